This is an optimization exercise on Yosys and OpenROAD, whose aim is small area, not a production implementation.
At most, simulation tests tie the RTL to the original design; equivalence was not proved.
The runs stand in the order in which they began. Some may have run side by side, so a run need not build on the results above it, and the first need not be the original design.
Some runs may be left out. An edit can pass the tests and still lose a function that they never use.
No functional check of the RTL was part of runs 3 and 4.
No activity file was given, so power comes from the tool's default toggle rates.

==> config.mk <==
export PLATFORM = sky130hd
export DESIGN_NAME = pdm_codec
export DESIGN_NICKNAME = pdm_codec
export VERILOG_FILES = /design/flow/design.v
export SDC_FILE = /design/flow/constraint.sdc
export NUM_CORES = 4
export LEC_CHECK = 0
export CAP_MARGIN = 20
export CORE_MARGIN = 2
export CORE_UTILIZATION = 40
export SLEW_MARGIN = 20
==> constraint.sdc <==
create_clock -name core_clock -period 15.0 [get_ports {clk}]
set_input_delay 3.0000 -clock core_clock [delete_from_list [all_inputs] [get_ports {clk}]]
set_output_delay 3.0000 -clock core_clock [all_outputs]
set_load 0.01 [all_outputs]
==> design.v <==
module pdm_frame_encoder (
    input  wire         clk,
    input  wire         rst,
    input  wire [1:0]   enc_cmd,
    input  wire [447:0] enc_din,
    output reg          enc_ack,
    output reg          tx_valid,
    output reg  [7:0]   tx_data,
    output reg          enc_busy,
    output reg  [5:0]   enc_idx,
    output reg          enc_range_warn
);
    localparam [1:0] CMD_LOAD = 2'd1;
    localparam [1:0] CMD_EMIT = 2'd2;
    localparam [7:0] HEADER   = 8'hAA;
    reg [447:0] enc_set;
    reg [7:0]   enc_xor;
    wire [7:0] fbyte [0:56];
    assign fbyte[0] = HEADER;
    genvar c;
    generate
        for (c = 0; c < 8; c = c + 1) begin : g_rec
            assign fbyte[1 + 7*c + 0] = enc_set[56*c +  7 : 56*c +  0];
            assign fbyte[1 + 7*c + 1] = enc_set[56*c + 15 : 56*c +  8];
            assign fbyte[1 + 7*c + 2] = enc_set[56*c + 23 : 56*c + 16];
            assign fbyte[1 + 7*c + 3] = enc_set[56*c + 31 : 56*c + 24];
            assign fbyte[1 + 7*c + 4] = enc_set[56*c + 39 : 56*c + 32];
            assign fbyte[1 + 7*c + 5] = enc_set[56*c + 47 : 56*c + 40];
            assign fbyte[1 + 7*c + 6] = {4'h0, enc_set[56*c + 51 : 56*c + 48]};
        end
    endgenerate
    reg din_valid;
    integer i;
    always @(*) begin
        din_valid = 1'b1;
        for (i = 0; i < 8; i = i + 1) begin
            if (enc_din[56*i +: 16] > 16'd16000)
                din_valid = 1'b0;
            if (enc_din[56*i + 16 +: 16] > 16'd50000)
                din_valid = 1'b0;
            if ($signed(enc_din[56*i + 32 +: 16]) < -16'sd400)
                din_valid = 1'b0;
            if ($signed(enc_din[56*i + 32 +: 16]) > 16'sd1250)
                din_valid = 1'b0;
            if (enc_din[56*i + 52 +: 4] != 4'h0)
                din_valid = 1'b0;
        end
    end
    wire [7:0] cur_byte = (enc_idx == 6'd57) ? enc_xor : fbyte[enc_idx];
    always @(posedge clk) begin
        if (rst) begin
            enc_set        <= 448'd0;
            enc_xor        <= 8'h00;
            enc_busy       <= 1'b0;
            enc_idx        <= 6'd0;
            enc_range_warn <= 1'b0;
            enc_ack        <= 1'b0;
            tx_valid       <= 1'b0;
            tx_data        <= 8'h00;
        end else begin
            enc_ack  <= 1'b0;
            tx_valid <= 1'b0;
            tx_data  <= 8'h00;
            case (enc_cmd)
                CMD_LOAD: begin
                    if (!enc_busy) begin
                        enc_set        <= enc_din;
                        enc_busy       <= 1'b1;
                        enc_idx        <= 6'd0;
                        enc_xor        <= 8'h00;
                        enc_range_warn <= ~din_valid;
                        enc_ack        <= 1'b1;
                    end
                end
                CMD_EMIT: begin
                    if (enc_busy) begin
                        tx_valid <= 1'b1;
                        tx_data  <= cur_byte;
                        if (enc_idx == 6'd57) begin
                            enc_busy <= 1'b0;
                            enc_idx  <= 6'd0;
                            enc_xor  <= 8'h00;
                        end else begin
                            enc_idx  <= enc_idx + 6'd1;
                            enc_xor  <= enc_xor ^ cur_byte;
                        end
                    end
                end
                default: ;
            endcase
        end
    end
endmodule
module pdm_frame_decoder #(
    parameter [31:0] LINK_TIMEOUT_MS = 32'd300
) (
    input  wire         clk,
    input  wire         rst,
    input  wire [1:0]   rx_cmd,
    input  wire [7:0]   rx_data,
    input  wire [31:0]  rx_dt_ms,
    output reg  [1:0]   rx_result,
    output wire [447:0] snap_out,
    output reg          snap_valid,
    output reg          link_status,
    output reg  [31:0]  snap_time_ms,
    output reg  [18:0]  total_current_ma,
    output reg  [15:0]  system_voltage_mv
);
    localparam [1:0] CMD_BYTE = 2'd1;
    localparam [1:0] CMD_TIME = 2'd2;
    localparam [1:0] RES_ACCEPTED  = 2'd0;
    localparam [1:0] RES_BADHEADER = 2'd1;
    localparam [1:0] RES_PENDING   = 2'd2;
    localparam [1:0] RES_CHECKSUM  = 2'd3;
    localparam [7:0] HEADER = 8'hAA;
    reg [7:0]   rx_win [0:57];
    reg [5:0]   rx_cnt;
    reg [447:0] snap;
    reg [31:0]  silence_ms;
    reg [31:0]  rx_clock_ms;
    assign snap_out = snap;
    reg [7:0] win_xor;
    integer j;
    always @(*) begin
        win_xor = rx_data;
        for (j = 0; j < 57; j = j + 1)
            win_xor = win_xor ^ rx_win[j];
    end
    wire hdr_ok = (rx_win[0] == HEADER);
    wire ck_ok  = (win_xor == 8'h00);
    reg [447:0] parsed;
    integer c, k;
    always @(*) begin
        for (c = 0; c < 8; c = c + 1) begin
            for (k = 0; k < 6; k = k + 1)
                parsed[56*c + 8*k +: 8] = rx_win[1 + 7*c + k];
            parsed[56*c + 48 +: 8] = rx_win[1 + 7*c + 6] & 8'h0F;
        end
    end
    wire [32:0] silence_sum = {1'b0, silence_ms} + {1'b0, rx_dt_ms};
    wire [31:0] silence_sat = silence_sum[32] ? 32'hFFFF_FFFF : silence_sum[31:0];
    integer m;
    always @(posedge clk) begin
        if (rst) begin
            for (m = 0; m < 58; m = m + 1)
                rx_win[m] <= 8'h00;
            rx_cnt       <= 6'd0;
            snap         <= 448'd0;
            snap_valid   <= 1'b0;
            link_status  <= 1'b0;
            silence_ms   <= 32'd0;
            rx_clock_ms  <= 32'd0;
            snap_time_ms <= 32'd0;
            rx_result    <= RES_PENDING;
        end else begin
            rx_result <= RES_PENDING;
            case (rx_cmd)
                CMD_BYTE: begin
                    rx_win[rx_cnt] <= rx_data;
                    if (rx_cnt != 6'd57) begin
                        rx_cnt    <= rx_cnt + 6'd1;
                        rx_result <= RES_PENDING;
                    end else if (hdr_ok && ck_ok) begin
                        snap         <= parsed;
                        snap_valid   <= 1'b1;
                        snap_time_ms <= rx_clock_ms;
                        link_status  <= 1'b1;
                        silence_ms   <= 32'd0;
                        rx_cnt       <= 6'd0;
                        rx_result    <= RES_ACCEPTED;
                    end else begin
                        for (m = 0; m < 56; m = m + 1)
                            rx_win[m] <= rx_win[m + 1];
                        rx_win[56] <= rx_data;
                        rx_cnt     <= 6'd57;
                        rx_result  <= hdr_ok ? RES_CHECKSUM : RES_BADHEADER;
                    end
                end
                CMD_TIME: begin
                    rx_clock_ms <= rx_clock_ms + rx_dt_ms;
                    silence_ms  <= silence_sat;
                    if (silence_sat > LINK_TIMEOUT_MS)
                        link_status <= 1'b0;
                end
                default: ;
            endcase
        end
    end
    wire [15:0] vmax01 = (snap[56*0 +: 16] > snap[56*1 +: 16]) ? snap[56*0 +: 16] : snap[56*1 +: 16];
    wire [15:0] vmax23 = (snap[56*2 +: 16] > snap[56*3 +: 16]) ? snap[56*2 +: 16] : snap[56*3 +: 16];
    wire [15:0] vmax45 = (snap[56*4 +: 16] > snap[56*5 +: 16]) ? snap[56*4 +: 16] : snap[56*5 +: 16];
    wire [15:0] vmax67 = (snap[56*6 +: 16] > snap[56*7 +: 16]) ? snap[56*6 +: 16] : snap[56*7 +: 16];
    wire [15:0] vmax03 = (vmax01 > vmax23) ? vmax01 : vmax23;
    wire [15:0] vmax47 = (vmax45 > vmax67) ? vmax45 : vmax67;
    integer n;
    always @(*) begin
        total_current_ma = 19'd0;
        for (n = 0; n < 8; n = n + 1)
            total_current_ma = total_current_ma + {3'b000, snap[56*n + 16 +: 16]};
        system_voltage_mv = (vmax03 > vmax47) ? vmax03 : vmax47;
    end
endmodule
module pdm_codec (
    input  wire         clk,
    input  wire         rst,
    input  wire [1:0]   enc_cmd,
    input  wire [447:0] enc_din,
    output wire         enc_ack,
    output wire         tx_valid,
    output wire [7:0]   tx_data,
    output wire         enc_busy,
    output wire [5:0]   enc_idx,
    output wire         enc_range_warn,
    input  wire [1:0]   rx_cmd,
    input  wire [7:0]   rx_data,
    input  wire [31:0]  rx_dt_ms,
    output wire [1:0]   rx_result,
    output wire [447:0] snap_out,
    output wire         snap_valid,
    output wire         link_status,
    output wire [31:0]  snap_time_ms,
    output wire [18:0]  total_current_ma,
    output wire [15:0]  system_voltage_mv
);
    pdm_frame_encoder u_enc (
        .clk            (clk),
        .rst            (rst),
        .enc_cmd        (enc_cmd),
        .enc_din        (enc_din),
        .enc_ack        (enc_ack),
        .tx_valid       (tx_valid),
        .tx_data        (tx_data),
        .enc_busy       (enc_busy),
        .enc_idx        (enc_idx),
        .enc_range_warn (enc_range_warn)
    );
    pdm_frame_decoder #(
        .LINK_TIMEOUT_MS (32'd300)
    ) u_dec (
        .clk               (clk),
        .rst               (rst),
        .rx_cmd            (rx_cmd),
        .rx_data           (rx_data),
        .rx_dt_ms          (rx_dt_ms),
        .rx_result         (rx_result),
        .snap_out          (snap_out),
        .snap_valid        (snap_valid),
        .link_status       (link_status),
        .snap_time_ms      (snap_time_ms),
        .total_current_ma  (total_current_ma),
        .system_voltage_mv (system_voltage_mv)
    );
endmodule
==> run.sh <==
#!/bin/bash
# synth_recipe.tcl (not shown) runs the flow's synth.tcl, then flattens the netlist and writes it again
# the make line also repeats each setting of config.mk as NAME=value (left out here)
make -C /OpenROAD-flow-scripts/flow DESIGN_CONFIG=/design/flow/config.mk WORK_HOME=/design/flow/orfs CLKGATE_MAP_FILE= SYNTH_SCRIPT=/design/flow/synth_recipe.tcl finish
==> run_results.csv, run 1 <==
group,metric,value,unit
place,pre_cts_slack,3170,ps
timing,setup_viol,0,
global_routing,grt_overflow,0,
clocking,path_clk_slew,60,ps
timing,fin_skew,34.6,ps
logic_synthesis,synth_cell_type_count,82,
timing,rsz0062_at_grt,"false",
setup_path,cpLargestDelayFamily,"compound AO/OA/AOI/OAI gates",
setup_path,crit_path_max_incr_delay,560,ps
place,place_hpwl,272000,microns
run_status,outcome,"finished clean",
setup_path,rrSetupSlack,8510,ps
clocking,cts_resized,0,
setup_path,cpMaxStageDelayCell,"a31o_2",
clocking,cts_setup_buffers,0,
clocking,cts_hold_buffers,0,
die,die_x,428,microns
drt,vias,67274,
die,num_io_pins,1031,
finish,syn2layout_area_growth,23.5,%
clocking,clock_latency,840,ps
logic_synthesis,avgSynthCellArea,8.83,sq um
setup_path,start_kind,"register",
timing,hold_ws,452,ps
clocking,cts_tree,"done",
logic_synthesis,ys_ff_latch,1420,
logic_synthesis,yosysTopAreaCell,"dfxtp_1",
drt,wl,349000,microns
hold_path,hold_class,"register to register",
logic_synthesis,async_flop_share,0,%
logic_synthesis,ys.flop_type,"dfxtp_1",
finish,layout-drive-gt1-share,4.58,%
clocking,htree_levels,4,
logic_synthesis,syn-cell-area,72100,sq um
timing,fin_crit,12610,ps
clocking,clockBufferDepth,3,
global_routing,grt_pass1_wl,481000,microns
setup_path,critPathCaptureType,"primary output",
pwr,p_leak,32.4,nW
global_routing,grt_pass1_vias,63084,
drt,wl_per_cell,30.5,microns
logic_synthesis,syn-instance-count,8163,
finish,fin_cells,11441,
place,portBuffers,998,
pwr,powerDensity,107,nW/um^2
timing,fin_tns_setup,0,ps
setup_path,worstPathArrival,9610,ps
setup_path,r2r_end,"u_dec.snap[424]",
die,rows,155,
timing,relSlewSlack,12.4,%
timing,hold_viol,0,
pwr,total_power,0.00954,W
logic_synthesis,synth_top_area_share,26.8,%
setup_path,cp_num_buf_inv,4,
timing,fin_crit_sh,84.1,%
die,core,179000,sq um
drt,drc,0,
die,dieHeight,428,microns
setup_path,r2r-start,"u_dec.rx_win[40][0]",
die,die-area,184000,sq um
logic_synthesis,yosys_warnings,2,
timing,layout_setup_ws,2390,ps
hold_path,whs_path_depth,2,
setup_path,reg2reg_depth,12,
setup_path,critical_path_required,12000,ps
setup_path,criticalPathCategory,"register to primary output",
setup_path,cp_common_cell,"o21a_1",
drt,drtPass1Iterations,9,
pwr,peakVddDrop,0.0982,mV
place,routabilityCongestion,1.00,
hold_path,hp-start,"u_dec.snap[95]",
drt,ant_nets,0,
die,initial_core_util,40.3,%
finish,nFillCells,17149,
hold_path,hold-path-endpoint,"u_dec.snap[95]",
drt,via_per_inst,5.88,
run,maxCapViolCount,0,
timing,worstMarginPinSlew,1310,ps
global_routing,grt_max_degree,233,
global_routing,grt_usage,36.5,%
global_routing,antenna_found_initial,17,
timing,max_freq,79.3,MHz
finish,num-nets-final,9746,
logic_synthesis,synth_edf_count,456,
clocking,numCtsBuffers,163,
clocking,root_buffer,"clkbuf_16",
setup_path,critPathLaunch,"u_dec.snap[169]",
drt,drtIter0Drc,8907,
place,dp.cells,11135,
clocking,cts_sinks,1420,
setup_path,worstSetupPathDepth,37,
logic_synthesis,synth-seq-area-share,45.8,%
setup_path,cp_max_fo,17,
timing,drv_slew,0,
logic_synthesis,synth.top_cells.by_area,"dfxtp_1 (27%), edfxtp_1 (19%), nand2_1 (12%)",
-- report_power, final --
group,internal [W],total (W),switching [W]
Clock,0.00239,0.00410,0.00171
Sequential,0.00409,0.00425,0.000160
Combinational,0.000508,0.00118,0.000675
Total,0.00699,0.00954,0.00255
-- registers in the layout, indices dropped and copies added, names as in the netlist, 2 cells and up --
signal	cells
u_enc.enc_set	416
u_dec.rx_clock_ms	32
u_dec.rx_cnt	6
u_dec.rx_result	2
u_dec.snap_time_ms	32
u_dec.rx_win	456
u_enc.enc_xor	8
u_enc.enc_idx	6
u_dec.snap	416
u_dec.silence_ms	32
u_enc.tx_data	8
-- per-stage QoR --
step,instance area (sq um),util [%]
after floorplan,72200,-
final,89000,49.8
after global routing,89000,49.8
after global placement,83500,46.7
after detailed placement,83500,46.7
after CTS,88900,49.7
-- cells in the final DEF (no fill, tap or decap), types with 124 or more instances in the layout --
master	count
a21oi_1	1023
a22o_1	327
clkbuf_16	171
clkdlybuf4s50_1	989
dfxtp_1	964
edfxtp_1	456
ha_1	223
inv_1	257
mux2i_1	124
nand2_1	2207
nor2_1	302
o21ai_0	251
xnor2_1	414
-- synth_stat cells, types with 20 or more instances --
cell type  number
nand2b_1       27
inv_1         257
a221oi_1       58
nand2_1      2208
xor2_1         57
nand4_1        85
o21a_1         39
nand3_1        71
buf_4          33
o21bai_1       21
ha_1          224
buf_2          79
nor3_1         59
buf_6          48
a22o_1        327
nor4_1         54
xnor3_1        32
o211ai_1       33
a22oi_1        98
nor2_1        305
fa_1           81
o21ai_0       288
edfxtp_1      456
a21o_1         57
o31ai_1        20
nor2b_1        36
mux2i_1       124
clkbuf_1      349
dfxtp_1       964
a21oi_1      1023
xnor2_1       414
-- final cells by class --
| type | count | area, sq um | area share, % |
|---|---|---|---|
| Timing Repair Buffer | 1115 | 10900 | 12.2 |
| Inverter | 260 | 981 | 1.10 |
| Tap cell | 2355 | 2950 | 3.31 |
| Clock buffer | 254 | 4940 | 5.55 |
| Sequential cell | 1420 | 33000 | 37.1 |
| Antenna cell | 4 | 10.0 | 0.0112 |
| Clock inverter | 46 | 518 | 0.582 |
| Multi-Input combinational cell | 5987 | 35700 | 40.1 |
-- worst max-delay path by stage --
stage                            endpoint  slack (ps)
finish              system_voltage_mv[10]        2390
global route        system_voltage_mv[13]        1970
CTS                 system_voltage_mv[10]        2290
detailed placement  system_voltage_mv[10]        3170
global placement    system_voltage_mv[10]        3080
floorplan           system_voltage_mv[10]        4570
-- worst min-delay path: stages (launching register included) --
cell and delay [ps]:
dfxtp_1 300, nand2_1 50, a21oi_1 50
-- cells by family (layout without fill, tap and decap cells) --
logic type	count (synthesis)	after routing	synth area share (%)
AND/OR/NAND/NOR	2924	2924	16.6
XOR/XNOR	503	503	6.72
other	1	36	0.00520
buffers and inverters	787	1675	4.91
multiplexers	125	125	1.74
flip-flops	1420	1420	45.8
adder cells (fa/ha/maj)	305	305	6.14
AO/OA/AOI/OAI	2098	2098	18.1
-- metal layers --
layer / global-route usage (%) / part of all wire [%]
met1: 46.8 / 39
met2: 56.8 / 44
met3: 7.05 / 9.2
met4: 22.3 / 7.4
met5: 0 / 0.042
==> run 2: changes to the inputs <==
==> design.v (replaced) <==
module pdm_frame_encoder (
    input  wire         clk,
    input  wire         rst,
    input  wire [1:0]   enc_cmd,
    input  wire [447:0] enc_din,
    output reg          enc_ack,
    output reg          tx_valid,
    output reg  [7:0]   tx_data,
    output reg          enc_busy,
    output reg  [5:0]   enc_idx,
    output reg          enc_range_warn
);
    localparam [1:0] CMD_LOAD = 2'd1;
    localparam [1:0] CMD_EMIT = 2'd2;
    localparam [7:0] HEADER   = 8'hAA;
    reg [415:0] enc_set;
    reg [7:0]   enc_xor;
    wire [7:0] fbyte [0:63];
    assign fbyte[0] = HEADER;
    genvar c;
    generate
        for (c = 0; c < 8; c = c + 1) begin : g_rec
            assign fbyte[1 + 7*c + 0] = enc_set[52*c +  7 : 52*c +  0];
            assign fbyte[1 + 7*c + 1] = enc_set[52*c + 15 : 52*c +  8];
            assign fbyte[1 + 7*c + 2] = enc_set[52*c + 23 : 52*c + 16];
            assign fbyte[1 + 7*c + 3] = enc_set[52*c + 31 : 52*c + 24];
            assign fbyte[1 + 7*c + 4] = enc_set[52*c + 39 : 52*c + 32];
            assign fbyte[1 + 7*c + 5] = enc_set[52*c + 47 : 52*c + 40];
            assign fbyte[1 + 7*c + 6] = {4'h0, enc_set[52*c + 51 : 52*c + 48]};
        end
    endgenerate
    assign fbyte[57] = enc_xor;
    assign fbyte[58] = 8'h00;
    assign fbyte[59] = 8'h00;
    assign fbyte[60] = 8'h00;
    assign fbyte[61] = 8'h00;
    assign fbyte[62] = 8'h00;
    assign fbyte[63] = 8'h00;
    reg din_valid;
    integer i;
    always @(*) begin
        din_valid = 1'b1;
        for (i = 0; i < 8; i = i + 1) begin
            if (enc_din[56*i +: 16] > 16'd16000)
                din_valid = 1'b0;
            if (enc_din[56*i + 16 +: 16] > 16'd50000)
                din_valid = 1'b0;
            if ($signed(enc_din[56*i + 32 +: 16]) < -16'sd400)
                din_valid = 1'b0;
            if ($signed(enc_din[56*i + 32 +: 16]) > 16'sd1250)
                din_valid = 1'b0;
            if (enc_din[56*i + 52 +: 4] != 4'h0)
                din_valid = 1'b0;
        end
    end
    reg [415:0] din_packed;
    integer k;
    always @(*)
        for (k = 0; k < 8; k = k + 1)
            din_packed[52*k +: 52] = enc_din[56*k +: 52];
    wire [7:0] cur_byte = fbyte[enc_idx];
    wire       load = (enc_cmd == CMD_LOAD) && !enc_busy;
    wire       emit = (enc_cmd == CMD_EMIT) && enc_busy;
    wire       last = (enc_idx == 6'd57);
    always @(posedge clk) begin
        if (!enc_busy)
            enc_set <= din_packed;
        if (!enc_busy)
            enc_xor <= 8'h00;
        else if (emit)
            enc_xor <= enc_xor ^ cur_byte;
    end
    always @(posedge clk) begin
        if (rst) begin
            enc_busy       <= 1'b0;
            enc_idx        <= 6'd0;
            enc_range_warn <= 1'b0;
            enc_ack        <= 1'b0;
            tx_valid       <= 1'b0;
            tx_data        <= 8'h00;
        end else begin
            enc_ack  <= load;
            tx_valid <= emit;
            tx_data  <= emit ? cur_byte : 8'h00;
            if (load) begin
                enc_busy       <= 1'b1;
                enc_range_warn <= ~din_valid;
            end else if (emit) begin
                if (last) begin
                    enc_busy <= 1'b0;
                    enc_idx  <= 6'd0;
                end else begin
                    enc_idx  <= enc_idx + 6'd1;
                end
            end
        end
    end
endmodule
module pdm_frame_decoder #(
    parameter [31:0] LINK_TIMEOUT_MS = 32'd300
) (
    input  wire         clk,
    input  wire         rst,
    input  wire [1:0]   rx_cmd,
    input  wire [7:0]   rx_data,
    input  wire [31:0]  rx_dt_ms,
    output reg  [1:0]   rx_result,
    output reg  [447:0] snap_out,
    output reg          snap_valid,
    output reg          link_status,
    output wire [31:0]  snap_time_ms,
    output reg  [18:0]  total_current_ma,
    output reg  [15:0]  system_voltage_mv
);
    localparam [1:0] CMD_BYTE = 2'd1;
    localparam [1:0] CMD_TIME = 2'd2;
    localparam [1:0] RES_ACCEPTED  = 2'd0;
    localparam [1:0] RES_BADHEADER = 2'd1;
    localparam [1:0] RES_PENDING   = 2'd2;
    localparam [1:0] RES_CHECKSUM  = 2'd3;
    localparam [7:0] HEADER = 8'hAA;
    reg [455:0] win;           
    reg [5:0]   rx_cnt;
    reg [7:0]   win_xor;
    reg [415:0] snap;          
    reg [31:0]  snap_time;
    reg [8:0]   silence_ms;    
    reg [31:0]  rx_clock_ms;
    wire is_byte = (rx_cmd == CMD_BYTE);
    wire is_time = (rx_cmd == CMD_TIME);
    wire full    = (rx_cnt == 6'd57);
    wire hdr_ok  = (win[7:0] == HEADER);
    wire ck_ok   = (win_xor == rx_data);
    wire accept  = is_byte && full && hdr_ok && ck_ok;
    reg [415:0] parsed;
    integer c;
    always @(*)
        for (c = 0; c < 8; c = c + 1)
            parsed[52*c +: 52] = win[8 + 56*c +: 52];
    wire [9:0] silence_sum = {1'b0, silence_ms} + {1'b0, rx_dt_ms[8:0]};
    wire       timeout     = (|rx_dt_ms[31:9]) || (silence_sum > LINK_TIMEOUT_MS);
    always @(posedge clk) begin
        if (is_byte)
            win <= {rx_data, win[455:8]};
        if (accept)
            snap <= parsed;
        if (accept)
            snap_time <= rx_clock_ms;
        if (accept)
            silence_ms <= 9'd0;
        else if (is_time)
            silence_ms <= silence_sum[8:0];
    end
    always @(posedge clk) begin
        if (rst) begin
            rx_cnt      <= 6'd0;
            win_xor     <= 8'h00;
            snap_valid  <= 1'b0;
            link_status <= 1'b0;
            rx_clock_ms <= 32'd0;
            rx_result   <= RES_PENDING;
        end else begin
            rx_result <= RES_PENDING;
            if (is_byte) begin
                if (!full) begin
                    rx_cnt  <= rx_cnt + 6'd1;
                    win_xor <= win_xor ^ rx_data;
                end else if (accept) begin
                    snap_valid  <= 1'b1;
                    link_status <= 1'b1;
                    rx_cnt      <= 6'd0;
                    win_xor     <= 8'h00;
                    rx_result   <= RES_ACCEPTED;
                end else begin
                    win_xor   <= win_xor ^ win[7:0] ^ rx_data;
                    rx_result <= hdr_ok ? RES_CHECKSUM : RES_BADHEADER;
                end
            end
            if (is_time) begin
                rx_clock_ms <= rx_clock_ms + rx_dt_ms;
                if (timeout)
                    link_status <= 1'b0;
            end
        end
    end
    assign snap_time_ms = snap_valid ? snap_time : 32'd0;
    integer n;
    always @(*) begin
        snap_out = 448'd0;
        for (n = 0; n < 8; n = n + 1)
            snap_out[56*n +: 52] = snap_valid ? snap[52*n +: 52] : 52'd0;
    end
    wire [15:0] vmax01 = (snap_out[56*0 +: 16] > snap_out[56*1 +: 16]) ? snap_out[56*0 +: 16] : snap_out[56*1 +: 16];
    wire [15:0] vmax23 = (snap_out[56*2 +: 16] > snap_out[56*3 +: 16]) ? snap_out[56*2 +: 16] : snap_out[56*3 +: 16];
    wire [15:0] vmax45 = (snap_out[56*4 +: 16] > snap_out[56*5 +: 16]) ? snap_out[56*4 +: 16] : snap_out[56*5 +: 16];
    wire [15:0] vmax67 = (snap_out[56*6 +: 16] > snap_out[56*7 +: 16]) ? snap_out[56*6 +: 16] : snap_out[56*7 +: 16];
    wire [15:0] vmax03 = (vmax01 > vmax23) ? vmax01 : vmax23;
    wire [15:0] vmax47 = (vmax45 > vmax67) ? vmax45 : vmax67;
    always @(*) begin
        total_current_ma = 19'd0;
        for (n = 0; n < 8; n = n + 1)
            total_current_ma = total_current_ma + {3'b000, snap_out[56*n + 16 +: 16]};
        system_voltage_mv = (vmax03 > vmax47) ? vmax03 : vmax47;
    end
endmodule
module pdm_codec (
    input  wire         clk,
    input  wire         rst,
    input  wire [1:0]   enc_cmd,
    input  wire [447:0] enc_din,
    output wire         enc_ack,
    output wire         tx_valid,
    output wire [7:0]   tx_data,
    output wire         enc_busy,
    output wire [5:0]   enc_idx,
    output wire         enc_range_warn,
    input  wire [1:0]   rx_cmd,
    input  wire [7:0]   rx_data,
    input  wire [31:0]  rx_dt_ms,
    output wire [1:0]   rx_result,
    output wire [447:0] snap_out,
    output wire         snap_valid,
    output wire         link_status,
    output wire [31:0]  snap_time_ms,
    output wire [18:0]  total_current_ma,
    output wire [15:0]  system_voltage_mv
);
    pdm_frame_encoder u_enc (
        .clk            (clk),
        .rst            (rst),
        .enc_cmd        (enc_cmd),
        .enc_din        (enc_din),
        .enc_ack        (enc_ack),
        .tx_valid       (tx_valid),
        .tx_data        (tx_data),
        .enc_busy       (enc_busy),
        .enc_idx        (enc_idx),
        .enc_range_warn (enc_range_warn)
    );
    pdm_frame_decoder #(
        .LINK_TIMEOUT_MS (32'd300)
    ) u_dec (
        .clk               (clk),
        .rst               (rst),
        .rx_cmd            (rx_cmd),
        .rx_data           (rx_data),
        .rx_dt_ms          (rx_dt_ms),
        .rx_result         (rx_result),
        .snap_out          (snap_out),
        .snap_valid        (snap_valid),
        .link_status       (link_status),
        .snap_time_ms      (snap_time_ms),
        .total_current_ma  (total_current_ma),
        .system_voltage_mv (system_voltage_mv)
    );
endmodule
==> run 2 against run 1 <==
  * Critical path depth fell by 3
  * Total power fell by 7.1%
  * Hold slack got worse by 42 ps
  * Via count fell by 40%
  * Area after synthesis fell by 18%
  * Clock power fell by 6.3%
  * Register-to-register slack improved by 1800 ps
  * Clock-buffer cell count fell by 63
  * Sequential power rose by 7.1%
==> run_results.csv, run 2 <==
group,metric,value,unit
logic_synthesis,synth_top_area_share,67.0,%
die,die_x,389,microns
finish,nFillCells,12473,
setup_path,cp_max_fo,82,
die,initial_core_util,40.2,%
clocking,clock_latency,800,ps
run_status,outcome,"finished clean",
global_routing,grt_util_met3,6.37,%
global_routing,grt_pass1_vias,39657,
drt,drc,0,
pwr,peakVddDrop,0.0978,mV
finish,syn2layout_area_growth,29.8,%
die,die-area,151000,sq um
finish,mostFrequentLayoutCells,"edfxtp_1 (1320), clkdlybuf4s50_1 (997), nand2_1 (326)",
logic_synthesis,syn-instance-count,4049,
timing,max_freq,81.0,MHz
setup_path,cp_common_cell,"a21oi_1",
global_routing,use_met2,51.8,%
die,dieHeight,389,microns
place,place_hpwl,200000,microns
clocking,numCtsBuffers,151,
timing,fin_skew,40.0,ps
finish,layout-drive-gt1-share,6.67,%
setup_path,criticalPathCategory,"register to primary output",
global_routing,antenna_found_initial,30,
setup_path,critPathCaptureType,"primary output",
setup_path,cpLargestDelayFamily,"compound AO/OA/AOI/OAI gates",
pwr,total_power,0.00886,W
timing,fin_crit_sh,82.3,%
logic_synthesis,synth.most_common_cell,"edfxtp_1",
timing,relSlewSlack,13.2,%
finish,reg.largest.list,"u_dec.win x456, u_dec.snap x416, u_enc.enc_set x416",
pwr,powerDensity,115,nW/um^2
drt,drtIter0Drc,4702,
timing,drv_slew,0,
finish,fin_cells,7235,
finish,largest_register_ffs,456,
setup_path,worstPathArrival,9350,ps
drt,vias,40393,
drt,drtPass1Iterations,6,
finish,num-nets-final,5943,
clocking,path_clk_slew,60,ps
timing,fin_tns_setup,0,ps
place,routabilityCongestion,1.01,
clocking,htree_levels,4,
timing,setup_viol,0,
finish,largest-register,"u_dec.win",
setup_path,cp_num_buf_inv,5,
logic_synthesis,ys_ff_latch,1405,
global_routing,grt_max_degree,174,
clocking,cts_hold_buffers,0,
global_routing,grt_overflow,0,
logic_synthesis,yosysTopAreaCell,"edfxtp_1",
logic_synthesis,synth-seq-area-share,69.9,%
global_routing,grt_usage,32.2,%
timing,hold_viol,0,
clocking,cts_tree,"done",
setup_path,crit_path_max_incr_delay,740,ps
timing,rsz0062_at_grt,"false",
drt,via_per_inst,5.58,
clocking,clockBufferDepth,3,
run,maxCapViolCount,0,
global_routing,top_usage_layer,"met2",
logic_synthesis,avgSynthCellArea,14.6,sq um
clocking,cts_resized,0,
die,rows,141,
pwr,p_leak,29.3,nW
global_routing,use_met1,41.0,%
setup_path,start_kind,"register",
finish,final_common_cell,"edfxtp_1",
drt,wl,246000,microns
drt,wl_per_cell,34.1,microns
logic_synthesis,yosys_warnings,2,
logic_synthesis,async_flop_share,0,%
setup_path,critical_path_required,12000,ps
hold_path,hold_class,"register to register",
logic_synthesis,synth.top_cells.by_area,"edfxtp_1 (67%), ha_1 (4.2%), and2_1 (3.1%)",
timing,fin_crit,12350,ps
place,dp.cells,6948,
logic_synthesis,ys.flop_type,"edfxtp_1",
clocking,cts_setup_buffers,0,
place,portBuffers,998,
die,core,147000,sq um
clocking,cts_sinks,1405,
setup_path,cpMaxStageDelayCell,"dfxtp_4",
logic_synthesis,syn-cell-area,59200,sq um
die,num_io_pins,1031,
global_routing,grt_pass1_wl,331000,microns
clocking,root_buffer,"clkbuf_16",
logic_synthesis,synth_commonest_cells,"edfxtp_1 (1320), nand2_1 (326), inv_1 (305)",
logic_synthesis,synth_cell_type_count,75,
logic_synthesis,synth_edf_count,1320,
drt,ant_nets,0,
timing,worstMarginPinSlew,1300,ps
## run 2: changes by cell type after synthesis, sizes merged, moves of 276 or more
cell,change
nand2,-1882
a21oi,-884
dfxtp,-879
edfxtp,+864
xnor2,-358
a22o,-292
and2,+291
clkbuf,-276
## run 2: power breakdown
part | switching (W) | internal (W) | leakage [nW] | total (W)
sequential | 0.0000877 | 0.00446 | 13.3 | 0.00455
combinational | 0.000272 | 0.000202 | 13.5 | 0.000474
clock | 0.00162 | 0.00222 | 2.45 | 0.00384
## run 2: final timing paths
check / startpoint / endpoint / cells after the start / slack [ps]
setup / recovery: u_dec.snap_valid / system_voltage_mv[10] / 34 / 2650
hold reg to reg: u_dec.win[453] / u_dec.win[445] / 0 / 410
hold / removal: u_dec.win[453] / u_dec.win[445] / 0 / 410
setup reg to reg: u_dec.rx_cnt[0] / u_dec.snap[166] / 8 / 10360
## run 2: per-stage QoR
stage	area (sq um)	hold slack (ps)	utilization [%]	setup WS, ps
after floorplan	59300	400	-	3630
after global placement	71700	402	48.6	3350
after detailed placement	71700	405	48.6	3420
after CTS	76800	407	52.1	2520
after global routing	76800	420	52.1	1930
final	76800	411	52.1	2650
## run 2: kinds of logic (layout without fill, tap and decap cells)
group / Yosys count / after routing / share of synthesized area, %
multiplexers: 116 / 116 / 2.07
AO/OA/AOI/OAI: 602 / 602 / 7.09
flip-flops: 1405 / 1405 / 69.9
XOR/XNOR: 99 / 99 / 1.47
other: 1 / 45 / 0.00634
buffers and inverters: 433 / 1645 / 3.00
AND/OR/NAND/NOR: 1115 / 1115 / 9.61
adder cells (fa/ha/maj): 278 / 278 / 6.91
## run 2: layout make-up
class / count / area (sq um) / area share [%]
Inverter: 306 / 1160 / 1.51
Sequential cell: 1405 / 41300 / 53.8
Timing Repair Buffer: 1065 / 10500 / 13.7
Multi-Input combinational cell: 2242 / 16200 / 21.1
Tap cell: 1930 / 2410 / 3.14
Antenna cell: 13 / 32.5 / 0.0424
Clock buffer: 191 / 3980 / 5.18
Clock inverter: 83 / 1110 / 1.45
## run 2: layer usage
layer | vias up | share of wire [%]
met4 | 10 | 6.4
met1 | 20312 | 39
met2 | 2325 | 47
li1 | 17274 | -
met5 | - | 0.028
met3 | 472 | 8.3
==> run 3: changes to the inputs <==
--- a/design.v
+++ b/design.v
@@ -106,7 +106,7 @@
     input  wire [31:0]  rx_dt_ms,
     output reg  [1:0]   rx_result,
     output reg  [447:0] snap_out,
-    output reg          snap_valid,
+    output wire         snap_valid,
     output reg          link_status,
     output wire [31:0]  snap_time_ms,
     output reg  [18:0]  total_current_ma,
@@ -119,31 +119,33 @@
     localparam [1:0] RES_PENDING   = 2'd2;
     localparam [1:0] RES_CHECKSUM  = 2'd3;
     localparam [7:0] HEADER = 8'hAA;
-    reg [455:0] win;           
+    reg [455:0] win_n;         
     reg [5:0]   rx_cnt;
     reg [7:0]   win_xor;
-    reg [415:0] snap;          
+    reg [415:0] snap_n;        
+    reg         snap_none;     
     reg [31:0]  snap_time;
     reg [8:0]   silence_ms;    
     reg [31:0]  rx_clock_ms;
+    wire [7:0] head    = ~win_n[7:0];
     wire is_byte = (rx_cmd == CMD_BYTE);
     wire is_time = (rx_cmd == CMD_TIME);
     wire full    = (rx_cnt == 6'd57);
-    wire hdr_ok  = (win[7:0] == HEADER);
+    wire hdr_ok  = (head == HEADER);
     wire ck_ok   = (win_xor == rx_data);
     wire accept  = is_byte && full && hdr_ok && ck_ok;
-    reg [415:0] parsed;
+    reg [415:0] parsed_n;
     integer c;
     always @(*)
         for (c = 0; c < 8; c = c + 1)
-            parsed[52*c +: 52] = win[8 + 56*c +: 52];
+            parsed_n[52*c +: 52] = win_n[8 + 56*c +: 52];
     wire [9:0] silence_sum = {1'b0, silence_ms} + {1'b0, rx_dt_ms[8:0]};
     wire       timeout     = (|rx_dt_ms[31:9]) || (silence_sum > LINK_TIMEOUT_MS);
     always @(posedge clk) begin
         if (is_byte)
-            win <= {rx_data, win[455:8]};
+            win_n <= {~rx_data, win_n[455:8]};
         if (accept)
-            snap <= parsed;
+            snap_n <= parsed_n;
         if (accept)
             snap_time <= rx_clock_ms;
         if (accept)
@@ -155,7 +157,7 @@
         if (rst) begin
             rx_cnt      <= 6'd0;
             win_xor     <= 8'h00;
-            snap_valid  <= 1'b0;
+            snap_none   <= 1'b1;
             link_status <= 1'b0;
             rx_clock_ms <= 32'd0;
             rx_result   <= RES_PENDING;
@@ -166,13 +168,13 @@
                     rx_cnt  <= rx_cnt + 6'd1;
                     win_xor <= win_xor ^ rx_data;
                 end else if (accept) begin
-                    snap_valid  <= 1'b1;
+                    snap_none   <= 1'b0;
                     link_status <= 1'b1;
                     rx_cnt      <= 6'd0;
                     win_xor     <= 8'h00;
                     rx_result   <= RES_ACCEPTED;
                 end else begin
-                    win_xor   <= win_xor ^ win[7:0] ^ rx_data;
+                    win_xor   <= win_xor ^ head ^ rx_data;
                     rx_result <= hdr_ok ? RES_CHECKSUM : RES_BADHEADER;
                 end
             end
@@ -183,24 +185,30 @@
             end
         end
     end
-    assign snap_time_ms = snap_valid ? snap_time : 32'd0;
+    assign snap_valid   = ~snap_none;
+    assign snap_time_ms = snap_none ? 32'd0 : snap_time;
     integer n;
     always @(*) begin
         snap_out = 448'd0;
         for (n = 0; n < 8; n = n + 1)
-            snap_out[56*n +: 52] = snap_valid ? snap[52*n +: 52] : 52'd0;
-    end
-    wire [15:0] vmax01 = (snap_out[56*0 +: 16] > snap_out[56*1 +: 16]) ? snap_out[56*0 +: 16] : snap_out[56*1 +: 16];
-    wire [15:0] vmax23 = (snap_out[56*2 +: 16] > snap_out[56*3 +: 16]) ? snap_out[56*2 +: 16] : snap_out[56*3 +: 16];
-    wire [15:0] vmax45 = (snap_out[56*4 +: 16] > snap_out[56*5 +: 16]) ? snap_out[56*4 +: 16] : snap_out[56*5 +: 16];
-    wire [15:0] vmax67 = (snap_out[56*6 +: 16] > snap_out[56*7 +: 16]) ? snap_out[56*6 +: 16] : snap_out[56*7 +: 16];
-    wire [15:0] vmax03 = (vmax01 > vmax23) ? vmax01 : vmax23;
-    wire [15:0] vmax47 = (vmax45 > vmax67) ? vmax45 : vmax67;
+            snap_out[56*n +: 52] = ~(snap_n[52*n +: 52] | {52{snap_none}});
+    end
+    reg [7:0] cand, hit;
+    integer i;
+    always @(*) begin
+        cand = 8'hFF;
+        for (i = 15; i >= 0; i = i - 1) begin
+            for (n = 0; n < 8; n = n + 1)
+                hit[n] = cand[n] & snap_out[56*n + i];
+            system_voltage_mv[i] = |hit;
+            if (|hit)
+                cand = hit;
+        end
+    end
     always @(*) begin
         total_current_ma = 19'd0;
         for (n = 0; n < 8; n = n + 1)
             total_current_ma = total_current_ma + {3'b000, snap_out[56*n + 16 +: 16]};
-        system_voltage_mv = (vmax03 > vmax47) ? vmax03 : vmax47;
     end
 endmodule
 module pdm_codec (
==> flow/run.sh (new file) <==
#!/bin/bash
cp standard.sh standard_sh.txt
export BUFFER_PORTS_ARGS="-buffer_cell sky130_fd_sc_hd__buf_1"
bash standard.sh > standard.log 2>&1
==> standard.sh (new file) <==
#!/bin/bash
# synth_recipe.tcl (not shown) runs the flow's synth.tcl, then flattens the netlist and writes it again
# the make line also repeats each setting of config.mk as NAME=value (left out here)
make -C /OpenROAD-flow-scripts/flow DESIGN_CONFIG=/design/flow/config.mk WORK_HOME=/design/flow/orfs CLKGATE_MAP_FILE= SYNTH_SCRIPT=/design/flow/synth_recipe.tcl "${@:-finish}"
--- a/config.mk
+++ b/config.mk
@@ -7,5 +7,5 @@
 export LEC_CHECK = 0
 export CAP_MARGIN = 20
 export CORE_MARGIN = 2
-export CORE_UTILIZATION = 40
+export CORE_UTILIZATION = 60
 export SLEW_MARGIN = 20
removed: run.sh
==> run 3 against run 2 <==
  * Sequential cell count unchanged
  * Area after synthesis shrank 4.1%
  * Wire length is 14% lower
  * Final cell count fell by 12%
  * First-iteration DRC count grew 30%
  * Die area shrank 36%
  * Clock power shrank 9.9%
  * Register-to-register slack worse by 2000 ps
  * Utilization increased by 20 points
  * Clock skew is 18 ps lower
  * Critical path type unchanged
  * Cell area down 12%
  * Critical endpoint is now system_voltage_mv[0]
==> run_results.csv, run 3 <==
group,metric,value,unit
die,rows,112,
place,place_hpwl,162000,microns
setup_path,crit_path_max_incr_delay,510,ps
clocking,cts_sinks,1405,
run,maxCapViolCount,0,
setup_path,r2r-start,"u_dec.rx_clock_ms[1]",
logic_synthesis,async_flop_share,0,%
place,dp.cells,6032,
finish,layout-drive-gt1-share,10.6,%
global_routing,grt_usage,42.5,%
drt,ant_nets,0,
logic_synthesis,synth_edf_count,1320,
die,core,93500,sq um
finish,largest-register,"u_dec.win_n",
clocking,root_buffer,"clkbuf_16",
logic_synthesis,yosys_warnings,2,
drt,wl_per_cell,33.1,microns
setup_path,cp_common_cell,"buf_6",
finish,reg.largest.list,"u_dec.win_n x456, u_dec.snap_n x416, u_enc.enc_set x416",
setup_path,criticalPathCategory,"register to primary output",
setup_path,cpMaxStageDelayCell,"edfxtp_1",
place,portBuffers,998,
timing,setup_viol,0,
place,routabilityCongestion,1.12,
finish,fin_cells,6394,
logic_synthesis,synth.most_common_cell,"edfxtp_1",
clocking,numCtsBuffers,141,
setup_path,critical_path_required,12000,ps
setup_path,reg2reg_depth,35,
die,dieHeight,312,microns
clocking,path_clk_slew,60,ps
pwr,total_power,0.00837,W
logic_synthesis,yosysTopAreaCell,"edfxtp_1",
finish,final_common_cell,"edfxtp_1",
global_routing,grt_max_degree,193,
logic_synthesis,avgSynthCellArea,14.9,sq um
logic_synthesis,synth_commonest_cells,"edfxtp_1 (1320), nor2_1 (513), inv_1 (223)",
setup_path,critPathLaunch,"u_dec.snap_n[223]",
timing,fin_crit,14700,ps
global_routing,grt_overflow,0,
run_status,outcome,"finished clean",
timing,max_freq,68.0,MHz
setup_path,critPathCaptureType,"primary output",
clocking,cts_tree,"done",
finish,mostFrequentLayoutCells,"edfxtp_1 (1320), buf_1 (996), nor2_1 (509)",
logic_synthesis,synth_top_area_share,69.8,%
timing,worstMarginPinSlew,1350,ps
logic_synthesis,ys.flop_type,"edfxtp_1",
logic_synthesis,syn-cell-area,56800,sq um
clocking,clock_latency,750,ps
drt,drc,0,
logic_synthesis,ys_ff_latch,1405,
pwr,powerDensity,123,nW/um^2
die,die_x,312,microns
logic_synthesis,synth.top_cells.by_area,"edfxtp_1 (70%), nor2_1 (3.4%), dfxtp_1 (3.0%)",
timing,fin_crit_sh,98.0,%
timing,relSlewSlack,9.41,%
die,initial_core_util,60.7,%
pwr,peakVddDrop,0.139,mV
global_routing,grt_pass1_wl,285000,microns
finish,num-nets-final,5659,
place,pre_cts_slack,174,ps
timing,fin_skew,21.9,ps
setup_path,r2r_end,"u_dec.rx_clock_ms[31]",
drt,vias,40705,
setup_path,worstPathArrival,11700,ps
finish,largest_register_ffs,456,
hold_path,hold_class,"register to register",
clocking,clockBufferDepth,3,
finish,syn2layout_area_growth,19.6,%
drt,via_per_inst,6.37,
setup_path,start_kind,"register",
logic_synthesis,synth_cell_type_count,89,
setup_path,rrSetupSlack,8310,ps
die,die-area,97100,sq um
timing,layout_setup_ws,302,ps
global_routing,grt_pass1_vias,38083,
timing,hold_viol,0,
setup_path,crit_path_end,"system_voltage_mv[0]",
die,num_io_pins,1031,
setup_path,cp_max_fo,10,
drt,drtIter0Drc,6095,
clocking,cts_hold_buffers,0,
clocking,htree_levels,4,
timing,drv_slew,0,
pwr,p_leak,24.2,nW
logic_synthesis,synth-seq-area-share,72.8,%
finish,finalCoreUtilization,72.6,%
drt,drtPass1Iterations,10,
drt,wl,212000,microns
logic_synthesis,syn-instance-count,3806,
global_routing,antenna_found_initial,33,
hold_path,hp-start,"u_dec.win_n[231]",
## run 3: worst max-delay path, delay by kind of cell, from the launching register on
kind / cells / cell delay, ps
flip-flops: 1 / 510
AND/OR/NAND/NOR: 11 / 1960
buffers and inverters: 14 / 2170
AO/OA/AOI/OAI: 28 / 6250
## run 3: what timing repair did
item                                    4_1_cts  5_1_grt
pin swaps                                     8       57
setup buffers                                 9       63
endpoints found under the setup margin        2        3
gates resized for setup                      13      101
cloned                                        0        6
## run 3: per-stage QoR
stage / hold WS [ps] / setup TNS (ps) / cell area [sq um]
after CTS: 411 / 0 / 66800
after floorplan: 400 / 0 / 56900
after global placement: 403 / 0 / 62100
after global routing: 419 / -87.7 / 67900
final: 410 / 0 / 67900
after detailed placement: 405 / 0 / 62100
## run 3: metal layers
metal  GRT usage (%)  routed length (microns)
met4            32.4                    19800
met3            10.5                    24700
met5               0                       81
met1            51.0                    69200
met2            66.9                    97800
## run 3: worst min-delay path by stage
stage                             endpoint  slack [ps]  cells past startpoint
after global routing      u_dec.win_n[223]         420                      0
final                     u_dec.win_n[223]         410                      0
after CTS                 u_dec.win_n[223]         410                      0
after global placement    u_dec.win_n[109]         400                      0
after floorplan           u_dec.win_n[108]         400                      0
after detailed placement  u_dec.win_n[223]         400                      0
## run 3: kinds of logic after synthesis
logic type	Yosys count	synth area share (%)
xor gates and xnor gates	100	1.54
other	1	0.00661
and+or+nand+nor	1086	9.02
muxes	1	0.0198
DFF	1405	72.8
AOI/OAI and AO/OA	688	9.10
buffers and inverters	359	2.74
adders and majority gates	166	4.73
## run 3: power breakdown
| part | leakage, nW | internal (W) | switching (W) |
|---|---|---|---|
| Clock | 2.20 | 0.00196 | 0.00150 |
| Combinational | 8.75 | 0.000112 | 0.000241 |
| Sequential | 13.3 | 0.00446 | 0.0000957 |
## run 3: final cells by class
| type | instances | area, sq um |
|---|---|---|
| multi-input combinational | 2074 | 14500 |
| fill | 6102 | 25600 |
| inverter | 226 | 863 |
| tap | 1254 | 1570 |
| clock inverter | 70 | 653 |
| clock buffer | 187 | 3860 |
| sequential | 1405 | 41300 |
| timing repair buffer | 1151 | 5070 |
| antenna | 27 | 67.6 |
==> run 4: changes to the inputs <==
--- a/design.v
+++ b/design.v
@@ -58,9 +58,15 @@
     always @(*)
         for (k = 0; k < 8; k = k + 1)
             din_packed[52*k +: 52] = enc_din[56*k +: 52];
-    wire [7:0] cur_byte = fbyte[enc_idx];
     wire       load = (enc_cmd == CMD_LOAD) && !enc_busy;
     wire       emit = (enc_cmd == CMD_EMIT) && enc_busy;
+    reg [7:0] cur_byte;
+    integer b;
+    always @(*) begin
+        cur_byte = 8'h00;
+        for (b = 0; b < 58; b = b + 1)
+            cur_byte = cur_byte | (fbyte[b] & {8{enc_idx == b}});
+    end
     wire       last = (enc_idx == 6'd57);
     always @(posedge clk) begin
         if (!enc_busy)
@@ -205,11 +211,28 @@
                 cand = hit;
         end
     end
-    always @(*) begin
-        total_current_ma = 19'd0;
-        for (n = 0; n < 8; n = n + 1)
-            total_current_ma = total_current_ma + {3'b000, snap_out[56*n + 16 +: 16]};
-    end
+    function automatic [37:0] csa(input [18:0] a, input [18:0] b, input [18:0] c);
+        begin
+            csa[18:0]  = a ^ b ^ c;
+            csa[37:19] = {(a[17:0] & b[17:0]) | (a[17:0] & c[17:0]) | (b[17:0] & c[17:0]), 1'b0};
+        end
+    endfunction
+    wire [18:0] cur0 = {3'b000, snap_out[56*0 + 16 +: 16]};
+    wire [18:0] cur1 = {3'b000, snap_out[56*1 + 16 +: 16]};
+    wire [18:0] cur2 = {3'b000, snap_out[56*2 + 16 +: 16]};
+    wire [18:0] cur3 = {3'b000, snap_out[56*3 + 16 +: 16]};
+    wire [18:0] cur4 = {3'b000, snap_out[56*4 + 16 +: 16]};
+    wire [18:0] cur5 = {3'b000, snap_out[56*5 + 16 +: 16]};
+    wire [18:0] cur6 = {3'b000, snap_out[56*6 + 16 +: 16]};
+    wire [18:0] cur7 = {3'b000, snap_out[56*7 + 16 +: 16]};
+    wire [37:0] l1a = csa(cur0, cur1, cur2);
+    wire [37:0] l1b = csa(cur3, cur4, cur5);
+    wire [37:0] l2a = csa(l1a[18:0], l1a[37:19], l1b[18:0]);
+    wire [37:0] l2b = csa(l1b[37:19], cur6, cur7);
+    wire [37:0] l3  = csa(l2a[18:0], l2a[37:19], l2b[18:0]);
+    wire [37:0] l4  = csa(l3[18:0], l3[37:19], l2b[37:19]);
+    always @(*)
+        total_current_ma = l4[18:0] + l4[37:19];
 endmodule
 module pdm_codec (
     input  wire         clk,
==> flow/run.sh (replaced) <==
#!/bin/bash
export BUFFER_PORTS_ARGS="-buffer_cell sky130_fd_sc_hd__buf_1"
export CTS_ARGS="-sink_clustering_enable -repair_clock_nets -dont_use_dummy_load"
bash standard.sh > standard.log 2>&1
==> run 4 against run 3 <==
  * The layout now fails its checks (setup timing)
  * Cell area fell by 1.3%
  * Sequential power about the same
  * Clock-buffer cell count shrank 49
  * Wire length is 4.6% higher
  * Hold slack gained 1.3 ps
  * Critical path depth is 4 higher
  * Non-clock buffer count is 52 higher
  * Total power decreased by 5.8%
  * Final cell count down 1.4%
  * Register-to-register slack better by 90 ps
==> run_results.csv, run 4 <==
group,metric,value,unit
logic_synthesis,synth_top_area_share,70.2,%
global_routing,antenna_found_initial,67,
pwr,netSwitchingFraction,21.6,%
setup_path,cpLargestDelayFamily,"compound AO/OA/AOI/OAI gates",
pwr,clockPowerShare,37.6,%
place,portBuffers,998,
place,routabilityCongestion,1.05,
clocking,cts_sinks,1405,
clocking,clockBufferDepth,3,
clocking,path_clk_slew,60,ps
timing,fin_crit_sh,101,%
logic_synthesis,synth_commonest_cells,"edfxtp_1 (1320), nor2_1 (458), inv_1 (259)",
clocking,cts_hold_buffers,0,
timing,layout_setup_ws,-106,ps
drt,drtPass1Iterations,7,
drt,wl,221000,microns
setup_path,worstPathArrival,12110,ps
clocking,cts_tree,"done",
logic_synthesis,yosysTopAreaCell,"edfxtp_1",
setup_path,cp_num_buf_inv,19,
finish,final_common_cell,"edfxtp_1",
logic_synthesis,avgSynthCellArea,15.0,sq um
setup_path,criticalPathCategory,"register to primary output",
setup_path,critPathCaptureType,"primary output",
pwr,pwr-share-seq,57.8,%
setup_path,cp_common_cell,"buf_4",
timing,hold_viol,0,
drt,ant_nets,0,
finish,syn2layout_area_growth,18.7,%
die,dieHeight,311,microns
finish,largest_register_ffs,456,
logic_synthesis,synth_cell_type_count,103,
timing,fin_skew,64.2,ps
finish,mostFrequentLayoutCells,"edfxtp_1 (1320), buf_1 (995), nor2_1 (457)",
logic_synthesis,synth.most_common_cell,"edfxtp_1",
logic_synthesis,synth_edf_count,1320,
timing,fin_crit,15110,ps
setup_path,cp_max_fo,8,
run_status,outcome,"complete, but fails checks",
logic_synthesis,synth-seq-area-share,73.2,%
drt,drtIter0Drc,7368,
drt,via_per_inst,6.50,
setup_path,critical_path_required,12000,ps
place,place_hpwl,169000,microns
place,postPlaceCellArea,62500,sq um
timing,drv_slew,0,
timing,fin_tns_setup,-203,ps
pwr,p_leak,24.0,nW
clocking,htree_levels,4,
clocking,numCtsBuffers,138,
global_routing,grt_overflow,0,
global_routing,grt_max_degree,201,
die,num_io_pins,1031,
logic_synthesis,async_flop_share,0,%
timing,rsz0062_at_grt,"true",
setup_path,start_kind,"register",
drt,vias,40942,
pwr,peakVddDrop,0.144,mV
setup_path,cpMaxStageDelayCell,"edfxtp_1",
finish,num-nets-final,5657,
run,maxCapViolCount,0,
run_status,so_faults,"setup timing",
pwr,p_switching,0.00170,W
timing,relSlewSlack,8.52,%
finish,layout-drive-gt1-share,11.2,%
timing,max_freq,66.2,MHz
die,die-area,96500,sq um
setup_path,crit_path_max_incr_delay,510,ps
drt,drc,0,
logic_synthesis,syn-cell-area,56400,sq um
global_routing,grt_pass1_wl,296000,microns
logic_synthesis,synth.top_cells.by_area,"edfxtp_1 (70%), fa_1 (3.4%), nor2_1 (3.0%)",
timing,worstMarginPinSlew,1360,ps
die,rows,112,
logic_synthesis,syn-instance-count,3752,
logic_synthesis,ys.flop_type,"edfxtp_1",
die,initial_core_util,60.5,%
pwr,powerDensity,118,nW/um^2
die,die_x,311,microns
global_routing,grt_usage,44.9,%
logic_synthesis,ys_ff_latch,1405,
finish,largest-register,"u_dec.win_n",
die,core,93300,sq um
drt,wl_per_cell,35.1,microns
finish,reg.largest.list,"u_dec.win_n x456, u_dec.snap_n x416, u_enc.enc_set x416",
pwr,p_int,0.00618,W
finish,fin_area,67000,sq um
clocking,root_buffer,"clkbuf_16",
clocking,clock_latency,760,ps
logic_synthesis,yosys_warnings,2,
global_routing,grt_pass1_vias,37880,
hold_path,hold_class,"register to register",
pwr,p_comb_share,4.5,%
timing,setup_viol,2,
==> run 4: final timing paths <==
path / slack, ps / from / end / cells past startpoint
min: 410 / u_dec.win_n[172] / u_dec.win_n[164] / 0
max reg2reg: 8400 / u_dec.rx_clock_ms[1] / u_dec.rx_clock_ms[31] / 35
max: -110 / u_dec.snap_n[379] / system_voltage_mv[1] / 57
min reg2reg: 410 / u_dec.win_n[172] / u_dec.win_n[164] / 0
==> run 4: power groups by stage <==
stage               clock network [W]  registers (W)  logic (W)
detailed placement                  0        0.00463   0.000339
global placement                    0        0.00462   0.000332
global route                  0.00309        0.00456   0.000381
finish                        0.00297        0.00456   0.000356
CTS                           0.00295        0.00455   0.000342
floorplan                           0        0.00463   0.000190
==> run 4: final cells by class <==
cell class	instances	area [sq um]
sequential	1405	41300
fill	6043	26300
multi-input combinational	1988	14000
timing repair buffer	1203	5430
clock buffer	138	3450
tap	1254	1570
inverter	265	1010
antenna	50	125
==> run 4: kinds of logic (layout without fill, tap and decap cells) <==
family / Yosys count / in the layout / synth area share [%]
simple gates: 1067 / 1069 / 9.14
other cells: 1 / 82 / 0.00664
fa+ha+maj: 162 / 162 / 4.88
mux: 1 / 1 / 0.0199
buf+inv: 392 / 1606 / 2.92
xor+xnor: 84 / 84 / 1.30
compound gates: 640 / 640 / 8.49
flops: 1405 / 1405 / 73.2
==> run 4: timing repair <==
action                                  4_1_cts  5_1_grt
endpoints found under the setup margin        3        3
resized for setup                            54       34
cloned                                        2        0
pin swaps                                    28       35
setup buffers                                33       15
==> run 4: layer usage <==
metal | routed length [microns] | up-vias | track usage [%] | part of all wire [%]
met4 | 13100 | 34 | 22.1 | 5.9
met5 | 211 | - | 0 | 0.095
met1 | 78200 | 20012 | 60.7 | 35
met3 | 36900 | 721 | 18.9 | 17
met2 | 93000 | 3710 | 63.0 | 42
li1 | - | 16465 | - | -
==> run 4: stage by stage <==
step / instances / setup slack, ps / total power, W / util [%] / hold WS, ps
floorplan: 3783 / 1540 / 0.00482 / - / 400
global placement: 6059 / 56.4 / 0.00495 / 66.9 / 401
detailed placement: 6060 / 99.9 / 0.00497 / 66.9 / 405
CTS: 6233 / 5.05 / 0.00784 / 71.3 / 405
global route: 6282 / -542 / 0.00804 / 71.7 / 409
finish: 6303 / -106 / 0.00789 / 71.8 / 411
==> run 5: changes to the inputs <==
--- a/design.v
+++ b/design.v
@@ -29,7 +29,7 @@
             assign fbyte[1 + 7*c + 6] = {4'h0, enc_set[52*c + 51 : 52*c + 48]};
         end
     endgenerate
-    assign fbyte[57] = enc_xor;
+    assign fbyte[57] = enc_xor ^ tx_data;
     assign fbyte[58] = 8'h00;
     assign fbyte[59] = 8'h00;
     assign fbyte[60] = 8'h00;
@@ -73,8 +73,8 @@
             enc_set <= din_packed;
         if (!enc_busy)
             enc_xor <= 8'h00;
-        else if (emit)
-            enc_xor <= enc_xor ^ cur_byte;
+        else
+            enc_xor <= enc_xor ^ tx_data;
     end
     always @(posedge clk) begin
         if (rst) begin
@@ -199,18 +199,25 @@
         for (n = 0; n < 8; n = n + 1)
             snap_out[56*n +: 52] = ~(snap_n[52*n +: 52] | {52{snap_none}});
     end
-    reg [7:0] cand, hit;
+    reg [7:0]  cand, hit;
+    reg [15:0] win_vmax;
     integer i;
     always @(*) begin
         cand = 8'hFF;
         for (i = 15; i >= 0; i = i - 1) begin
             for (n = 0; n < 8; n = n + 1)
-                hit[n] = cand[n] & snap_out[56*n + i];
-            system_voltage_mv[i] = |hit;
+                hit[n] = cand[n] & ~parsed_n[52*n + i];
+            win_vmax[i] = |hit;
             if (|hit)
                 cand = hit;
         end
     end
+    reg [15:0] vmax_n;         
+    always @(posedge clk)
+        if (accept)
+            vmax_n <= ~win_vmax;
+    always @(*)
+        system_voltage_mv = ~(vmax_n | {16{snap_none}});
     function automatic [37:0] csa(input [18:0] a, input [18:0] b, input [18:0] c);
         begin
             csa[18:0]  = a ^ b ^ c;
==> flow/run.sh (replaced) <==
#!/bin/bash
export BUFFER_PORTS_ARGS="-buffer_cell sky130_fd_sc_hd__buf_1"
export CTS_ARGS="-sink_clustering_enable -repair_clock_nets -dont_use_dummy_load -sink_clustering_size 20 -sink_clustering_max_diameter 60 -buf_list sky130_fd_sc_hd__clkbuf_16"
bash standard.sh > standard.log 2>&1
==> run 5 against run 4 <==
  * Now clean on timing, DRC and antenna
  * Combinational power is 23% higher
  * Clock-buffer cell count is 40 lower
  * Register-to-register slack worse by 7500 ps
  * Utilization is 2.8 points lower
  * Critical path depth is 15 lower
  * First-iteration DRC count is 0.73% higher
  * Setup slack better by 1000 ps
  * Critical path type is now register to register
  * Largest cell class unchanged
==> run_results.csv, run 5 <==
group,metric,value,unit
setup_path,cpLargestDelayFamily,"compound AO/OA/AOI/OAI gates",
global_routing,antenna_found_initial,47,
place,dp.cells,5940,
logic_synthesis,synth.most_common_cell,"edfxtp_1",
logic_synthesis,synth_xor_area_share,1.33,%
logic_synthesis,yosysTopAreaCell,"edfxtp_1",
die,rows,112,
timing,relSlewSlack,9.78,%
timing,hold_ws,421,ps
drt,wl_met2,92600,microns
pwr,peakVddDrop,0.107,mV
logic_synthesis,synth_commonest_cells,"edfxtp_1 (1336), nor2_1 (485), inv_1 (260)",
die,core,93600,sq um
timing,fin_crit,14070,ps
global_routing,grt_max_degree,172,
logic_synthesis,synth_compound_area_share,8.47,%
finish,largest-register,"u_dec.win_n",
global_routing,grt_overflow,0,
pwr,p_comb_share,5.9,%
clocking,cts_resized,0,
clocking,cts_sinks,1421,
timing,rsz0062_at_grt,"false",
logic_synthesis,synth_edf_count,1336,
finish,mostFrequentLayoutCells,"edfxtp_1 (1336), buf_1 (997), nor2_1 (484)",
finish,num-nets-final,5444,
clocking,path_clk_slew,80,ps
clocking,clock_latency,710,ps
place,portBuffers,998,
setup_path,rrSetupSlack,930,ps
drt,drtPass1Iterations,9,
setup_path,critPathCaptureType,"register",
global_routing,grt_pass1_vias,36814,
timing,drv_slew,0,
logic_synthesis,synth_comb_area_leader,"simple AND/OR/NAND/NOR gates",
timing,setup_viol,0,
clocking,cts_hold_buffers,0,
setup_path,cpMaxStageDelayCell,"o2111ai_1",
drt,top_layer,"met5",
logic_synthesis,muxShareOfSynthArea,0.0573,%
drt,drc,0,
logic_synthesis,yosys_warnings,2,
setup_path,cp_num_buf_inv,1,
logic_synthesis,synth.top_cells.by_area,"edfxtp_1 (71%), fa_1 (3.4%), nor2_1 (3.2%)",
setup_path,worstSetupPathDepth,42,
timing,fin_tns_setup,0,ps
pwr,powerDensity,116,nW/um^2
logic_synthesis,synth-seq-area-share,73.7,%
finish,reg.largest.list,"u_dec.win_n x456, u_dec.snap_n x416, u_enc.enc_set x416",
finish,layout-drive-gt1-share,6.92,%
timing,worstMarginPinSlew,1320,ps
logic_synthesis,syn-cell-area,56800,sq um
die,num_io_pins,1031,
die,die_x,312,microns
logic_synthesis,ys_ff_latch,1421,
global_routing,grt_pass1_wl,288000,microns
die,dieHeight,312,microns
clocking,htree_levels,3,
hold_path,whs_path_depth,0,
drt,met3_length,32500,microns
finish,fin_cells,6072,
hold_path,hold_class,"register to register",
clocking,numCtsBuffers,98,
global_routing,grt_usage,43.5,%
timing,max_freq,71.1,MHz
setup_path,criticalPathCategory,"register to register",
die,initial_core_util,60.7,%
pwr,p_leak,22.4,nW
drt,wl_per_cell,35.4,microns
logic_synthesis,synth_cell_type_count,98,
clocking,cts_tree,"done",
setup_path,cp_max_fo,15,
logic_synthesis,synthAdderAreaFrac,4.85,%
timing,fin_skew,61.6,ps
drt,met1Wirelength,76700,microns
pwr,pwr-share-seq,62.0,%
setup_path,start_kind,"register",
finish,final_common_cell,"edfxtp_1",
die,die-area,97100,sq um
logic_synthesis,syn-instance-count,3737,
run,maxCapViolCount,0,
place,routabilityCongestion,1.13,
logic_synthesis,avgSynthCellArea,15.2,sq um
pwr,p_int,0.00580,W
finish,largest_register_ffs,456,
pwr,p_switching,0.00167,W
setup_path,crit_path_max_incr_delay,770,ps
clocking,cts_setup_buffers,0,
logic_synthesis,ys.flop_type,"edfxtp_1",
drt,vias,40015,
logic_synthesis,async_flop_share,0,%
setup_path,reg2reg_depth,42,
logic_synthesis,yosys.area_share.simple,8.59,%
finish,syn2layout_area_growth,13.7,%
timing,fin_crit_sh,93.8,%
finish,nFillCells,6422,
drt,wl,215000,microns
pwr,clockPowerShare,32.1,%
place,place_hpwl,168000,microns
logic_synthesis,synth_top_area_share,70.7,%
clocking,root_buffer,"clkbuf_16",
timing,hold_viol,0,
setup_path,worstPathArrival,14500,ps
drt,ant_nets,0,
drt,via_per_inst,6.59,
pwr,netSwitchingFraction,22.4,%
run_status,outcome,"finished clean",
drt,drtIter0Drc,7422,
clocking,clockBufferDepth,3,
setup_path,critical_path_required,15420,ps
==> run 5: path summary, 6_finish.rpt <==
kind	from	to
hold / removal	u_dec.win_n[396]	u_dec.win_n[388]
setup reg to reg	u_dec.win_n[359]	u_dec.vmax_n[0]
hold reg to reg	u_dec.win_n[396]	u_dec.win_n[388]
setup / recovery	u_dec.win_n[359]	u_dec.vmax_n[0]
==> run 5: metrics by stage <==
stage | cell area, sq um | setup WS, ps | util (%) | total power [W]
4_1_cts | 64400 | 1230 | 68.8 | 0.00744
6_report | 64500 | 928 | 68.9 | 0.00747
3_3_place_gp | 61900 | 1220 | 66.2 | 0.00511
5_1_grt | 64500 | 1.52 | 68.9 | 0.00761
3_5_place_dp | 61900 | 1170 | 66.2 | 0.00512
2_1_floorplan | 56900 | 4270 | - | 0.00493
==> run 5: power groups by stage <==
stage / combinational, W / clock, W / sequential, W
after floorplan: 0.000260 / 0 / 0.00467
after global placement: 0.000412 / 0 / 0.00470
after detailed placement: 0.000419 / 0 / 0.00470
after CTS: 0.000422 / 0.00240 / 0.00462
after global routing: 0.000465 / 0.00252 / 0.00463
final: 0.000438 / 0.00240 / 0.00463
==> run 5: cell families (layout without fill, tap and decap cells) <==
logic type,count (synthesis),count (layout)
AOI/OAI and AO/OA,633,633
xor gates and xnor gates,86,86
adders and majority gates,162,162
buffers and inverters,392,1410
DFF,1421,1421
muxes,3,3
other,1,64
and+or+nand+nor,1039,1039
==> run 5: area by class of cell <==
type | instances | area [sq um] | share of cell area (%)
sequential | 1421 | 41800 | 64.8
clock buffer | 98 | 2450 | 3.80
multi-input combinational | 1955 | 13400 | 20.8
timing repair buffer | 1051 | 4210 | 6.52
inverter | 261 | 992 | 1.54
antenna | 32 | 80.1 | 0.124
tap | 1254 | 1570 | 2.43
==> run 5: layer usage <==
metal / global-route usage, % / vias up
met5: 0 / -
met4: 20.3 / 26
met3: 14.6 / 644
met2: 63.1 / 3644
met1: 60.0 / 19813
li1: - / 15888
==> run 6: changes to the inputs <==
--- a/design.v
+++ b/design.v
@@ -224,22 +224,23 @@
             csa[37:19] = {(a[17:0] & b[17:0]) | (a[17:0] & c[17:0]) | (b[17:0] & c[17:0]), 1'b0};
         end
     endfunction
-    wire [18:0] cur0 = {3'b000, snap_out[56*0 + 16 +: 16]};
-    wire [18:0] cur1 = {3'b000, snap_out[56*1 + 16 +: 16]};
-    wire [18:0] cur2 = {3'b000, snap_out[56*2 + 16 +: 16]};
-    wire [18:0] cur3 = {3'b000, snap_out[56*3 + 16 +: 16]};
-    wire [18:0] cur4 = {3'b000, snap_out[56*4 + 16 +: 16]};
-    wire [18:0] cur5 = {3'b000, snap_out[56*5 + 16 +: 16]};
-    wire [18:0] cur6 = {3'b000, snap_out[56*6 + 16 +: 16]};
-    wire [18:0] cur7 = {3'b000, snap_out[56*7 + 16 +: 16]};
+    wire [18:0] cur0 = {3'b000, ~snap_n[52*0 + 16 +: 16]};
+    wire [18:0] cur1 = {3'b000, ~snap_n[52*1 + 16 +: 16]};
+    wire [18:0] cur2 = {3'b000, ~snap_n[52*2 + 16 +: 16]};
+    wire [18:0] cur3 = {3'b000, ~snap_n[52*3 + 16 +: 16]};
+    wire [18:0] cur4 = {3'b000, ~snap_n[52*4 + 16 +: 16]};
+    wire [18:0] cur5 = {3'b000, ~snap_n[52*5 + 16 +: 16]};
+    wire [18:0] cur6 = {3'b000, ~snap_n[52*6 + 16 +: 16]};
+    wire [18:0] cur7 = {3'b000, ~snap_n[52*7 + 16 +: 16]};
     wire [37:0] l1a = csa(cur0, cur1, cur2);
     wire [37:0] l1b = csa(cur3, cur4, cur5);
     wire [37:0] l2a = csa(l1a[18:0], l1a[37:19], l1b[18:0]);
     wire [37:0] l2b = csa(l1b[37:19], cur6, cur7);
     wire [37:0] l3  = csa(l2a[18:0], l2a[37:19], l2b[18:0]);
     wire [37:0] l4  = csa(l3[18:0], l3[37:19], l2b[37:19]);
-    always @(*)
-        total_current_ma = l4[18:0] + l4[37:19];
+    wire [18:0] cur_sum = l4[18:0] + l4[37:19];
+    always @(*)
+        total_current_ma = snap_none ? 19'd0 : cur_sum;
 endmodule
 module pdm_codec (
     input  wire         clk,
--- a/config.mk
+++ b/config.mk
@@ -5,7 +5,7 @@
 export SDC_FILE = /design/flow/constraint.sdc
 export NUM_CORES = 4
 export LEC_CHECK = 0
-export CAP_MARGIN = 20
+export CAP_MARGIN = 0
 export CORE_MARGIN = 2
 export CORE_UTILIZATION = 60
-export SLEW_MARGIN = 20
+export SLEW_MARGIN = 0
==> run 6 against run 5 <==
  * Still clean on timing, DRC and antenna
  * Hold slack worse by 2.0 ps
  * Maximum frequency fell by 0.14%
  * Wire length is 4.6% lower
  * Global-route usage shrank 1.5 points
  * Via count fell by 4.8%
  * Sequential cell count stayed put
  * Sequential power about the same
  * Clock power about the same
  * Combinational power is 3% lower
  * Utilization fell by 0.35 points
  * Critical path type unchanged
  * Highest routed layer unchanged
==> run_results.csv, run 6 <==
group,metric,value,unit
clocking,path_clk_slew,80,ps
timing,setup_viol,0,
clocking,cts_setup_buffers,0,
place,place_hpwl,161000,microns
hold_path,hold-path-endpoint,"u_dec.win_n[204]",
clocking,clock_latency,710,ps
logic_synthesis,ys.flop_type,"edfxtp_1",
logic_synthesis,synth_top_area_share,71.3,%
clocking,cts_resized,0,
place,routabilityCongestion,1.09,
setup_path,start_kind,"register",
logic_synthesis,synth.most_common_cell,"edfxtp_1",
hold_path,hold_class,"register to register",
setup_path,criticalPathCategory,"register to register",
die,core,93200,sq um
drt,wl_per_cell,34.3,microns
finish,largest_register_ffs,456,
finish,num-nets-final,5361,
die,dieHeight,310,microns
pwr,pwr-share-seq,62.3,%
setup_path,cpMaxStageDelayCell,"a222oi_1",
die,num_io_pins,1031,
timing,fin_skew,76.7,ps
timing,hold_viol,0,
clocking,root_buffer,"clkbuf_16",
drt,drtPass1Iterations,6,
drt,drtIter0Drc,6137,
die,rows,112,
timing,fin_crit_sh,93.9,%
timing,hold_ws,419,ps
logic_synthesis,avgSynthCellArea,15.4,sq um
clocking,cts_tree,"done",
clocking,htree_levels,3,
global_routing,grt_pass1_vias,35018,
pwr,p_int,0.00578,W
pwr,peakVddDrop,0.129,mV
timing,worstMarginPinSlew,1270,ps
finish,finalCoreUtilization,68.6,%
logic_synthesis,synth.top_cells.by_area,"edfxtp_1 (71%), nor2_1 (3.7%), fa_1 (3.5%)",
pwr,p_switching,0.00164,W
timing,relSlewSlack,14.7,%
clocking,cts_sinks,1421,
pwr,powerDensity,116,nW/um^2
place,portBuffers,998,
clocking,clockBufferDepth,3,
clocking,numCtsBuffers,97,
logic_synthesis,synth_commonest_cells,"edfxtp_1 (1336), nor2_1 (562), inv_1 (202)",
finish,layout-drive-gt1-share,4.21,%
die,die-area,96300,sq um
global_routing,grt_pass1_wl,270000,microns
logic_synthesis,async_flop_share,0,%
hold_path,whs_path_depth,0,
logic_synthesis,syn-instance-count,3665,
finish,mostFrequentLayoutCells,"edfxtp_1 (1336), buf_1 (997), nor2_1 (562)",
drt,vias,38075,
timing,fin_crit,14090,ps
place,pre_cts_slack,1250,ps
timing,drv_slew,0,
global_routing,grt_max_degree,201,
pwr,netSwitchingFraction,22.1,%
setup_path,critical_path_required,15410,ps
setup_path,r2r_end,"u_dec.vmax_n[0]",
logic_synthesis,synth_edf_count,1336,
run,maxCapViolCount,0,
timing,layout_setup_ws,909,ps
drt,drc,0,
finish,largest-register,"u_dec.win_n",
clocking,cts_hold_buffers,0,
setup_path,cp_common_cell,"a221o_1",
timing,fin_tns_setup,0,ps
setup_path,rrSetupSlack,910,ps
hold_path,hp-start,"u_dec.win_n[212]",
die,die_x,310,microns
drt,wl,205000,microns
finish,syn2layout_area_growth,13.5,%
die,initial_core_util,60.4,%
global_routing,grt_overflow,0,
setup_path,worstPathArrival,14500,ps
finish,reg.largest.list,"u_dec.win_n x456, u_dec.snap_n x416, u_enc.enc_set x416",
pwr,p_leak,21.6,nW
setup_path,r2r-start,"u_dec.win_n[79]",
logic_synthesis,yosysTopAreaCell,"edfxtp_1",
setup_path,cp_max_fo,15,
timing,rsz0062_at_grt,"false",
setup_path,crit_path_max_incr_delay,770,ps
logic_synthesis,yosys_warnings,2,
finish,nFillCells,6492,
logic_synthesis,ys_ff_latch,1421,
pwr,p_comb_share,5.7,%
timing,max_freq,71.0,MHz
logic_synthesis,synth-seq-area-share,74.3,%
pwr,clockPowerShare,32.0,%
global_routing,antenna_found_initial,28,
logic_synthesis,syn-cell-area,56300,sq um
finish,final_common_cell,"edfxtp_1",
drt,via_per_inst,6.37,
global_routing,grt_usage,42.0,%
run_status,outcome,"finished clean",
setup_path,reg2reg_depth,43,
drt,ant_nets,0,
logic_synthesis,synth_cell_type_count,88,
setup_path,critPathCaptureType,"register",
run 6: cell types whose count changed in the layout (fill, tap and decap cells not counted), moves of 19 or more:
cell	delta
a21o_1	+27
a22oi_1	-21
nor2_1	+78
inv_1	-58
a221oi_1	+19
or2_2	-86
run 6: worst max-delay path by stage:
stage | slack [ps] | cells past startpoint | startpoint | to
global route | 20 | 43 | u_dec.win_n[23] | u_dec.vmax_n[0]
global placement | 1480 | 43 | u_dec.win_n[23] | u_dec.vmax_n[0]
finish | 910 | 43 | u_dec.win_n[79] | u_dec.vmax_n[0]
CTS | 1200 | 43 | u_dec.win_n[23] | u_dec.vmax_n[0]
floorplan | 4270 | 7 | rx_cmd[0] | u_dec.rx_cnt[5]
detailed placement | 1250 | 43 | u_dec.win_n[23] | u_dec.vmax_n[0]
run 6: metal layers:
metal | track usage (%) | vias to the layer above | routed length [microns] | share of wire, %
met5 | 0 | - | 49 | 0.024
met3 | 9.37 | 652 | 22700 | 11
met1 | 52.2 | 18853 | 69300 | 34
li1 | - | 15716 | - | -
met4 | 28.5 | 8 | 16700 | 8.2
met2 | 66.4 | 2846 | 96200 | 47
run 6: logic make-up (layout without fill, tap and decap cells):
| logic type | after synthesis | count (layout) | synth area share [%] |
|---|---|---|---|
| compound gates | 628 | 628 | 8.46 |
| flops | 1421 | 1421 | 74.3 |
| buf+inv | 332 | 1339 | 2.59 |
| simple gates | 1032 | 1032 | 8.35 |
| xor+xnor | 86 | 86 | 1.34 |
| fa+ha+maj | 162 | 162 | 4.89 |
| mux | 3 | 3 | 0.0578 |
| other cells | 1 | 55 | 0.00666 |
run 6: cell type report:
| class | instances | area [sq um] | area share [%] |
|---|---|---|---|
| inverter | 203 | 772 | 1.21 |
| multi-input combinational | 1943 | 13200 | 20.6 |
| antenna | 23 | 57.6 | 0.0901 |
| timing repair buffer | 1039 | 4110 | 6.42 |
| sequential | 1421 | 41800 | 65.4 |
| tap | 1254 | 1570 | 2.46 |
| clock buffer | 97 | 2430 | 3.80 |
run 6: critical path: cells and delay by family, from the launching register on:
| family | cells | cell delay (ps) |
|---|---|---|
| compound gates | 32 | 9820 |
| simple gates | 11 | 3290 |
| flops | 1 | 670 |
run 6: through the flow:
| step | total power (W) | instance area [sq um] | std cells |
|---|---|---|---|
| 4_1_cts | 0.00741 | 63900 | 5957 |
| 6_report | 0.00742 | 63900 | 5980 |
| 5_1_grt | 0.00758 | 63900 | 5972 |
| 2_1_floorplan | 0.00493 | 56400 | 3696 |
| 3_3_place_gp | 0.00510 | 61400 | 5860 |
| 3_5_place_dp | 0.00511 | 61400 | 5860 |
run 6: power by group through the flow:
| stage | combinational, W | sequential [W] | clock [W] |
|---|---|---|---|
| floorplan | 0.000254 | 0.00467 | 0 |
| global placement | 0.000406 | 0.00470 | 0 |
| detailed placement | 0.000413 | 0.00470 | 0 |
| CTS | 0.000415 | 0.00461 | 0.00238 |
| global route | 0.000455 | 0.00463 | 0.00250 |
| finish | 0.000425 | 0.00462 | 0.00237 |
==> run 7: changes to the inputs <==
==> flow/run.sh (replaced) <==
#!/bin/bash
export BUFFER_PORTS_ARGS="-buffer_cell sky130_fd_sc_hd__buf_1"
export CTS_ARGS="-sink_clustering_enable -repair_clock_nets -dont_use_dummy_load -sink_clustering_size 16 -sink_clustering_max_diameter 50 -buf_list sky130_fd_sc_hd__clkbuf_8"
bash standard.sh > standard.log 2>&1
==> run 7 against run 6 <==
  * Cell area down 0.86%
  * Sequential cell count unchanged
  * Setup slack better by 73 ps
  * Clock power down 15%
  * Largest cell class unchanged
  * Highest routed layer unchanged
==> run_results.csv, run 7 <==
group,metric,value,unit
drt,drtPass1Iterations,7,
timing,fin_skew,68.9,ps
logic_synthesis,syn-instance-count,3665,
setup_path,r2r-start,"u_dec.win_n[23]",
finish,largest_register_ffs,456,
die,dieHeight,310,microns
setup_path,worstPathArrival,14550,ps
global_routing,grt_overflow,0,
clocking,cts_tree,"done",
timing,fin_tns_setup,0,ps
finish,reg.largest.list,"u_dec.win_n x456, u_dec.snap_n x416, u_enc.enc_set x416",
timing,hold_viol,0,
clocking,path_clk_slew,100,ps
pwr,powerDensity,111,nW/um^2
finish,largest-register,"u_dec.win_n",
die,die_x,310,microns
setup_path,cp_common_cell,"a221o_1",
die,core,93200,sq um
logic_synthesis,synth_cell_type_count,88,
drt,drc,0,
die,rows,112,
pwr,total_power,0.00706,W
hold_path,hold-path-endpoint,"u_dec.win_n[444]",
timing,relSlewSlack,12.6,%
clocking,clockBufferDepth,3,
die,die-area,96300,sq um
setup_path,start_kind,"register",
place,routabilityCongestion,1.09,
run_status,outcome,"finished clean",
timing,drv_slew,0,
timing,setup_viol,0,
pwr,peakVddDrop,0.0963,mV
clocking,cts_sinks,1421,
finish,multi_input_area,13200,sq um
finish,finalCoreUtilization,68.0,%
clocking,clock_latency,860,ps
finish,fin_cells,6023,
logic_synthesis,synth_top_area_share,71.3,%
logic_synthesis,synth_edf_count,1336,
drt,ant_nets,0,
finish,layout-drive-gt1-share,5.00,%
place,portBuffers,998,
logic_synthesis,synth-seq-area-share,74.3,%
setup_path,cpMaxStageDelayCell,"a222oi_1",
setup_path,critical_path_required,15530,ps
finish,num-nets-final,5400,
setup_path,r2r_end,"u_dec.vmax_n[0]",
finish,nFillCells,6569,
clocking,cts_hold_buffers,0,
logic_synthesis,synth.top_cells.by_area,"edfxtp_1 (71%), nor2_1 (3.7%), fa_1 (3.5%)",
global_routing,grt_pass1_wl,270000,microns
drt,wl_per_cell,34.1,microns
hold_path,hp-start,"u_dec.win_n[452]",
global_routing,grt_pass1_vias,35326,
timing,fin_crit_sh,93.5,%
logic_synthesis,yosysTopAreaCell,"edfxtp_1",
logic_synthesis,syn-cell-area,56300,sq um
hold_path,hold_class,"register to register",
clocking,root_buffer,"clkbuf_8",
drt,via_per_inst,6.35,
place,dp.cells,5860,
logic_synthesis,ys_ff_latch,1421,
setup_path,crit_path_max_incr_delay,670,ps
timing,worstMarginPinSlew,1310,ps
clocking,htree_levels,4,
setup_path,critPathCaptureType,"register",
die,num_io_pins,1031,
global_routing,grt_usage,42.0,%
timing,rsz0062_at_grt,"false",
global_routing,grt_max_degree,201,
hold_path,whs_path_depth,0,
logic_synthesis,ys.flop_type,"edfxtp_1",
timing,max_freq,71.3,MHz
die,initial_core_util,60.4,%
setup_path,reg2reg_depth,43,
finish,fin_area,63400,sq um
logic_synthesis,synth_commonest_cells,"edfxtp_1 (1336), nor2_1 (562), inv_1 (202)",
drt,wl,205000,microns
finish,final_common_cell,"edfxtp_1",
run,maxCapViolCount,0,
logic_synthesis,synth.most_common_cell,"edfxtp_1",
place,place_hpwl,161000,microns
setup_path,cp_max_fo,15,
place,postPlaceCellArea,61400,sq um
logic_synthesis,avgSynthCellArea,15.4,sq um
drt,drtIter0Drc,5763,
global_routing,antenna_found_initial,38,
clocking,numCtsBuffers,135,
finish,seq_area,41800,sq um
drt,vias,38270,
timing,fin_crit,14020,ps
setup_path,criticalPathCategory,"register to register",
finish,mostFrequentLayoutCells,"edfxtp_1 (1336), buf_1 (997), nor2_1 (562)",
setup_path,rrSetupSlack,980,ps
logic_synthesis,async_flop_share,0,%
pwr,p_leak,21.4,nW
finish,syn2layout_area_growth,12.6,%
logic_synthesis,yosys_warnings,2,
-- run 7: cells by family after synthesis --
kind of cell / Yosys count / share of synthesized area [%]
AO/OA/AOI/OAI: 628 / 8.46
XOR/XNOR: 86 / 1.34
adder cells (fa/ha/maj): 162 / 4.89
buffers and inverters: 332 / 2.59
flip-flops: 1421 / 74.3
multiplexers: 3 / 0.0578
other: 1 / 0.00666
AND/OR/NAND/NOR: 1032 / 8.35
-- run 7: what timing repair did --
item | CTS | global route
gates resized for setup | 0 | 0
setup endpoints to repair | 0 | 1
endpoints found under the hold margin | 0 | 0
setup buffers | 0 | 1
-- run 7: area by class of cell --
class / instances / area share (%)
repair buffers: 1040 / 6.49
well taps: 1254 / 2.48
clock buffers: 135 / 2.93
multi-input cells: 1943 / 20.8
inverters: 203 / 1.22
diodes: 27 / 0.107
flip-flops and latches: 1421 / 66.0
-- run 7: routing by layer --
metal / track usage [%] / part of all wire [%]
met5: 0 / 0.063
met4: 27.9 / 7.6
met3: 10.3 / 11
met2: 66.8 / 48
met1: 51.6 / 34
-- run 7: per-stage QoR --
| step | hold WS (ps) | setup WS [ps] |
|---|---|---|
| after floorplan | 400 | 4270 |
| after global placement | 401 | 1480 |
| after detailed placement | 405 | 1250 |
| after CTS | 362 | 1160 |
| after global routing | 396 | 54.9 |
| final | 370 | 982 |
-- run 7: report_power, final --
group / switching, W / internal [W] / leakage (nW) / total, W
logic: 0.000288 / 0.000137 / 7.02 / 0.000426
clock network: 0.00121 / 0.000803 / 0.971 / 0.00201
registers: 0.000117 / 0.00451 / 13.4 / 0.00462
-- run 7: worst max-delay path by stage --
stage	from	end	slack, ps	cells past startpoint
after detailed placement	u_dec.win_n[23]	u_dec.vmax_n[0]	1250	43
after CTS	u_dec.win_n[23]	u_dec.vmax_n[0]	1160	43
after floorplan	rx_cmd[0]	u_dec.rx_cnt[5]	4270	7
final	u_dec.win_n[23]	u_dec.vmax_n[0]	980	43
after global routing	u_dec.win_n[23]	u_dec.vmax_n[0]	50	43
after global placement	u_dec.win_n[23]	u_dec.vmax_n[0]	1480	43
-- run 7: worst max-delay path, delay by kind of cell (launching register included) --
| family | cells | cell delay [ps] |
|---|---|---|
| compound gates | 32 | 9840 |
| flops | 1 | 630 |
| simple gates | 11 | 3210 |
==> run 8: changes to the inputs <==
--- a/config.mk
+++ b/config.mk
@@ -7,5 +7,5 @@
 export LEC_CHECK = 0
 export CAP_MARGIN = 0
 export CORE_MARGIN = 2
-export CORE_UTILIZATION = 60
+export CORE_UTILIZATION = 70
 export SLEW_MARGIN = 0
==> run 8 against run 7 <==
  * Still clean on timing, DRC and antenna
  * Sequential power barely moved
  * Non-clock buffer count rose by 2
  * Critical path depth did not move
  * Maximum frequency rose by 0.36%
==> run_results.csv, run 8 <==
group,metric,value,unit
setup_path,cp_common_cell,"a221o_1",
place,portBuffers,998,
drt,ant_nets,0,
timing,hold_viol,0,
logic_synthesis,ys.flop_type,"edfxtp_1",
die,die-area,82700,sq um
logic_synthesis,synth_top_area_share,71.3,%
timing,rsz0062_at_grt,"false",
setup_path,critical_path_required,15500,ps
drt,drc,0,
global_routing,antenna_found_initial,62,
logic_synthesis,syn-instance-count,3665,
setup_path,reg2reg_depth,43,
setup_path,cp_num_buf_inv,0,
finish,num-nets-final,5381,
setup_path,rrSetupSlack,1030,ps
global_routing,grt_max_degree,179,
timing,drv_slew,0,
clocking,root_buffer,"clkbuf_8",
hold_path,whs_path_depth,0,
pwr,peakVddDrop,0.120,mV
timing,max_freq,71.6,MHz
die,dieHeight,288,microns
clocking,cts_sinks,1421,
logic_synthesis,synth_cell_type_count,88,
die,num_io_pins,1031,
finish,largest_register_ffs,456,
clocking,cts_tree,"done",
run,maxCapViolCount,0,
finish,mostFrequentLayoutCells,"edfxtp_1 (1336), buf_1 (997), nor2_1 (562)",
clocking,numCtsBuffers,114,
timing,worstMarginPinSlew,1270,ps
pwr,netSwitchingFraction,23.0,%
hold_path,hold_class,"register to register",
logic_synthesis,yosysTopAreaCell,"edfxtp_1",
pwr,pwr-share-seq,67.1,%
finish,fin_cells,5828,
global_routing,grt_overflow,0,
setup_path,critPathCaptureType,"register",
logic_synthesis,synth.top_cells.by_area,"edfxtp_1 (71%), nor2_1 (3.7%), fa_1 (3.5%)",
place,routabilityCongestion,1.13,
global_routing,grt_usage,52.1,%
drt,wl,217000,microns
timing,relSlewSlack,15.2,%
run_status,outcome,"finished clean",
setup_path,worstPathArrival,14460,ps
clocking,clockBufferDepth,3,
clocking,htree_levels,3,
finish,layout-drive-gt1-share,4.59,%
die,core,79300,sq um
finish,reg.largest.list,"u_dec.win_n x456, u_dec.snap_n x416, u_enc.enc_set x416",
clocking,cts_resized,0,
logic_synthesis,synth_edf_count,1336,
global_routing,grt_pass1_wl,289000,microns
drt,drtIter0Drc,7201,
logic_synthesis,yosys_warnings,2,
die,die_x,288,microns
setup_path,start_kind,"register",
setup_path,crit_path_max_incr_delay,780,ps
pwr,clockPowerShare,26.8,%
drt,vias,40780,
clocking,cts_setup_buffers,0,
pwr,p_int,0.00532,W
pwr,powerDensity,110,nW/um^2
place,dp.cells,5659,
drt,wl_per_cell,37.3,microns
finish,final_common_cell,"edfxtp_1",
setup_path,cpLargestDelayFamily,"compound AO/OA/AOI/OAI gates",
timing,fin_tns_setup,0,ps
die,rows,103,
timing,setup_viol,0,
pwr,p_switching,0.00159,W
global_routing,grt_pass1_vias,38389,
logic_synthesis,synth.most_common_cell,"edfxtp_1",
timing,fin_crit,13970,ps
setup_path,cpMaxStageDelayCell,"a222oi_1",
logic_synthesis,ys_ff_latch,1421,
pwr,p_leak,21.3,nW
setup_path,worstSetupPathDepth,43,
logic_synthesis,synth_commonest_cells,"edfxtp_1 (1336), nor2_1 (562), inv_1 (202)",
logic_synthesis,synth-seq-area-share,74.3,%
die,initial_core_util,71.0,%
setup_path,cp_max_fo,15,
finish,syn2layout_area_growth,11.7,%
logic_synthesis,async_flop_share,0,%
logic_synthesis,avgSynthCellArea,15.4,sq um
logic_synthesis,syn-cell-area,56300,sq um
timing,fin_crit_sh,93.1,%
pwr,p_comb_share,6.1,%
finish,largest-register,"u_dec.win_n",
drt,drtPass1Iterations,7,
setup_path,criticalPathCategory,"register to register",
timing,fin_skew,88.3,ps
clocking,clock_latency,800,ps
clocking,path_clk_slew,100,ps
drt,via_per_inst,7.00,
clocking,cts_hold_buffers,0,
place,place_hpwl,168000,microns
==> run 8: cell counts after synthesis <==
No cell type changed its count.
==> run 8: per-layer routing <==
| metal | up-vias | track usage [%] | share of wire (%) |
|---|---|---|---|
| met4 | 16 | 48.4 | 12 |
| li1 | 15779 | - | - |
| met5 | - | 0 | 0.063 |
| met2 | 4631 | 77.4 | 44 |
| met3 | 1236 | 17.4 | 16 |
| met1 | 19118 | 59.9 | 28 |
==> run 8: power by group through the flow <==
stage	Sequential (W)	Clock (W)	Combinational, W
after floorplan	0.00467	0	0.000254
after global placement	0.00470	0	0.000390
after detailed placement	0.00471	0	0.000402
after CTS	0.00462	0.00182	0.000406
after global routing	0.00463	0.00195	0.000448
final	0.00463	0.00185	0.000422
==> run 8: kinds of logic (layout without fill, tap and decap cells) <==
family                     count (synthesis)  count (layout)  share of synthesized area [%]
muxes                                      3               3                         0.0578
adders and majority gates                162             162                           4.89
DFF                                     1421            1421                           74.3
xor gates and xnor gates                  86              86                           1.34
and+or+nand+nor                         1032            1032                           8.35
AOI/OAI and AO/OA                        628             628                           8.46
other                                      1              87                        0.00666
buffers and inverters                    332            1359                           2.59
==> run 8: area by class of cell <==
type / instances / area [sq um]
tap: 1050 / 1310
timing repair buffer: 1042 / 4090
fill: 4221 / 16400
clock buffer: 114 / 1570
multi-input combinational: 1943 / 13100
inverter: 203 / 772
antenna: 55 / 138
sequential: 1421 / 41800
==> run 8: worst paths after layout <==
path | startpoint | endpoint
setup reg to reg | u_dec.win_n[79] | u_dec.vmax_n[0]
setup / recovery | u_dec.win_n[79] | u_dec.vmax_n[0]
hold / removal | u_dec.win_n[452] | u_dec.win_n[444]
hold reg to reg | u_dec.win_n[452] | u_dec.win_n[444]
==> run 8: worst register-to-register path, delay by kind of cell (launching register included) <==
kind / cells / cell delay (ps)
compound gates: 32 / 9740
flops: 1 / 710
simple gates: 11 / 3200
==> run 8: through the flow <==
| stage | power [W] | setup slack (ps) | hold WS, ps | util, % | cell area (sq um) |
|---|---|---|---|---|---|
| floorplan | 0.00493 | 4270 | 400 | - | 56400 |
| global placement | 0.00509 | 1560 | 400 | 77.2 | 61100 |
| detailed placement | 0.00511 | 1480 | 405 | 77.2 | 61100 |
| CTS | 0.00685 | 1310 | 379 | 79.1 | 62700 |
| global route | 0.00703 | 332 | 362 | 79.2 | 62800 |
| finish | 0.00691 | 1030 | 370 | 79.3 | 62900 |
==> run 9: changes to the inputs <==
==> flow/run.sh (replaced) <==
#!/bin/bash
export BUFFER_PORTS_ARGS="-buffer_cell sky130_fd_sc_hd__buf_1"
export CTS_ARGS="-sink_clustering_enable -repair_clock_nets -dont_use_dummy_load -sink_clustering_size 18 -sink_clustering_max_diameter 50 -buf_list sky130_fd_sc_hd__clkbuf_8"
bash standard.sh > standard.log 2>&1
==> run 9 against run 8 <==
  * Hold slack improved by 39 ps
  * Largest cell class unchanged
  * Maximum frequency increased by 0.99%
  * Cell area decreased by 0.12%
  * First-iteration DRC count unchanged
  * Still clean
  * Highest routed layer unchanged
  * Critical path depth unchanged
  * Synthesized cell count unchanged
  * Sequential share of layout area increased by 0.077 points
  * Via count decreased by 0.30%
  * Sequential cell count unchanged
  * Global-route usage decreased by 0.44 points
  * Setup slack improved by 140 ps
==> run_results.csv, run 9 <==
group,metric,value,unit
run_status,outcome,"finished clean",
setup_path,cp_max_fo,15,
logic_synthesis,synth_commonest_cells,"edfxtp_1 (1336), nor2_1 (562), inv_1 (202)",
global_routing,grt_pass1_wl,286000,microns
clocking,root_buffer,"clkbuf_8",
die,initial_core_util,71.0,%
drt,vias,40659,
logic_synthesis,synth.top_cells.by_area,"edfxtp_1 (71%), nor2_1 (3.7%), fa_1 (3.5%)",
finish,layout-drive-gt1-share,4.51,%
global_routing,grt_max_degree,179,
finish,reg.largest.list,"u_dec.win_n x456, u_dec.snap_n x416, u_enc.enc_set x416",
timing,relSlewSlack,13.6,%
timing,worstMarginPinSlew,1300,ps
clocking,clock_latency,830,ps
clocking,htree_levels,3,
hold_path,whs_path_depth,0,
run,maxCapViolCount,0,
finish,fin_cells,5817,
clocking,cts_tree,"done",
drt,ant_nets,0,
setup_path,r2r-start,"u_dec.win_n[23]",
timing,drv_slew,0,
global_routing,grt_pass1_vias,38233,
timing,hold_ws,410,ps
logic_synthesis,yosysTopAreaCell,"edfxtp_1",
die,num_io_pins,1031,
place,postPlaceCellArea,61100,sq um
drt,drtIter0Drc,7201,
logic_synthesis,avgSynthCellArea,15.4,sq um
die,die_x,288,microns
drt,drc,0,
place,pre_cts_slack,1480,ps
finish,multi_input_area,13100,sq um
timing,hold_viol,0,
global_routing,antenna_found_initial,62,
setup_path,critPathCaptureType,"register",
logic_synthesis,synth_top_area_share,71.3,%
setup_path,crit_path_end,"u_dec.vmax_n[0]",
clocking,cts_hold_buffers,0,
global_routing,grt_usage,51.6,%
setup_path,critPathLaunch,"u_dec.win_n[23]",
logic_synthesis,ys.flop_type,"edfxtp_1",
timing,fin_tns_setup,0,ps
drt,wl_per_cell,37.1,microns
setup_path,cpMaxStageDelayCell,"a222oi_1",
place,routabilityCongestion,1.13,
setup_path,criticalPathCategory,"register to register",
die,core,79300,sq um
place,portBuffers,998,
clocking,numCtsBuffers,110,
die,die-area,82700,sq um
setup_path,rrSetupSlack,1170,ps
finish,num-nets-final,5377,
clocking,cts_resized,0,
timing,max_freq,72.3,MHz
finish,seq_area,41800,sq um
setup_path,reg2reg_depth,43,
drt,wl,216000,microns
drt,via_per_inst,6.99,
setup_path,cp_common_cell,"a221o_1",
clocking,path_clk_slew,110,ps
finish,nFillCells,4223,
logic_synthesis,synth_edf_count,1336,
clocking,cts_setup_buffers,0,
die,rows,103,
setup_path,start_kind,"register",
pwr,peakVddDrop,0.119,mV
pwr,p_leak,21.2,nW
logic_synthesis,synth.most_common_cell,"edfxtp_1",
drt,drtPass1Iterations,8,
setup_path,r2r_end,"u_dec.vmax_n[0]",
place,dp.cells,5659,
timing,layout_setup_ws,1170,ps
pwr,powerDensity,109,nW/um^2
logic_synthesis,ys_ff_latch,1421,
finish,syn2layout_area_growth,11.5,%
finish,fin_area,62800,sq um
logic_synthesis,synth-seq-area-share,74.3,%
setup_path,worstPathArrival,14290,ps
setup_path,critical_path_required,15460,ps
die,dieHeight,288,microns
hold_path,hold_class,"register to register",
clocking,cts_sinks,1421,
logic_synthesis,syn-instance-count,3665,
timing,fin_crit_sh,92.2,%
setup_path,crit_path_max_incr_delay,750,ps
finish,largest-register,"u_dec.win_n",
global_routing,grt_overflow,0,
finish,largest_register_ffs,456,
place,place_hpwl,168000,microns
logic_synthesis,async_flop_share,0,%
timing,fin_skew,113,ps
timing,setup_viol,0,
logic_synthesis,syn-cell-area,56300,sq um
timing,rsz0062_at_grt,"false",
logic_synthesis,synth_cell_type_count,88,
logic_synthesis,yosys_warnings,2,
clocking,clockBufferDepth,3,
finish,mostFrequentLayoutCells,"edfxtp_1 (1336), buf_1 (997), nor2_1 (562)",
finish,final_common_cell,"edfxtp_1",
timing,fin_crit,13830,ps
-- run 9: critical path: cells and delay by family, from the launching register on --
kind | cells | cell delay (ps)
AOI/OAI and AO/OA | 31 | 9630
buffers and inverters | 1 | 180
DFF | 1 | 590
and+or+nand+nor | 11 | 3100
-- run 9: cells by family after synthesis --
| logic type | share of synthesized area (%) |
|---|---|
| other cells | 0.00666 |
| simple gates | 8.35 |
| xor+xnor | 1.34 |
| compound gates | 8.46 |
| buf+inv | 2.59 |
| fa+ha+maj | 4.89 |
| mux | 0.0578 |
| flops | 74.3 |
-- run 9: through the flow --
stage / power (W) / utilization, %
after CTS: 0.00681 / 79.1
final: 0.00687 / 79.2
after detailed placement: 0.00511 / 77.2
after floorplan: 0.00493 / -
after global placement: 0.00509 / 77.2
after global routing: 0.00699 / 79.2
-- run 9: area by class of cell --
type	instances	share of cell area, %
Sequential cell	1421	66.6
Multi-Input combinational cell	1943	20.9
Timing Repair Buffer	1042	6.51
Clock buffer	110	2.41
Tap cell	1050	2.09
Inverter	203	1.23
Antenna cell	48	0.191
-- run 9: worst min-delay path by stage --
stage / from / endpoint / slack (ps)
after floorplan: u_dec.win_n[116] / u_dec.win_n[108] / 400
after global placement: u_dec.win_n[342] / u_dec.win_n[334] / 400
after detailed placement: u_dec.win_n[342] / u_dec.win_n[334] / 400
after CTS: u_dec.win_n[452] / u_dec.win_n[444] / 400
after global routing: u_dec.win_n[399] / u_dec.win_n[391] / 400
final: u_dec.win_n[452] / u_dec.win_n[444] / 410
-- run 9: metal layers --
metal	global-route usage [%]	vias up	part of all wire, %
met5	0.0581	-	0.070
li1	-	15742	-
met1	59.2	19196	28
met3	16.9	1213	15
met2	77.1	4486	44
met4	48.1	22	12
-- run 9: power breakdown --
group / total [W] / leakage (nW) / internal [W] / switching, W
clock network: 0.00181 / 0.791 / 0.000652 / 0.00116
logic: 0.000421 / 7.01 / 0.000137 / 0.000284
registers: 0.00463 / 13.4 / 0.00451 / 0.000128
==> run 10: changes to the inputs <==
==> flow/run.sh (replaced) <==
#!/bin/bash
export BUFFER_PORTS_ARGS="-buffer_cell sky130_fd_sc_hd__buf_1"
export CTS_ARGS="-sink_clustering_enable -repair_clock_nets -dont_use_dummy_load -sink_clustering_size 16 -sink_clustering_max_diameter 50 -buf_list sky130_fd_sc_hd__clkbuf_8"
bash standard.sh > standard.log 2>&1
--- a/config.mk
+++ b/config.mk
@@ -7,5 +7,5 @@
 export LEC_CHECK = 0
 export CAP_MARGIN = 0
 export CORE_MARGIN = 2
-export CORE_UTILIZATION = 70
+export CORE_UTILIZATION = 80
 export SLEW_MARGIN = 0
==> run 10 against run 9 <==
  * The run now fails in 3_2_place_iop
  * Area after synthesis unchanged
  * Synthesized cell count unchanged
==> run_results.csv, run 10 <==
group,metric,value,unit
run_status,outcome,"aborted with a tool error",
run_status,stop_stage,"3_2_place_iop",
run_status,error_line,"[ERROR PPL-0024] Number of IO pins (1031) exceeds maximum number of available positions (970). Increase the die perimeter from 1077.00um to 1402.16um.",
die,initial_core_util,80.7,%
logic_synthesis,ys.flop_type,"edfxtp_1",
die,die_x,269,microns
logic_synthesis,yosys_warnings,2,
die,dieHeight,269,microns
logic_synthesis,syn-cell-area,56300,sq um
logic_synthesis,avgSynthCellArea,15.4,sq um
logic_synthesis,synth-seq-area-share,74.3,%
logic_synthesis,synth_commonest_cells,"edfxtp_1 (1336), nor2_1 (562), inv_1 (202)",
logic_synthesis,synth_cell_type_count,88,
logic_synthesis,synth_top_area_share,71.3,%
die,rows,97,
logic_synthesis,synth_edf_count,1336,
logic_synthesis,syn-instance-count,3665,
logic_synthesis,synth.most_common_cell,"edfxtp_1",
logic_synthesis,async_flop_share,0,%
logic_synthesis,ys_ff_latch,1421,
logic_synthesis,synth.top_cells.by_area,"edfxtp_1 (71%), nor2_1 (3.7%), fa_1 (3.5%)",
logic_synthesis,yosysTopAreaCell,"edfxtp_1",
run 10: cell counts after synthesis:
Identical to the previous run, type by type.
run 10: logic make-up after synthesis:
family	Yosys count	share of synthesized area, %
adder cells (fa/ha/maj)	162	4.89
AND/OR/NAND/NOR	1032	8.35
AO/OA/AOI/OAI	628	8.46
other	1	0.00666
multiplexers	3	0.0578
XOR/XNOR	86	1.34
buffers and inverters	332	2.59
flip-flops	1421	74.3
==> run 11: changes to the inputs <==
--- a/config.mk
+++ b/config.mk
@@ -6,6 +6,7 @@
 export NUM_CORES = 4
 export LEC_CHECK = 0
 export CAP_MARGIN = 0
+export CORE_ASPECT_RATIO = 3
 export CORE_MARGIN = 2
 export CORE_UTILIZATION = 80
 export SLEW_MARGIN = 0
==> run 11 against run 10 <==
  * The run again fails in 3_2_place_iop
  * Area after synthesis did not move
  * Synthesized cell count unchanged
==> run_results.csv, run 11 <==
group,metric,value,unit
logic_synthesis,synth_commonest_cells,"edfxtp_1 (1336), nor2_1 (562), inv_1 (202)",
logic_synthesis,syn-instance-count,3665,
logic_synthesis,synth_top_area_share,71.3,%
logic_synthesis,synth.top_cells.by_area,"edfxtp_1 (71%), nor2_1 (3.7%), fa_1 (3.5%)",
logic_synthesis,yosysTopAreaCell,"edfxtp_1",
logic_synthesis,synth_cell_type_count,88,
run_status,outcome,"aborted with a tool error",
die,die_x,157,microns
logic_synthesis,synth-seq-area-share,74.3,%
logic_synthesis,ys_ff_latch,1421,
die,dieHeight,463,microns
logic_synthesis,synth_edf_count,1336,
logic_synthesis,async_flop_share,0,%
die,initial_core_util,80.7,%
logic_synthesis,avgSynthCellArea,15.4,sq um
logic_synthesis,yosys_warnings,2,
logic_synthesis,syn-cell-area,56300,sq um
logic_synthesis,synth.most_common_cell,"edfxtp_1",
logic_synthesis,ys.flop_type,"edfxtp_1",
die,rows,168,
run_status,stop_stage,"3_2_place_iop",
run_status,error_line,"[ERROR PPL-0024] Number of IO pins (1031) exceeds maximum number of available positions (1012). Increase the die perimeter from 1241.13um to 1402.16um.",
-- run 11: kinds of logic after synthesis --
kind of cell | after synthesis | synth area share [%]
flip-flops | 1421 | 74.3
AND/OR/NAND/NOR | 1032 | 8.35
AO/OA/AOI/OAI | 628 | 8.46
buffers and inverters | 332 | 2.59
adder cells (fa/ha/maj) | 162 | 4.89
XOR/XNOR | 86 | 1.34
multiplexers | 3 | 0.0578
other | 1 | 0.00666

==> port drivers added, routing unchanged <==
Ports are ideal in the flow. The routed layouts listed here were re-timed in OpenROAD.
Step 1 (the two cells are an assumption about what drives the block):
set clk [get_ports {clk}]
set_driving_cell -lib_cell sky130_fd_sc_hd__clkbuf_16 $clk
set_driving_cell -lib_cell sky130_fd_sc_hd__buf_2 [delete_from_list [all_inputs] $clk]
Step 2 moves the port delays by t, midway between the first and last clock arrival at a register: inputs arrive t later, outputs are due t later. That takes back most of the time a late clock gives input paths.
Slacks: ideal ports / drivers / drivers and shift; pairs: ideal ports / drivers.
run | t (ns) | slack for setup (ns) | worst register clock-pin slew, ns
run 1 | 0.923 | 2.390 / 2.291 / 3.215 | 0.07 / 0.07
run 2 | 0.867 | 2.652 / 2.567 / 3.434 | 0.07 / 0.07
run 3 | 0.823 | 0.302 / 0.220 / 1.043 | 0.07 / 0.07
run 4 | 0.803 | -0.106 / -0.182 / 0.621 | 0.09 / 0.09
run 5 | 0.754 | 0.928 / 0.928 / 0.928 | 0.09 / 0.09
run 6 | 0.750 | 0.909 / 0.909 / 0.909 | 0.09 / 0.09
run 7 | 0.897 | 0.982 / 0.982 / 0.982 | 0.11 / 0.11
run 8 | 0.820 | 1.033 / 1.033 / 1.033 | 0.11 / 0.11
run 9 | 0.840 | 1.170 / 1.170 / 1.170 | 0.12 / 0.12
